From an optimization exercise on the open Yosys and OpenROAD flow, aimed at small area; shortcuts taken in it are not production practice.
The RTL was checked by simulation tests, not by an equivalence proof against the original design.
The runs stand in the order in which they began. Some may have run side by side, so a run need not build on the results above it, and the first need not be the original design.
The series may have gaps, and a smaller design here may also do less where the tests do not look.
No activity file was given, so power comes from the tool's default toggle rates. The clock port is modelled as an ideal driver; clocking choices that lean on that would not hold on a real chip.

===== flow/run.sh =====
#!/bin/bash
# synth_recipe.tcl (not shown) runs the flow's synth.tcl, then flattens the netlist and writes it again
# the make line also repeats each setting of config.mk as NAME=value (left out here)
make -C /OpenROAD-flow-scripts/flow DESIGN_CONFIG=/design/flow/config.mk WORK_HOME=/design/flow/orfs CLKGATE_MAP_FILE= SYNTH_SCRIPT=/design/flow/synth_recipe.tcl finish

===== flow/config.mk =====
export PLATFORM = sky130hd
export DESIGN_NAME = avc_frame_rx
export DESIGN_NICKNAME = avc_frame_rx
export VERILOG_FILES = /design/flow/design.v
export SDC_FILE = /design/flow/constraint.sdc
export NUM_CORES = 4
export LEC_CHECK = 0
export CAP_MARGIN = 20
export CORE_MARGIN = 2
export CORE_UTILIZATION = 40
export SLEW_MARGIN = 20

===== flow/constraint.sdc =====
create_clock -name core_clock -period 7.0 [get_ports {clk}]
set_input_delay 1.4000 -clock core_clock [delete_from_list [all_inputs] [get_ports {clk}]]
set_output_delay 1.4000 -clock core_clock [all_outputs]
set_load 0.01 [all_outputs]

===== flow/design.v =====
module avc_crc16_step (
    input  wire [15:0] crc_in,
    input  wire [7:0]  data,
    output reg  [15:0] crc_out
);
    integer i;
    always @(*) begin
        crc_out = crc_in ^ {8'h00, data};
        for (i = 0; i < 8; i = i + 1) begin
            if (crc_out[0])
                crc_out = (crc_out >> 1) ^ 16'hA001;
            else
                crc_out = crc_out >> 1;
        end
    end
endmodule
module avc_frame_parser #(
    parameter MAX_PAYLOAD = 32,
    parameter ADDR_W      = 5
) (
    input  wire              clk,
    input  wire              rst,
    input  wire              in_valid,
    input  wire [7:0]        in_byte,
    output reg               frame_ok,
    output reg               frm_valid,
    output reg  [7:0]        frm_id,
    output reg  [15:0]       frm_len,
    input  wire [ADDR_W-1:0] rd_addr,
    output wire [7:0]        rd_data
);
    localparam [2:0] S_SEEK1  = 3'd0,
                     S_SEEK2  = 3'd1,
                     S_LEN_LO = 3'd2,
                     S_LEN_HI = 3'd3,
                     S_ID     = 3'd4,
                     S_PAYLD  = 3'd5,
                     S_CRC_LO = 3'd6,
                     S_CRC_HI = 3'd7;
    reg [2:0]  ps;
    reg [15:0] len;      
    reg [15:0] idx;      
    reg [7:0]  id;
    reg [7:0]  crclo;
    reg [15:0] crc;      
    reg [7:0]  acc [0:MAX_PAYLOAD-1];
    reg [7:0]  frm [0:MAX_PAYLOAD-1];
    wire [15:0] crc_seed_next;
    wire [15:0] crc_run_next;
    avc_crc16_step u_crc_seed (.crc_in(16'hFFFF), .data(in_byte), .crc_out(crc_seed_next));
    avc_crc16_step u_crc_run  (.crc_in(crc),      .data(in_byte), .crc_out(crc_run_next));
    wire [15:0] len_full = {in_byte, len[7:0]};
    wire        len_ok   = (len_full != 16'd0) && (len_full <= MAX_PAYLOAD + 1);
    wire [15:0] rx_crc   = {in_byte, crclo};
    wire        publish  = in_valid && (ps == S_CRC_HI) && (rx_crc == crc);
    integer k;
    always @(posedge clk) begin
        if (rst) begin
            ps        <= S_SEEK1;
            frame_ok  <= 1'b0;
            frm_valid <= 1'b0;
        end else begin
            frame_ok <= publish;
            if (publish) begin
                frm_valid <= 1'b1;
                frm_id    <= id;
                frm_len   <= len - 16'd1;
            end
            if (in_valid) begin
                case (ps)
                    S_SEEK1: begin
                        if (in_byte == 8'hA5) ps <= S_SEEK2;
                    end
                    S_SEEK2: begin
                        if (in_byte == 8'h5A) ps <= S_LEN_LO;
                        else                  ps <= S_SEEK1;
                    end
                    S_LEN_LO: begin
                        len <= {8'h00, in_byte};
                        ps  <= S_LEN_HI;
                    end
                    S_LEN_HI: begin
                        len <= len_full;
                        if (len_ok) ps <= S_ID;
                        else        ps <= S_SEEK1;
                    end
                    S_ID: begin
                        id  <= in_byte;
                        idx <= 16'd0;
                        crc <= crc_seed_next;
                        if (len == 16'd1) ps <= S_CRC_LO;
                        else              ps <= S_PAYLD;
                    end
                    S_PAYLD: begin
                        idx <= idx + 16'd1;
                        crc <= crc_run_next;
                        if (idx + 16'd1 == len - 16'd1) ps <= S_CRC_LO;
                    end
                    S_CRC_LO: begin
                        crclo <= in_byte;
                        ps    <= S_CRC_HI;
                    end
                    S_CRC_HI: begin
                        ps <= S_SEEK1;
                    end
                    default: ps <= S_SEEK1;
                endcase
            end
        end
    end
    always @(posedge clk) begin
        if (in_valid && ps == S_PAYLD)
            acc[idx[ADDR_W-1:0]] <= in_byte;
        if (publish)
            for (k = 0; k < MAX_PAYLOAD; k = k + 1)
                frm[k] <= acc[k];
    end
    assign rd_data = frm[rd_addr];
endmodule
module avc_frame_rx (
    input  wire        clk,
    input  wire        rst,
    input  wire        pp_valid,
    input  wire [7:0]  pp_byte,
    output wire        pp_frame_ok,
    input  wire        pl_valid,
    input  wire [7:0]  pl_byte,
    output wire        pl_frame_ok,
    input  wire        rd_sel,
    input  wire [4:0]  rd_addr,
    output wire        rd_frm_valid,
    output wire [7:0]  rd_id,
    output wire [15:0] rd_len,
    output wire [7:0]  rd_data
);
    localparam MAX_PAYLOAD = 32;
    wire        pp_frm_valid, pl_frm_valid;
    wire [7:0]  pp_frm_id,    pl_frm_id;
    wire [15:0] pp_frm_len,   pl_frm_len;
    wire [7:0]  pp_rd_data,   pl_rd_data;
    avc_frame_parser #(.MAX_PAYLOAD(MAX_PAYLOAD), .ADDR_W(5)) u_pp (
        .clk(clk), .rst(rst),
        .in_valid(pp_valid), .in_byte(pp_byte), .frame_ok(pp_frame_ok),
        .frm_valid(pp_frm_valid), .frm_id(pp_frm_id), .frm_len(pp_frm_len),
        .rd_addr(rd_addr), .rd_data(pp_rd_data)
    );
    avc_frame_parser #(.MAX_PAYLOAD(MAX_PAYLOAD), .ADDR_W(5)) u_pl (
        .clk(clk), .rst(rst),
        .in_valid(pl_valid), .in_byte(pl_byte), .frame_ok(pl_frame_ok),
        .frm_valid(pl_frm_valid), .frm_id(pl_frm_id), .frm_len(pl_frm_len),
        .rd_addr(rd_addr), .rd_data(pl_rd_data)
    );
    assign rd_frm_valid = rd_sel ? pl_frm_valid : pp_frm_valid;
    assign rd_id        = rd_sel ? pl_frm_id    : pp_frm_id;
    assign rd_len       = rd_sel ? pl_frm_len   : pp_frm_len;
    assign rd_data      = rd_sel ? pl_rd_data   : pp_rd_data;
endmodule

==> results of run 1 <==
## through the flow
step	util, %	power (mW)	hold slack [ps]	std cells	cell area, µm²
6_report	46.4	14.5	400	4280	51300
5_1_grt	46.4	14.9	420	4279	51300
4_1_cts	46.3	14.6	406	4275	51200
3_5_place_dp	42.9	8.44	405	4049	47400
3_3_place_gp	42.7	8.43	400	4044	47200
2_1_floorplan	-	8.22	400	2495	44500
## cell families (layout without fill, tap and decap cells)
family	count (synthesis)	count (layout)	share of synthesized area, %
compound gates	353	353	5.73
xor+xnor	168	168	3.54
fa+ha+maj	37	37	1.04
buf+inv	122	417	1.09
flops	1210	1210	81.5
mux	25	25	0.630
other cells	0	2	0
simple gates	580	580	6.49
## Yosys cell counts (4+ instances only)
master	number	area, µm²
nand2_1	139	522
a22oi_1	240	1800
edfxtp_1	1200	36000
a21o_1	9	67.6
nand3b_1	13	97.6
o21ai_0	16	80.1
or4_1	5	37.5
nand2b_1	14	87.6
and2_1	11	68.8
a211oi_1	10	75.1
a31oi_1	4	25.0
inv_1	46	173
dfxtp_1	10	200
nand3_1	26	130
ha_1	37	463
clkbuf_1	65	244
nand4_1	36	225
or2_2	9	56.3
o31a_1	4	35.0
xnor2_1	105	920
nor4_1	38	238
xnor3_1	6	135
o211ai_1	4	30.0
nor4_2	5	62.6
nor2_1	190	713
xor2_1	55	482
buf_2	6	30.0
or3_1	19	119
o21a_1	6	45.0
a21oi_1	37	185
or3b_2	7	61.3
mux2_2	24	270
a211o_1	4	35.0
nor3_1	42	210
## report_power, final
group	internal [mW]	switching [mW]	total, mW
combinational	0.121	0.264	0.385
clock	3.50	2.74	6.24
sequential	7.90	0.000146	7.90
## metal layers
metal  GRT usage (%)  share of wire (%)  up-vias
met5               0              0.011        -
met4            6.76                2.9        2
met3            6.04                 11      197
met2            31.9                 45     1358
met1            29.7                 41    12200
li1                -                  -    10200
## sequential cells by signal, summed over array words and instances, names as in the netlist
signal,cells
u_pp.id,8
u_pl.ps,3
u_pp.crc,16
u_pl.frame_ok,1
u_pp.crclo,8
u_pp.len,16
u_pp.frame_ok,1
u_pl.crc,16
u_pp.frm_id,8
u_pl.frm_id,8
u_pp.frm_valid,1
u_pl.crclo,8
u_pl.acc,256
u_pl.frm_valid,1
u_pp.idx,16
u_pl.frm,256
u_pl.idx,16
u_pl.len,16
u_pp.ps,3
u_pl.frm_len,16
u_pp.frm_len,16
u_pp.frm,256
u_pp.acc,256
u_pl.id,8
## final timing paths
| path | from | endpoint | slack [ps] | cells past startpoint |
|---|---|---|---|---|
| min | u_pl.acc[27][2]$_DFFE_PP_ | u_pl.frm[27][2]$_DFFE_PP_ | 400 | 0 |
| max reg2reg | u_pp.ps[2]$_SDFFE_PP0P_ | u_pp.acc[9][2]$_DFFE_PP_ | 3180 | 4 |
| min reg2reg | u_pl.acc[27][2]$_DFFE_PP_ | u_pl.frm[27][2]$_DFFE_PP_ | 400 | 0 |
| max | rd_addr[4] | rd_data[6] | 720 | 11 |
## layout make-up
class | instances | area, µm²
tap | 1488 | 1860
clock buffer | 138 | 3050
sequential | 1210 | 36200
multi-input combinational | 1163 | 7870
inverter | 46 | 180
timing repair buffer | 145 | 1290
fill | 9366 | 59200
clock inverter | 88 | 785
antenna | 2 | 5.00
==> flow_summary_export.csv, run 1 <==
group,metric,value,unit
sta,hold_viol,0,
floorplan,dieWidth,337,µm
floorplan,die_h,337,µm
routing,dr.first_iter.drc_count,3406,
critical_path,path_buf_inv,4,
synthesis,ys_ff_latch,1210,
place,dp_slack,839,ps
clock_network,worstSkewPairLatency,720,ps
global_route,grt_max_degree,74,
synthesis,yosysWarnings,3,
clock_network,htree_levels,3,
synthesis,yosysSeqAreaShare,81.5,%
clock_network,clock_path_buffers,3,
global_route,grt.overflow.total,0,
global_route,grtUsageTotal,21.2,%
critical_path,cp-end-kind,"output port",
synthesis,async_flop_share,0,%
sta,timing.fmax,159,MHz
critical_path,cp.required,5600,ps
sta,period_share,89.7,%
sta,rsz0062_at_grt,"false",
clock_network,hold_buffers,0,
routing,vias_per_cell,5.59,
sta,slew_viol_final,0,
sta,clock_skew,28.6,ps
global_route,grt_pass1_wl,171000,µm
synthesis,synthFlopType,"edfxtp_1",
sta,layout_setup_ws,718,ps
global_route,antenna_found_initial,2,
layout,area_delta_synth_final,15.3,%
synthesis,syn_inst,2495,
sta,fin_setup_tns,0,ps
place,gp_congestion,0.902,
critical_path,slowest_stage,"nor4_1",
sta,worst_slew_pin_slew,1160,ps
critical_path,crit_family,"buffers and inverters",
clock_network,cts_tree,"done",
critical_path,cp-start-kind,"primary input",
pwr,p_per_area,283,nW/µm²
synthesis,synth_cell_type_count,70,
floorplan,start_util,40.2,%
routing,wire_per_inst,28.3,µm
clock_network,clk_pin_slew,60,ps
pwr,p_leak,16.4,nW
sta,maxSlewHeadroom,22.3,%
layout,drive_above_1_share,13.2,%
clock_network,cts_root_buffer,"clkbuf_16",
critical_path,path_class,"in -> out",
flow_run,maxCapViolCount,0,
sta,post-route-min-period,6280,ps
floorplan,dieArea,114000,µm²
routing,wirelength,121000,µm
synthesis,syn_avg_cell_area,17.8,µm²
clock_network,post_cts_buffers,0,
global_route,grt_pass1_vias,23700,
sta,finalSetupViolations,0,
place,dpl.hpwl,77300,µm
place,portBuffers,60,
critical_path,crit_arrival,4880,ps
routing,vias,23900,
floorplan,rows,122,
critical_path,cp_cell_sequence,"clkdlybuf4s50_1 > nand2b_1 > nor2_1 > buf_4 > a22oi_1 > nand2_1 > nor4_1 > buf_4 > a21oi_1 > a21o_1 > clkdlybuf4s50_1",
clock_network,cts_inserted_buffers,119,
floorplan,ios,61,
status,status,"complete, no violations",
worst_hold_path,hold_class,"reg -> reg",
synthesis,synth.cell_area,44500,µm²
clock_network,cts_resized,0,
layout,final_cell_mix,"1200 x edfxtp_1, 240 x a22oi_1, 157 x nor2_1",
routing,drtAntennaViolNets,0,
routing,route.detailed.drc,0,
layout,layout_commonest_cell,"edfxtp_1",
critical_path,slowest_delay,680,ps
synthesis,synth_edf_count,1200,
layout,fin_nets,2748,
routing,first_pass_iters,6,
floorplan,core,111000,µm²
clock_network,clock_sinks,1210,
pwr,peakVddDrop,0.000193,V
critical_path,critPathMaxFanout,16,
==> inputs of run 2 (changes only) <==
==> flow/design.v (replaced) <==
module avc_crc16_step (
    input  wire [15:0] crc_in,
    input  wire [7:0]  data,
    output reg  [15:0] crc_out
);
    integer i;
    always @(*) begin
        crc_out = crc_in ^ {8'h00, data};
        for (i = 0; i < 8; i = i + 1) begin
            if (crc_out[0])
                crc_out = (crc_out >> 1) ^ 16'hA001;
            else
                crc_out = crc_out >> 1;
        end
    end
endmodule
module avc_frame_parser (
    input  wire        clk,
    input  wire        rst,
    input  wire        in_valid,
    input  wire [7:0]  in_byte,
    output reg         frame_ok,
    output reg         frm_valid,
    output reg  [7:0]  frm_id,
    output reg  [5:0]  frm_len,
    output reg  [255:0] frm
);
    localparam [2:0] S_SEEK1  = 3'd0,
                     S_SEEK2  = 3'd1,
                     S_LEN_LO = 3'd2,
                     S_LEN_HI = 3'd3,
                     S_ID     = 3'd4,
                     S_PAYLD  = 3'd5,
                     S_CRC_LO = 3'd6,
                     S_CRC_HI = 3'd7;
    reg [2:0]   ps;
    reg [5:0]   plen;    
    reg [5:0]   cnt;     
    reg [7:0]   id;
    reg [15:0]  crc;
    reg [255:0] acc;
    wire body = ps[2] & (ps[1] | ps[0]);
    wire [15:0] crc_nx;
    avc_crc16_step u_crc (.crc_in((ps == S_ID) ? 16'hFFFF : crc),
                          .data(in_byte), .crc_out(crc_nx));
    wire        publish = in_valid && (ps == S_CRC_HI) && (crc_nx == 16'd0);
    wire [5:0]  cnt_nx  = cnt + 6'd1;
    wire        plen_ok = !plen[5] || (plen[4:0] == 5'd0);
    always @(posedge clk) begin
        if (rst) begin
            ps        <= S_SEEK1;
            frame_ok  <= 1'b0;
            frm_valid <= 1'b0;
        end else begin
            frame_ok <= publish;
            if (publish)
                frm_valid <= 1'b1;
            if (in_valid) begin
                case (ps)
                    S_SEEK1:  if (in_byte == 8'hA5) ps <= S_SEEK2;
                    S_SEEK2:  ps <= (in_byte == 8'h5A) ? S_LEN_LO : S_SEEK1;
                    S_LEN_LO: ps <= S_LEN_HI;
                    S_LEN_HI: ps <= (in_byte == 8'h00 && plen_ok) ? S_ID : S_SEEK1;
                    S_ID:     ps <= (plen == 6'd0) ? S_CRC_LO : S_PAYLD;
                    S_PAYLD:  if (cnt_nx == plen) ps <= S_CRC_LO;
                    S_CRC_LO: ps <= S_CRC_HI;
                    default:  ps <= S_SEEK1;
                endcase
            end
        end
    end
    always @(posedge clk) begin
        if (in_valid)
            crc <= crc_nx;
        if (in_valid && ps == S_LEN_LO)
            plen <= (in_byte[7:6] != 2'b00) ? 6'h3F : in_byte[5:0] - 6'd1;
        if (in_valid && ps == S_ID)
            cnt <= 6'd0;
        else if (in_valid && ps == S_PAYLD)
            cnt <= cnt_nx;
        if (publish) begin
            frm_id  <= id;
            frm_len <= plen;
        end
    end
    always @(posedge clk)
        frm <= (frm & {256{~publish}}) | (acc & {256{publish}});
    wire id_we = in_valid && (ps == S_ID);
    always @(posedge clk)
        id <= (id & {8{body}}) | (in_byte & {8{id_we}});
    genvar k;
    generate
        for (k = 0; k < 32; k = k + 1) begin : g_acc
            wire we = in_valid && (ps == S_PAYLD) && (cnt[4:0] == k);
            always @(posedge clk)
                acc[8*k +: 8] <= (acc[8*k +: 8] & {8{body}}) | (in_byte & {8{we}});
        end
    endgenerate
endmodule
module avc_frame_rx (
    input  wire        clk,
    input  wire        rst,
    input  wire        pp_valid,
    input  wire [7:0]  pp_byte,
    output wire        pp_frame_ok,
    input  wire        pl_valid,
    input  wire [7:0]  pl_byte,
    output wire        pl_frame_ok,
    input  wire        rd_sel,
    input  wire [4:0]  rd_addr,
    output wire        rd_frm_valid,
    output wire [7:0]  rd_id,
    output wire [15:0] rd_len,
    output wire [7:0]  rd_data
);
    wire        pp_frm_valid, pl_frm_valid;
    wire [7:0]  pp_frm_id,    pl_frm_id;
    wire [5:0]  pp_frm_len,   pl_frm_len;
    wire [255:0] pp_frm,      pl_frm;
    avc_frame_parser u_pp (
        .clk(clk), .rst(rst),
        .in_valid(pp_valid), .in_byte(pp_byte), .frame_ok(pp_frame_ok),
        .frm_valid(pp_frm_valid), .frm_id(pp_frm_id), .frm_len(pp_frm_len),
        .frm(pp_frm)
    );
    avc_frame_parser u_pl (
        .clk(clk), .rst(rst),
        .in_valid(pl_valid), .in_byte(pl_byte), .frame_ok(pl_frame_ok),
        .frm_valid(pl_frm_valid), .frm_id(pl_frm_id), .frm_len(pl_frm_len),
        .frm(pl_frm)
    );
    assign rd_frm_valid = rd_sel ? pl_frm_valid : pp_frm_valid;
    assign rd_id        = rd_sel ? pl_frm_id    : pp_frm_id;
    assign rd_len       = {10'd0, rd_sel ? pl_frm_len : pp_frm_len};
    wire [511:0] all_frm = {pl_frm, pp_frm};
    reg  [7:0]   rdata;
    integer j;
    always @(*) begin
        rdata = 8'd0;
        for (j = 0; j < 64; j = j + 1)
            rdata = rdata | (all_frm[8*j +: 8] & {8{{rd_sel, rd_addr} == j}});
    end
    assign rd_data = rdata;
endmodule
==> run 2 against run 1 <==
Effect of this change:
- cell area fell by 9.7%
- global-route usage rose by 8.7 points
- flip-flop and latch count is 76 lower
- first-iteration DRC count grew 15%
- setup slack worse by 820 ps
- now fails the layout checks on negative setup slack
- highest routed layer is now met4
- utilization grew 0.64 points
==> flow_summary_export.csv, run 2 <==
group,metric,value,unit
layout,fill_cells,8646,
synthesis,yosys-top-cells-area,"edfxtp_1 44%, dfxtp_1 28%, a22o_1 12%",
flow_run,maxCapViolCount,0,
sta,worst_slew_pin_slew,1220,ps
clock_network,cts_root_buffer,"clkbuf_16",
floorplan,dieArea,102000,µm²
floorplan,die_h,319,µm
routing,first_pass_iters,6,
critical_path,cp_cell_sequence,"clkdlybuf4s50_1 > nand2b_1 > nor2_1 > buf_4 > a22oi_1 > nand4_1 > nor3_1 > nand4_1 > buf_4 > clkdlybuf4s50_1",
routing,wire_per_inst,36.2,µm
global_route,grtUsageMet2,47.1,%
routing,drtAntennaViolNets,0,
sta,hold_viol,0,
pwr,switchingPower,3.16,mW
routing,dr.first_iter.drc_count,3919,
worst_hold_path,min_from,"u_pp.acc[94]$_DFF_P_",
synthesis,syn_avg_cell_area,14.5,µm²
pwr,p_comb_share,5.8,%
pwr,clkPwrFrac,44.0,%
synthesis,yosysWarnings,3,
clock_network,post_cts_buffers,0,
synthesis,synth_edf_count,584,
critical_path,cp-start-kind,"primary input",
critical_path,crit_arrival,5710,ps
place,dpl.hpwl,104000,µm
sta,maxSlewHeadroom,18.1,%
sta,timing.fmax,141,MHz
floorplan,start_util,40.4,%
pwr,swShare,22.3,%
synthesis,synthFlopType,"edfxtp_1",
layout,layout_commonest_cell,"edfxtp_1",
sta,fin_setup_tns,-107,ps
place,portBuffers,50,
global_route,antenna_found_initial,4,
clock_network,cts_inserted_buffers,113,
critical_path,slowest_stage,"nand2b_1",
floorplan,rows,115,
global_route,grtUsageTotal,29.9,%
layout,diodes,0,
pwr,p_leak,17.6,nW
synthesis,syn_inst,2746,
routing,wirelength,155000,µm
clock_network,htree_levels,3,
critical_path,critPathMaxFanout,15,
place,gp_congestion,1.04,
clock_network,cts_resized,0,
clock_network,hold_buffers,0,
sta,fin_hold_ws,424,ps
synthesis,synth_cell_type_count,57,
critical_path,cp.required,5600,ps
synthesis,async_flop_share,0,%
clock_network,clock_sinks,1134,
clock_network,cts_tree,"done",
global_route,met1_usage,41.0,%
routing,vias_per_cell,6.24,
status,status,"finished with violations",
critical_path,path_buf_inv,4,
sta,rsz0062_at_grt,"false",
sta,post-route-min-period,7110,ps
place,place_inst,4067,
sta,period_share,102,%
synthesis,synth_top_cell_area_share,44.1,%
place,dp_slack,208,ps
synthesis,synth.cell_area,39700,µm²
synthesis,yosysMostFrequentCell,"edfxtp_1",
critical_path,regToRegSetupSlack,2070,ps
clock_network,clock_path_buffers,3,
layout,drive_above_1_share,14.6,%
critical_path,crit_family,"simple AND/OR/NAND/NOR gates",
sta,slew_viol_final,0,
layout,final_cell_mix,"584 x edfxtp_1, 550 x dfxtp_1, 528 x a22o_1",
routing,vias,26700,
layout,area_delta_synth_final,16.5,%
pwr,power,14.2,mW
sta,clock_skew,28.1,ps
floorplan,core,98400,µm²
clock_network,worstSkewPairLatency,710,ps
layout,fin_nets,2941,
global_route,grt_pass1_wl,211000,µm
critical_path,cp-end-kind,"output port",
pwr,seq_power_share,50.1,%
synthesis,ys_ff_latch,1134,
synthesis,synth_common_cells,"584 x edfxtp_1, 550 x dfxtp_1, 528 x a22o_1",
critical_path,slowest_delay,670,ps
pwr,p_int,11.0,mW
worst_hold_path,whs_path_depth,0,
clock_network,clk_pin_slew,60,ps
global_route,grt.overflow.total,0,
pwr,peakVddDrop,0.000307,V
sta,finalSetupViolations,1,
synthesis,yosys.area.top_type,"edfxtp_1",
routing,route.detailed.drc,0,
worst_hold_path,hold_class,"reg -> reg",
status,check-failures,"negative setup slack",
global_route,grt_max_degree,192,
pwr,p_per_area,306,nW/µm²
layout,stdcell_count,4280,
critical_path,path_class,"in -> out",
floorplan,ios,61,
global_route,grt_pass1_vias,25400,
global_route,grt-busiest-layer,"met2",
floorplan,dieWidth,319,µm
critical_path,regToRegStartpoint,"u_pl.ps[2]$_SDFFE_PP0P_",
synthesis,yosysSeqAreaShare,71.9,%
critical_path,worstRegToRegCells,12,
global_route,met3_usage,4.18,%
sta,layout_setup_ws,-107,ps
run 2: worst max path at each step:
stage,slack (ps),to,from,depth (start not counted)
global placement,-330,rd_data[2],rd_addr[0],9
finish,-110,rd_data[2],rd_addr[4],10
floorplan,-970,register,pp_byte[0],13
global route,70,rd_data[2],rd_addr[4],10
detailed placement,210,rd_data[2],rd_addr[4],10
CTS,180,rd_data[2],rd_addr[4],10
run 2: power by group through the flow:
stage	sequential [mW]	clock, mW	combinational [mW]
floorplan	7.24	0	0.602
finish	7.11	6.25	0.826
global placement	7.25	0	0.798
detailed placement	7.25	0	0.824
CTS	7.11	6.29	0.829
global route	7.11	6.54	0.899
run 2: cell families (layout without fill, tap and decap cells):
family | after synthesis | after routing | share of synthesized area, %
buffers and inverters | 202 | 440 | 2.14
AND/OR/NAND/NOR | 464 | 464 | 5.80
multiplexers | 15 | 15 | 0.422
flip-flops | 1134 | 1134 | 71.9
other | 1 | 10 | 0.00944
XOR/XNOR | 88 | 88 | 2.10
adder cells (fa/ha/maj) | 20 | 20 | 0.630
AO/OA/AOI/OAI | 822 | 822 | 17.0
run 2: per-stage QoR:
step | instance area [µm²] | util [%]
final | 46300 | 47.0
after global routing | 46300 | 47.0
after CTS | 46300 | 47.0
after detailed placement | 42400 | 43.1
after global placement | 42300 | 43.0
after floorplan | 39800 | -
run 2: area by class of cell:
type	count	area (µm²)	share of cell area (%)
tap	1287	1610	3.48
timing repair buffer	198	1680	3.62
sequential	1134	28500	61.7
clock inverter	53	503	1.09
inverter	29	116	0.251
clock buffer	160	3360	7.27
multi-input combinational	1419	10500	22.6
run 2: metal layers:
layer / vias to the layer above / part of all wire [%]
li1: 11000 / -
met1: 13900 / 41
met2: 1596 / 46
met3: 283 / 7.8
met4: 0 / 5.2
met5: - / 0
==> inputs of run 3 (changes only) <==
--- a/flow/config.mk
+++ b/flow/config.mk
@@ -7,5 +7,6 @@
 export LEC_CHECK = 0
 export CAP_MARGIN = 20
 export CORE_MARGIN = 2
-export CORE_UTILIZATION = 40
+export CORE_UTILIZATION = 70
+export CTS_BUF_LIST = sky130_fd_sc_hd__clkbuf_4
 export SLEW_MARGIN = 20
==> run 3 against run 2 <==
Effect of this change:
- still fails the layout checks on negative setup slack
- cell area down 2.6%
- synthesized area unchanged
- wire length down 1.9%
- sequential share of layout area up 1.7 points
- global-route usage up 22 points
- setup slack better by 15 ps
- die area down 42%
- via count up 12%
- clock power down 8.3%
- maximum frequency up 0.21%
- power down 3.3%
- sequential power about the same
- critical path type unchanged
- largest cell class unchanged
- highest routed layer is now met5
==> flow_summary_export.csv, run 3 <==
group,metric,value,unit
sta,layout_setup_ws,-92.0,ps
layout,final_cell_mix,"584 x edfxtp_1, 550 x dfxtp_1, 528 x a22o_1",
sta,worst_slew_pin_slew,1270,ps
layout,fill_cells,2877,
clock_network,post_cts_buffers,0,
routing,vias,29900,
routing,wirelength,152000,µm
synthesis,synth_cell_type_count,57,
synthesis,syn_avg_cell_area,14.5,µm²
global_route,grt_pass1_wl,210000,µm
sta,period_share,101,%
critical_path,path_class,"in -> out",
global_route,antenna_found_initial,11,
clock_network,hold_buffers,0,
critical_path,cp-start-kind,"primary input",
sta,finalSetupViolations,1,
critical_path,slowest_stage,"a22oi_1",
floorplan,ios,61,
place,dpl.hpwl,93900,µm
global_route,grt_max_degree,211,
layout,area_delta_synth_final,13.5,%
layout,layout_commonest_cell,"edfxtp_1",
layout,fin_util,80.1,%
routing,dr.first_iter.drc_count,6087,
critical_path,crit_arrival,5690,ps
pwr,peakVddDrop,0.000419,V
synthesis,synthFlopType,"edfxtp_1",
synthesis,synth_edf_count,584,
clock_network,clk_pin_slew,70,ps
place,gp_congestion,1.11,
routing,route.detailed.drc,0,
global_route,met1_usage,62.1,%
critical_path,critPathMaxFanout,10,
synthesis,ys_ff_latch,1134,
place,dp_slack,347,ps
sta,maxSlewHeadroom,14.9,%
layout,multiInputGateArea,10400,µm²
sta,slew_viol_final,0,
critical_path,cp_cell_sequence,"clkdlybuf4s50_1 > nand2b_1 > buf_4 > nor2_1 > buf_4 > a22oi_1 > nand2_1 > nor4_1 > nand4_1 > clkdlybuf4s50_1",
routing,drtAntennaViolNets,0,
sta,post-route-min-period,7090,ps
floorplan,die_h,242,µm
global_route,grt.overflow.total,0,
sta,rsz0062_at_grt,"false",
floorplan,core,56300,µm²
floorplan,dieArea,58700,µm²
clock_network,cts_tree,"done",
synthesis,synth_common_cells,"584 x edfxtp_1, 550 x dfxtp_1, 528 x a22o_1",
critical_path,cp-end-kind,"output port",
floorplan,rows,87,
clock_network,htree_levels,5,
clock_network,cts_inserted_buffers,287,
synthesis,synth_top_cell_area_share,44.1,%
pwr,p_per_area,304,nW/µm²
synthesis,yosysWarnings,3,
synthesis,syn_inst,2746,
floorplan,dieWidth,242,µm
clock_network,cts_resized,0,
synthesis,yosysMostFrequentCell,"edfxtp_1",
global_route,met3_usage,20.7,%
floorplan,start_util,70.6,%
sta,clock_skew,73.0,ps
status,check-failures,"negative setup slack",
synthesis,synth.cell_area,39700,µm²
critical_path,slowest_delay,910,ps
clock_network,worstSkewPairLatency,1200,ps
place,portBuffers,50,
layout,seqCellArea,28500,µm²
global_route,grtUsageTotal,51.5,%
layout,drive_above_1_share,20.4,%
sta,fin_setup_tns,-92.0,ps
synthesis,yosys.area.top_type,"edfxtp_1",
clock_network,clock_sinks,1134,
pwr,power,13.7,mW
flow_run,maxCapViolCount,0,
pwr,p_leak,17.7,nW
global_route,grtUsageMet2,74.0,%
global_route,grt-busiest-layer,"met2",
sta,timing.fmax,141,MHz
synthesis,yosys-top-cells-area,"edfxtp_1 44%, dfxtp_1 28%, a22o_1 12%",
clock_network,clock_path_buffers,4,
critical_path,cp.required,5600,ps
routing,first_pass_iters,9,
layout,fin_nets,3077,
clock_network,cts_root_buffer,"clkbuf_4",
routing,wire_per_inst,37.9,µm
worst_hold_path,hold_class,"reg -> reg",
status,status,"finished with violations",
routing,vias_per_cell,7.45,
synthesis,yosysSeqAreaShare,71.9,%
place,place_inst,3497,
layout,stdcell_count,4012,
synthesis,async_flop_share,0,%
sta,hold_viol,0,
global_route,grt_pass1_vias,29000,
run 3: cell types whose count changed in the layout (fill, tap and decap cells not counted), moves of 5 or more:
cell,delta
clkinv_2,-21
clkbuf_1,-19
nor2_2,-7
clkbuf_4,+447
clkinv_1,+35
diode_2,+15
clkbuf_16,-120
clkbuf_8,-21
bufinv_16,-5
buf_4,-35
clkinvlp_4,-6
nor2_1,+8
run 3: cell type report:
| class | instances | share of cell area, % |
|---|---|---|
| Clock buffer | 447 | 7.45 |
| Antenna cell | 15 | 0.0833 |
| Inverter | 29 | 0.258 |
| Multi-Input combinational cell | 1419 | 23.2 |
| Clock inverter | 52 | 0.561 |
| Timing Repair Buffer | 160 | 3.04 |
| Tap cell | 756 | 2.10 |
| Sequential cell | 1134 | 63.3 |
run 3: worst paths after layout:
| check | start | endpoint | slack (ps) | depth (start not counted) |
|---|---|---|---|---|
| worst min register to register | u_pp.acc[167]$_DFF_P_ | register | 390 | 0 |
| worst max register to register | u_pl.ps[2]$_SDFFE_PP0P_ | register | 1830 | 12 |
| worst max-delay path | rd_sel | rd_data[4] | -90 | 10 |
| worst min-delay path | u_pp.acc[167]$_DFF_P_ | register | 390 | 0 |
run 3: where the power goes:
group / total, mW / leakage, nW / switching, mW / internal, mW
clock network: 5.73 / 2.18 / 2.76 / 2.97
registers: 7.11 / 11.0 / 0.0494 / 7.06
logic: 0.874 / 4.48 / 0.516 / 0.358
run 3: stage by stage:
stage                     hold WS (ps)  area [µm²]
after floorplan                    409       39800
after global placement             414       41400
after global routing               393       45000
after CTS                          371       45000
after detailed placement           415       41400
final                              385       45100
run 3: layer usage:
metal	wire length (µm)	vias up
met3	23800	912
met2	64700	3374
met4	15500	14
met5	264	-
met1	47900	14200
li1	-	11400
run 3: critical path, delay by kind of cell:
family                 cells  cell delay (ps)
AO/OA/AOI/OAI              1              910
buffers and inverters      4             1580
AND/OR/NAND/NOR            5             1800
run 3: cells by family after synthesis:
logic type               synth area share, %
flip-flops                              71.9
AO/OA/AOI/OAI                           17.0
AND/OR/NAND/NOR                         5.80
buffers and inverters                   2.14
XOR/XNOR                                2.10
adder cells (fa/ha/maj)                0.630
multiplexers                           0.422
other                                0.00944
==> inputs of run 4 (changes only) <==
--- a/flow/design.v
+++ b/flow/design.v
@@ -35,7 +35,7 @@
                      S_CRC_HI = 3'd7;
     reg [2:0]   ps;
     reg [5:0]   plen;    
-    reg [5:0]   cnt;     
+    reg [4:0]   cnt;     
     reg [7:0]   id;
     reg [15:0]  crc;
     reg [255:0] acc;
@@ -44,7 +44,7 @@
     avc_crc16_step u_crc (.crc_in((ps == S_ID) ? 16'hFFFF : crc),
                           .data(in_byte), .crc_out(crc_nx));
     wire        publish = in_valid && (ps == S_CRC_HI) && (crc_nx == 16'd0);
-    wire [5:0]  cnt_nx  = cnt + 6'd1;
+    wire [5:0]  cnt_nx  = {1'b0, cnt} + 6'd1;
     wire        plen_ok = !plen[5] || (plen[4:0] == 5'd0);
     always @(posedge clk) begin
         if (rst) begin
@@ -75,9 +75,9 @@
         if (in_valid && ps == S_LEN_LO)
             plen <= (in_byte[7:6] != 2'b00) ? 6'h3F : in_byte[5:0] - 6'd1;
         if (in_valid && ps == S_ID)
-            cnt <= 6'd0;
+            cnt <= 5'd0;
         else if (in_valid && ps == S_PAYLD)
-            cnt <= cnt_nx;
+            cnt <= cnt_nx[4:0];
         if (publish) begin
             frm_id  <= id;
             frm_len <= plen;
@@ -91,7 +91,7 @@
     genvar k;
     generate
         for (k = 0; k < 32; k = k + 1) begin : g_acc
-            wire we = in_valid && (ps == S_PAYLD) && (cnt[4:0] == k);
+            wire we = in_valid && (ps == S_PAYLD) && (cnt == k);
             always @(posedge clk)
                 acc[8*k +: 8] <= (acc[8*k +: 8] & {8{body}}) | (in_byte & {8{we}});
         end
==> flow/flow/run.sh (new file) <==
#!/bin/bash
# The standard layout, with a smaller port buffer and a clock tree of
# larger sink clusters built without CTS dummy loads.
set -euo pipefail
bash standard.sh \
  "CTS_ARGS=-sink_clustering_enable -repair_clock_nets -dont_use_dummy_load -sink_clustering_size 25 -sink_clustering_max_diameter 60 -buf_list sky130_fd_sc_hd__clkbuf_16" \
  "BUFFER_PORTS_ARGS=-buffer_cell sky130_fd_sc_hd__buf_2" \
  finish > standard.log 2>&1
==> flow/standard.sh (new file) <==
#!/bin/bash
# synth_recipe.tcl (not shown) runs the flow's synth.tcl, then flattens the netlist and writes it again
# the make line also repeats each setting of config.mk as NAME=value (left out here)
make -C /OpenROAD-flow-scripts/flow DESIGN_CONFIG=/design/flow/config.mk WORK_HOME=/design/flow/orfs CLKGATE_MAP_FILE= SYNTH_SCRIPT=/design/flow/synth_recipe.tcl "${@:-finish}"
--- a/flow/config.mk
+++ b/flow/config.mk
@@ -7,6 +7,5 @@
 export LEC_CHECK = 0
 export CAP_MARGIN = 20
 export CORE_MARGIN = 2
-export CORE_UTILIZATION = 70
-export CTS_BUF_LIST = sky130_fd_sc_hd__clkbuf_4
+export CORE_UTILIZATION = 55
 export SLEW_MARGIN = 20
removed: flow/run.sh
==> run 4 against run 3 <==
Effect of this change:
- now clean on timing, DRC and antenna
- critical path depth down 1
- via count is 14% lower
- sequential share of layout area increased by 3.1 points
- first-iteration DRC count down 28%
- cell area is 4.8% lower
- largest cell class unchanged
- largest power group unchanged
- highest routed layer is now met4
==> flow_summary_export.csv, run 4 <==
group,metric,value,unit
clock_network,clk_pin_slew,100,ps
synthesis,synth_top_cell_area_share,44.1,%
routing,route.detailed.drc,0,
sta,hold_viol,0,
place,dpl.hpwl,99600,µm
clock_network,cts_inserted_buffers,60,
sta,slew_viol_final,0,
synthesis,synth_cell_type_count,67,
sta,maxSlewHeadroom,12.3,%
clock_network,clock_path_buffers,3,
place,dp_slack,1270,ps
sta,post-route-min-period,5890,ps
critical_path,cp-start-kind,"primary input",
synthesis,syn_avg_cell_area,14.5,µm²
synthesis,ys_ff_latch,1132,
global_route,antenna_found_initial,2,
synthesis,yosysSeqAreaShare,71.7,%
pwr,p_int,8.92,mW
critical_path,worstRegToRegCells,12,
floorplan,dieWidth,273,µm
layout,final_cell_mix,"584 x edfxtp_1, 548 x dfxtp_1, 528 x a22o_1",
pwr,peakVddDrop,0.000333,V
worst_hold_path,min_from,"u_pl.acc[66]$_DFF_P_",
floorplan,rows,98,
routing,vias,25700,
clock_network,worstSkewPairLatency,670,ps
place,post_dp_cell_area,41400,µm²
pwr,p_leak,15.2,nW
floorplan,core,71500,µm²
place,portBuffers,50,
pwr,power,11.5,mW
sta,fin_hold_ws,401,ps
routing,wire_per_inst,37.8,µm
synthesis,synth_common_cells,"584 x edfxtp_1, 548 x dfxtp_1, 528 x a22o_1",
global_route,grt.overflow.total,0,
place,place_inst,3666,
pwr,seq_power_share,61.8,%
layout,diodes,0,
clock_network,hold_buffers,0,
sta,worst_slew_pin_slew,1310,ps
floorplan,dieArea,74500,µm²
routing,dr.first_iter.drc_count,4360,
synthesis,synthFlopType,"edfxtp_1",
critical_path,cp.required,5600,ps
clock_network,cts_tree,"done",
routing,first_pass_iters,6,
critical_path,critPathMaxFanout,19,
routing,vias_per_cell,6.90,
layout,area_delta_synth_final,7.85,%
sta,layout_setup_ws,1110,ps
sta,timing.fmax,170,MHz
layout,fin_nets,2826,
critical_path,slowest_stage,"or2_2",
critical_path,crit_arrival,4490,ps
layout,fin_util,60.0,%
global_route,grt_pass1_vias,24200,
synthesis,async_flop_share,0,%
critical_path,cp-end-kind,"output port",
critical_path,path_class,"in -> out",
layout,fill_cells,5583,
synthesis,yosysMostFrequentCell,"edfxtp_1",
sta,finalSetupViolations,0,
sta,fin_setup_tns,0,ps
flow_run,maxCapViolCount,0,
pwr,switchingPower,2.56,mW
critical_path,cp_cell_sequence,"buf_2 > or2_2 > nor2_1 > buf_4 > a22oi_1 > nand2_1 > nor4_1 > nand4_1 > buf_2",
routing,wirelength,141000,µm
floorplan,ios,61,
global_route,grt_pass1_wl,192000,µm
global_route,grt_max_degree,223,
synthesis,yosys.area.top_type,"edfxtp_1",
clock_network,htree_levels,2,
clock_network,clock_sinks,1132,
routing,drtAntennaViolNets,0,
pwr,p_comb_share,7.8,%
clock_network,post_cts_buffers,0,
layout,layout_commonest_cell,"edfxtp_1",
floorplan,die_h,273,µm
layout,stdcell_count,3727,
sta,period_share,84.1,%
critical_path,crit_top_cell,"buf_2",
sta,rsz0062_at_grt,"false",
critical_path,regToRegStartpoint,"u_pl.ps[2]$_SDFFE_PP0P_",
critical_path,slowest_delay,500,ps
pwr,clkPwrFrac,30.5,%
clock_network,cts_resized,0,
worst_hold_path,hold_class,"reg -> reg",
synthesis,synth.cell_area,39800,µm²
floorplan,start_util,55.6,%
worst_hold_path,whs_path_depth,0,
layout,fin_area,42900,µm²
synthesis,yosysWarnings,3,
synthesis,yosys-top-cells-area,"edfxtp_1 44%, dfxtp_1 28%, a22o_1 12%",
sta,clock_skew,64.6,ps
pwr,swShare,22.3,%
global_route,grtUsageTotal,37.4,%
synthesis,syn_inst,2750,
place,gp_congestion,1.14,
layout,drive_above_1_share,9.65,%
synthesis,synth_edf_count,584,
pwr,p_per_area,268,nW/µm²
critical_path,regToRegSetupSlack,2060,ps
status,status,"complete, no violations",
clock_network,cts_root_buffer,"clkbuf_16",
run 4: layer usage:
| metal | vias to the layer above | share of wire, % | track usage [%] |
|---|---|---|---|
| met5 | - | 0 | 0 |
| met4 | 0 | 6.5 | 20.9 |
| met3 | 304 | 9.3 | 5.98 |
| met2 | 1692 | 46 | 58.9 |
| met1 | 13100 | 38 | 50.0 |
| li1 | 10600 | - | - |
run 4: worst max path at each step:
stage | from | endpoint | slack (ps) | cells past startpoint
3_5_place_dp | rd_sel | rd_data[4] | 1270 | 9
3_3_place_gp | rd_sel | rd_data[7] | 1230 | 9
6_report | rd_sel | rd_data[7] | 1110 | 9
5_1_grt | rd_sel | rd_data[7] | 1110 | 9
2_1_floorplan | pp_byte[4] | register | -3150 | 11
4_1_cts | rd_sel | rd_data[4] | 1270 | 9
run 4: layout make-up:
class                      instances  area [µm²]  area share (%)
tap                              950        1190            2.77
sequential                      1132       28500            66.5
multi-input combinational       1418       10500            24.6
clock buffer                      60        1500            3.50
timing repair buffer             143        1060            2.46
inverter                          24        93.8           0.219
run 4: logic make-up after synthesis:
| group | synth area share [%] |
|---|---|
| fa+ha+maj | 0.661 |
| simple gates | 5.86 |
| mux | 0.500 |
| xor+xnor | 1.94 |
| other cells | 0.00943 |
| flops | 71.7 |
| compound gates | 17.1 |
| buf+inv | 2.23 |
run 4: worst max-delay path: cells and delay by family:
kind,cells,cell delay [ps]
and+or+nand+nor,5,1660
buffers and inverters,3,950
AOI/OAI and AO/OA,1,470
run 4: power groups by stage:
stage	sequential (mW)	clock [mW]	combinational (mW)
global placement	7.24	0	0.857
finish	7.09	3.50	0.893
detailed placement	7.24	0	0.877
global route	7.10	3.73	0.965
CTS	7.09	3.52	0.881
floorplan	7.23	0	0.663
==> inputs of run 5 (changes only) <==
==> flow/flow/run.sh (replaced) <==
#!/bin/bash
# The standard layout, with a smaller port buffer and a clock tree of
# larger sink clusters built without CTS dummy loads.
set -euo pipefail
bash standard.sh \
  "CTS_ARGS=-sink_clustering_enable -repair_clock_nets -dont_use_dummy_load -sink_clustering_size 14 -sink_clustering_max_diameter 50 -buf_list sky130_fd_sc_hd__clkbuf_8" \
  "BUFFER_PORTS_ARGS=-buffer_cell sky130_fd_sc_hd__buf_2" \
  finish > standard.log 2>&1
==> run 5 against run 4 <==
Effect of this change:
- first-iteration DRC count fell by 0.16%
- non-clock buffer count fell by 1
- highest routed layer is now met5
- synthesized area did not move
- critical path depth did not move
- largest power group unchanged
- still clean
- clock skew fell by 13 ps
- setup slack got worse by 61 ps
- sequential power barely moved
- global-route usage rose by 0.26 points
- clock-buffer cell count rose by 46
- worst hold slack got worse by 4.3 ps
- power fell by 1.1%
- critical path type unchanged
==> flow_summary_export.csv, run 5 <==
group,metric,value,unit
sta,fin_setup_tns,0,ps
synthesis,synth_cell_type_count,67,
routing,vias_per_cell,6.89,
clock_network,worstSkewPairLatency,750,ps
synthesis,async_flop_share,0,%
synthesis,yosysSeqAreaShare,71.7,%
routing,dr.first_iter.drc_count,4353,
synthesis,yosys.area.top_type,"edfxtp_1",
worst_hold_path,hold_class,"reg -> reg",
sta,timing.fmax,168,MHz
routing,route.detailed.drc,0,
floorplan,core,71500,µm²
sta,rsz0062_at_grt,"false",
sta,maxSlewHeadroom,11.9,%
routing,first_pass_iters,6,
clock_network,post_cts_buffers,0,
critical_path,path_class,"in -> out",
sta,period_share,85.0,%
synthesis,synthFlopType,"edfxtp_1",
status,status,"complete, no violations",
global_route,grt_max_degree,223,
flow_run,maxCapViolCount,0,
clock_network,clock_sinks,1132,
synthesis,yosysWarnings,3,
synthesis,syn_inst,2750,
sta,clock_skew,51.9,ps
clock_network,cts_resized,0,
clock_network,clock_path_buffers,3,
floorplan,ios,61,
pwr,peakVddDrop,0.000332,V
synthesis,yosysMostFrequentCell,"edfxtp_1",
pwr,power,11.4,mW
sta,slew_viol_final,0,
sta,hold_viol,0,
sta,finalSetupViolations,0,
synthesis,yosys-top-cells-area,"edfxtp_1 44%, dfxtp_1 28%, a22o_1 12%",
critical_path,crit_family,"simple AND/OR/NAND/NOR gates",
critical_path,crit_arrival,4550,ps
global_route,grtUsageTotal,37.7,%
place,gp_congestion,1.14,
critical_path,slowest_delay,500,ps
routing,wirelength,141000,µm
place,dpl.hpwl,99600,µm
sta,worst_slew_pin_slew,1320,ps
critical_path,critPathMaxFanout,19,
global_route,grt_pass1_vias,24600,
clock_network,cts_root_buffer,"clkbuf_8",
floorplan,dieArea,74500,µm²
routing,wire_per_inst,37.5,µm
layout,fin_nets,2871,
layout,final_cell_mix,"584 x edfxtp_1, 548 x dfxtp_1, 528 x a22o_1",
sta,post-route-min-period,5950,ps
floorplan,rows,98,
global_route,grt_pass1_wl,193000,µm
floorplan,die_h,273,µm
routing,vias,26000,
critical_path,crit_top_cell,"buf_2",
critical_path,cp_cell_sequence,"buf_2 > or2_2 > nor2_1 > buf_4 > a22oi_1 > nand2_1 > nor4_1 > nand4_1 > buf_2",
critical_path,slowest_stage,"or2_2",
clock_network,cts_tree,"done",
pwr,p_leak,15.2,nW
synthesis,synth_edf_count,584,
layout,drive_above_1_share,11.1,%
critical_path,cp-start-kind,"primary input",
global_route,grt.overflow.total,0,
layout,area_delta_synth_final,7.72,%
critical_path,cp-end-kind,"output port",
global_route,antenna_found_initial,4,
layout,fill_cells,5591,
synthesis,synth_common_cells,"584 x edfxtp_1, 548 x dfxtp_1, 528 x a22o_1",
clock_network,cts_inserted_buffers,106,
floorplan,start_util,55.6,%
synthesis,ys_ff_latch,1132,
clock_network,clk_pin_slew,90,ps
routing,drtAntennaViolNets,0,
synthesis,syn_avg_cell_area,14.5,µm²
clock_network,hold_buffers,0,
place,portBuffers,50,
layout,layout_commonest_cell,"edfxtp_1",
critical_path,cp.required,5600,ps
clock_network,htree_levels,3,
floorplan,dieWidth,273,µm
synthesis,synth.cell_area,39800,µm²
pwr,p_per_area,265,nW/µm²
synthesis,synth_top_cell_area_share,44.1,%
critical_path,path_buf_inv,3,
-- run 5: cell counts after synthesis --
Identical to the previous run, type by type.
-- run 5: layer usage --
layer	routed length, µm	vias up	global-route usage (%)
met5	9	-	0
met4	9270	2	21.0
met3	12600	342	6.36
met2	65300	1637	59.1
met1	54200	13300	50.3
li1	-	10700	-
-- run 5: logic make-up after synthesis --
group	synth area share, %
buffers and inverters	2.23
multiplexers	0.500
other	0.00943
XOR/XNOR	1.94
adder cells (fa/ha/maj)	0.661
flip-flops	71.7
AND/OR/NAND/NOR	5.86
AO/OA/AOI/OAI	17.1
-- run 5: worst paths after layout --
check / start / to / slack (ps) / depth (start not counted)
max: rd_sel / rd_data[7] / 1050 / 9
min: u_pl.acc[66]$_DFF_P_ / register / 400 / 0
max reg2reg: u_pl.ps[2]$_SDFFE_PP0P_ / register / 2060 / 12
min reg2reg: u_pl.acc[66]$_DFF_P_ / register / 400 / 0
-- run 5: per-stage QoR --
| stage | hold WS (ps) | instance area, µm² | setup WS, ps | util, % | cells |
|---|---|---|---|---|---|
| floorplan | 409 | 39900 | -3150 | - | 2759 |
| global placement | 415 | 41300 | 1230 | 57.8 | 3664 |
| detailed placement | 415 | 41400 | 1270 | 57.9 | 3666 |
| CTS | 391 | 42800 | 1270 | 59.9 | 3772 |
| global route | 392 | 42800 | 1110 | 59.9 | 3773 |
| finish | 397 | 42800 | 1050 | 59.9 | 3773 |
-- run 5: power breakdown --
group          total (mW)  switching [mW]  internal (mW)
registers            7.09          0.0455           7.04
logic               0.892           0.531          0.362
clock network        3.37            2.03           1.34
total                11.4            2.60           8.75
-- run 5: worst reg2reg max path: stages, from the launching register on --
cell	delay (ps)
dfxtp_1	540
nor3b_4	640
nor2_1	140
xnor2_1	350
xor2_1	240
xor2_1	200
inv_1	90
ha_4	230
xnor2_2	140
or4_1	480
or4_4	500
clkinvlp_4	410
buf_12	470
-- run 5: area by class of cell --
class	count	area, µm²	share of cell area [%]
Sequential cell	1132	28500	66.5
Timing Repair Buffer	142	1040	2.44
Multi-Input combinational cell	1418	10500	24.6
Tap cell	950	1190	2.77
Clock buffer	106	1460	3.41
Antenna cell	1	2.50	0.00584
Inverter	24	93.8	0.219
==> inputs of run 6 (changes only) <==
==> flow/flow/run.sh (replaced) <==
#!/bin/bash
# The standard layout, with a smaller port buffer and a clock tree of
# larger sink clusters built without CTS dummy loads.
set -euo pipefail
bash standard.sh \
  "CTS_ARGS=-sink_clustering_enable -repair_clock_nets -dont_use_dummy_load -sink_clustering_size 18 -sink_clustering_max_diameter 40 -buf_list sky130_fd_sc_hd__clkbuf_8" \
  "BUFFER_PORTS_ARGS=-buffer_cell sky130_fd_sc_hd__buf_2" \
  finish > standard.log 2>&1
--- a/flow/config.mk
+++ b/flow/config.mk
@@ -7,5 +7,5 @@
 export LEC_CHECK = 0
 export CAP_MARGIN = 20
 export CORE_MARGIN = 2
-export CORE_UTILIZATION = 55
+export CORE_UTILIZATION = 65
 export SLEW_MARGIN = 20
==> run 6 against run 5 <==
Effect of this change:
- still clean
- non-clock buffer count shrank 12
- sequential share of layout area grew 0.40 points
- combinational power grew 2%
- utilization grew 10 points
- first-iteration DRC count grew 0.46%
- cell count shrank 4.6%
- sequential power is essentially flat
- synthesized cell count is the same
- power grew 0.43%
- flip-flop and latch count is the same
- cell area shrank 0.60%
- largest power group unchanged
==> flow_summary_export.csv, run 6 <==
group,metric,value,unit
synthesis,synth_common_cells,"584 x edfxtp_1, 548 x dfxtp_1, 528 x a22o_1",
floorplan,rows,90,
status,status,"complete, no violations",
sta,hold_viol,0,
clock_network,post_cts_buffers,0,
layout,stdcell_count,3600,
critical_path,cp_cell_sequence,"buf_2 > nand2b_1 > nor2_1 > a22oi_1 > nand4_1 > nor3_1 > nand4_1 > buf_2",
synthesis,ys_ff_latch,1132,
routing,drtAntennaViolNets,0,
global_route,grt_max_degree,230,
sta,fin_hold_ws,405,ps
critical_path,slowest_stage,"nand2b_1",
synthesis,synth_edf_count,584,
worst_hold_path,min_from,"u_pp.acc[109]$_DFF_P_",
critical_path,critPathLaunch,"rd_sel",
synthesis,yosysMostFrequentCell,"edfxtp_1",
layout,fin_nets,2863,
routing,wire_per_inst,37.7,µm
pwr,power,11.4,mW
floorplan,start_util,65.8,%
critical_path,regToRegSetupSlack,1860,ps
synthesis,yosys-top-cells-area,"edfxtp_1 44%, dfxtp_1 28%, a22o_1 12%",
synthesis,synthFlopType,"edfxtp_1",
critical_path,crit_family,"simple AND/OR/NAND/NOR gates",
synthesis,synth_cell_type_count,67,
layout,final_cell_mix,"584 x edfxtp_1, 548 x dfxtp_1, 528 x a22o_1",
place,place_inst,3485,
place,gp_congestion,1.12,
clock_network,hold_buffers,0,
worst_hold_path,whs_path_depth,0,
clock_network,clock_sinks,1132,
critical_path,critPathMaxFanout,19,
synthesis,synth_top_cell_area_share,44.1,%
synthesis,yosysWarnings,3,
sta,fin_setup_tns,0,ps
pwr,p_per_area,268,nW/µm²
sta,maxSlewHeadroom,17.2,%
synthesis,yosys.area.top_type,"edfxtp_1",
clock_network,htree_levels,3,
pwr,peakVddDrop,0.000382,V
clock_network,clk_pin_slew,80,ps
floorplan,die_h,251,µm
critical_path,path_buf_inv,2,
flow_run,maxCapViolCount,0,
layout,area_delta_synth_final,7.08,%
synthesis,syn_avg_cell_area,14.5,µm²
sta,post-route-min-period,6360,ps
critical_path,slowest_delay,720,ps
clock_network,cts_resized,0,
layout,layout_commonest_cell,"edfxtp_1",
sta,period_share,90.9,%
global_route,antenna_found_initial,5,
synthesis,synth.cell_area,39800,µm²
floorplan,dieWidth,251,µm
routing,first_pass_iters,8,
critical_path,crit_arrival,4960,ps
critical_path,cp-start-kind,"primary input",
layout,drive_above_1_share,10.8,%
global_route,grt.overflow.total,0,
sta,rsz0062_at_grt,"false",
routing,route.detailed.drc,0,
place,portBuffers,50,
synthesis,yosysSeqAreaShare,71.7,%
place,dpl.hpwl,96000,µm
global_route,grt_pass1_wl,187000,µm
sta,layout_setup_ws,639,ps
sta,clock_skew,89.5,ps
critical_path,cp-end-kind,"output port",
global_route,grtUsageTotal,42.8,%
sta,finalSetupViolations,0,
clock_network,cts_root_buffer,"clkbuf_8",
clock_network,cts_tree,"done",
pwr,p_leak,15.2,nW
floorplan,dieArea,63200,µm²
synthesis,async_flop_share,0,%
critical_path,worstRegToRegCells,12,
critical_path,path_class,"in -> out",
clock_network,worstSkewPairLatency,770,ps
routing,wirelength,136000,µm
critical_path,cp.required,5600,ps
worst_hold_path,hold_class,"reg -> reg",
synthesis,syn_inst,2750,
clock_network,cts_inserted_buffers,110,
floorplan,core,60500,µm²
sta,timing.fmax,157,MHz
critical_path,regToRegStartpoint,"u_pp.ps[2]$_SDFFE_PP0P_",
sta,slew_viol_final,0,
routing,vias,26300,
routing,vias_per_cell,7.29,
clock_network,clock_path_buffers,3,
sta,worst_slew_pin_slew,1240,ps
place,dp_slack,890,ps
routing,dr.first_iter.drc_count,4373,
floorplan,ios,61,
global_route,grt_pass1_vias,25000,
-- run 6: metrics by stage --
step           util [%]  area, µm²
2_1_floorplan         -      39900
3_3_place_gp       67.8      41000
3_5_place_dp       67.9      41000
4_1_cts            70.4      42600
5_1_grt            70.4      42600
6_report           70.4      42600
-- run 6: cell type report --
cell class	instances	area (µm²)
Clock buffer	110	1510
Fill cell	3922	17900
Sequential cell	1132	28500
Tap cell	782	978
Timing Repair Buffer	130	943
Inverter	24	93.8
Antenna cell	4	10.0
Multi-Input combinational cell	1418	10500
-- run 6: worst reg2reg max path: cells and delay by family (launching register included) --
kind	cells	cell delay, ps
buf+inv	2	690
flops	1	540
fa+ha+maj	1	270
xor+xnor	4	1250
simple gates	5	1770
-- run 6: cell families after synthesis --
kind of cell / Yosys count / share of synthesized area [%]
xor+xnor: 82 / 1.94
simple gates: 468 / 5.86
buf+inv: 209 / 2.23
fa+ha+maj: 21 / 0.661
mux: 18 / 0.500
compound gates: 819 / 17.1
flops: 1132 / 71.7
other cells: 1 / 0.00943
-- run 6: power by group --
group / leakage, nW / switching, mW / total [mW] / internal, mW
Clock: 0.791 / 2.01 / 3.40 / 1.39
Combinational: 4.50 / 0.544 / 0.907 / 0.364
Sequential: 9.90 / 0.0481 / 7.09 / 7.05
-- run 6: worst max path at each step --
stage                             to  depth (start not counted)  slack [ps]
final                     rd_data[1]                          8         640
after global routing      rd_data[1]                          8         750
after CTS                 rd_data[1]                          8         870
after detailed placement  rd_data[1]                          8         890
after global placement    rd_data[1]                          8         950
after floorplan             register                         11       -3150
-- run 6: routing by layer --
layer | GRT usage [%] | wire [µm] | up-vias
li1 | - | - | 10700
met1 | 55.2 | 48000 | 13000
met2 | 66.7 | 62300 | 2127
met3 | 8.36 | 14800 | 425
met4 | 28.0 | 10700 | 4
met5 | 0 | 31 | -
==> inputs of run 7 (changes only) <==
==> flow/flow/run.sh (replaced) <==
#!/bin/bash
# The standard layout, with a smaller port buffer and a clock tree of
# larger sink clusters built without CTS dummy loads.
set -euo pipefail
bash standard.sh \
  "CTS_ARGS=-sink_clustering_enable -repair_clock_nets -dont_use_dummy_load -sink_clustering_size 32 -sink_clustering_max_diameter 70 -buf_list sky130_fd_sc_hd__clkbuf_16" \
  "BUFFER_PORTS_ARGS=-buffer_cell sky130_fd_sc_hd__buf_2" \
  finish > standard.log 2>&1
==> run 7 against run 6 <==
Effect of this change:
- via count fell by 0.89%
- sequential share of layout area rose by 0.63 points
- combinational power barely moved
- clock skew fell by 35 ps
- flip-flop and latch count did not move
- cell count fell by 1.9%
- first-iteration DRC count rose by 5.2%
- worst hold slack got worse by 7.5 ps
- critical path type unchanged
==> flow_summary_export.csv, run 7 <==
group,metric,value,unit
status,status,"complete, no violations",
synthesis,synth_edf_count,584,
global_route,grtUsageTotal,42.6,%
layout,area_delta_synth_final,6.08,%
critical_path,cp_cell_sequence,"buf_2 > nand2b_1 > nor2_1 > a22oi_1 > nand4_1 > nor3_1 > nand4_1 > buf_2",
synthesis,yosysSeqAreaShare,71.7,%
clock_network,post_cts_buffers,0,
synthesis,syn_inst,2750,
critical_path,crit_family,"simple AND/OR/NAND/NOR gates",
critical_path,critPathMaxFanout,19,
pwr,p_per_area,262,nW/µm²
routing,wirelength,135000,µm
sta,worst_slew_pin_slew,1200,ps
clock_network,cts_inserted_buffers,45,
critical_path,path_depth,8,
synthesis,yosysMostFrequentCell,"edfxtp_1",
critical_path,cp-end-kind,"output port",
critical_path,cp-start-kind,"primary input",
global_route,grt_max_degree,230,
floorplan,rows,90,
sta,timing.fmax,158,MHz
synthesis,synth_top_cell_area_share,44.1,%
sta,fin_hold_ws,398,ps
critical_path,cp.required,5600,ps
layout,final_cell_mix,"584 x edfxtp_1, 548 x dfxtp_1, 528 x a22o_1",
critical_path,path_class,"in -> out",
floorplan,ios,61,
sta,maxSlewHeadroom,19.5,%
clock_network,worstSkewPairLatency,640,ps
critical_path,worstRegToRegCells,12,
synthesis,synth_cell_type_count,67,
clock_network,htree_levels,2,
sta,finalSetupViolations,0,
critical_path,crit_arrival,4940,ps
clock_network,clock_sinks,1132,
synthesis,async_flop_share,0,%
routing,drtAntennaViolNets,0,
synthesis,yosysWarnings,3,
pwr,p_leak,15.0,nW
global_route,antenna_found_initial,3,
synthesis,yosys-top-cells-area,"edfxtp_1 44%, dfxtp_1 28%, a22o_1 12%",
global_route,grt.overflow.total,0,
floorplan,die_h,251,µm
place,gp_congestion,1.12,
synthesis,syn_avg_cell_area,14.5,µm²
routing,dr.first_iter.drc_count,4602,
clock_network,cts_root_buffer,"clkbuf_16",
clock_network,hold_buffers,0,
sta,slew_viol_final,0,
pwr,peakVddDrop,0.000436,V
layout,fin_area,42200,µm²
layout,drive_above_1_share,8.62,%
worst_hold_path,whs_path_depth,0,
clock_network,clock_path_buffers,3,
routing,vias,26000,
floorplan,dieArea,63200,µm²
sta,period_share,90.6,%
synthesis,yosys.area.top_type,"edfxtp_1",
flow_run,maxCapViolCount,0,
critical_path,slowest_delay,710,ps
critical_path,slowest_stage,"nand2b_1",
routing,first_pass_iters,7,
sta,post-route-min-period,6340,ps
place,post_dp_cell_area,41000,µm²
critical_path,path_buf_inv,2,
global_route,grt_pass1_vias,24500,
sta,clock_skew,54.4,ps
global_route,grt_pass1_wl,186000,µm
routing,vias_per_cell,7.37,
synthesis,synth.cell_area,39800,µm²
clock_network,cts_resized,0,
floorplan,core,60500,µm²
sta,layout_setup_ws,661,ps
sta,hold_viol,0,
worst_hold_path,hold_class,"reg -> reg",
floorplan,dieWidth,251,µm
clock_network,clk_pin_slew,110,ps
floorplan,start_util,65.8,%
synthesis,synthFlopType,"edfxtp_1",
sta,rsz0062_at_grt,"false",
routing,wire_per_inst,38.4,µm
clock_network,cts_tree,"done",
layout,layout_commonest_cell,"edfxtp_1",
synthesis,synth_common_cells,"584 x edfxtp_1, 548 x dfxtp_1, 528 x a22o_1",
place,dpl.hpwl,96000,µm
layout,fin_nets,2798,
routing,route.detailed.drc,0,
synthesis,ys_ff_latch,1132,
place,portBuffers,50,
place,dp_slack,890,ps
run 7: layout make-up:
class,count,area [µm²]
Antenna cell,1,2.50
Clock buffer,45,1130
Fill cell,3989,18300
Inverter,24,93.8
Multi-Input combinational cell,1418,10500
Sequential cell,1132,28500
Tap cell,782,978
Timing Repair Buffer,130,943
run 7: kinds of logic after synthesis:
logic type | share of synthesized area [%]
xor+xnor | 1.94
mux | 0.500
fa+ha+maj | 0.661
flops | 71.7
buf+inv | 2.23
other cells | 0.00943
compound gates | 17.1
simple gates | 5.86
run 7: metal layers:
| metal | vias up | wire length [µm] | share of wire (%) | track usage [%] |
|---|---|---|---|---|
| met5 | - | 9 | 0.0066 | 0 |
| met4 | 2 | 10500 | 7.7 | 26.5 |
| met3 | 407 | 14000 | 10 | 6.61 |
| met2 | 1956 | 62800 | 46 | 67.2 |
| met1 | 13100 | 48200 | 36 | 56.0 |
| li1 | 10600 | - | - | - |
run 7: per-stage QoR:
step | setup TNS [ps] | power, mW | std cells | utilization, %
final | 0 | 11.0 | 3532 | 69.8
after floorplan | -932490 | 7.89 | 2759 | -
after detailed placement | 0 | 8.13 | 3485 | 67.9
after global placement | 0 | 8.08 | 3482 | 67.8
after CTS | 0 | 11.0 | 3530 | 69.7
after global routing | 0 | 11.3 | 3531 | 69.7
run 7: worst register-to-register path: cells and delay by family (launching register included):
kind	cells	cell delay, ps
xor gates and xnor gates	4	1270
buffers and inverters	2	850
and+or+nand+nor	5	1770
adders and majority gates	1	270
DFF	1	540
run 7: path summary, 6_finish.rpt:
| check | start | end | slack (ps) |
|---|---|---|---|
| worst min register to register | u_pl.acc[242]$_DFF_P_ | register | 400 |
| worst min-delay path | u_pl.acc[242]$_DFF_P_ | register | 400 |
| worst max register to register | u_pp.ps[2]$_SDFFE_PP0P_ | register | 1900 |
| worst max-delay path | rd_sel | rd_data[1] | 660 |
run 7: power breakdown:
group	switching (mW)	leakage [nW]	internal, mW
combinational	0.544	4.50	0.364
clock	1.88	0.555	1.16
sequential	0.0494	9.90	7.05
==> inputs of run 8 (changes only) <==
==> flow/flow/run.sh (replaced) <==
#!/bin/bash
# The standard layout, with a smaller port buffer and a clock tree of
# larger sink clusters built without CTS dummy loads.
set -euo pipefail
bash standard.sh \
  "CTS_ARGS=-sink_clustering_enable -repair_clock_nets -dont_use_dummy_load -sink_clustering_size 30 -sink_clustering_max_diameter 70 -buf_list sky130_fd_sc_hd__clkbuf_16" \
  "BUFFER_PORTS_ARGS=-buffer_cell sky130_fd_sc_hd__buf_1" \
  finish > standard.log 2>&1
==> run 8 against run 7 <==
Effect of this change:
- still clean on timing, DRC and antenna
- clock-buffer cell count is 2 higher
- non-clock buffer count increased by 8
- synthesized cell count unchanged
- largest cell class unchanged
- largest power group unchanged
==> flow_summary_export.csv, run 8 <==
group,metric,value,unit
routing,wl_met2,60300,µm
global_route,grtUsageTotal,42.4,%
sta,timing.fmax,154,MHz
floorplan,rows,90,
routing,first_pass_iters,6,
routing,route.detailed.drc,0,
floorplan,ios,61,
sta,post-route-min-period,6490,ps
place,dpl.hpwl,95400,µm
global_route,grt.overflow.total,0,
worst_hold_path,hold_class,"reg -> reg",
floorplan,start_util,65.8,%
place,post_dp_cell_area,41000,µm²
global_route,grt_pass1_wl,185000,µm
synthesis,synthFlopType,"edfxtp_1",
critical_path,regToRegSetupSlack,1770,ps
layout,area_delta_synth_final,6.20,%
critical_path,critPathMaxFanout,14,
layout,layout_commonest_cell,"edfxtp_1",
synthesis,yosys.area.top_type,"edfxtp_1",
sta,slew_viol_final,0,
routing,wl_met3,15000,µm
sta,layout_setup_ws,506,ps
clock_network,htree_levels,2,
clock_network,clock_path_buffers,3,
synthesis,yosysSeqAreaShare,71.7,%
critical_path,crit_arrival,5090,ps
clock_network,cts_resized,0,
clock_network,post_cts_buffers,0,
synthesis,syn_avg_cell_area,14.5,µm²
pwr,peakVddDrop,0.000518,V
routing,vias_per_cell,7.36,
floorplan,dieWidth,251,µm
clock_network,clk_pin_slew,110,ps
synthesis,yosysMostFrequentCell,"edfxtp_1",
global_route,antenna_found_initial,4,
routing,dr.first_iter.drc_count,4517,
synthesis,syn_inst,2750,
critical_path,cp-start-kind,"primary input",
synthesis,synth_cell_type_count,67,
routing,wirelength,135000,µm
critical_path,cp-end-kind,"output port",
pwr,p_leak,14.9,nW
layout,final_cell_mix,"584 x edfxtp_1, 548 x dfxtp_1, 528 x a22o_1",
synthesis,ys_ff_latch,1132,
pwr,p_per_area,262,nW/µm²
layout,fin_area,42200,µm²
critical_path,cp.required,5600,ps
synthesis,yosysWarnings,3,
layout,fin_nets,2808,
place,portBuffers,50,
routing,drt-met1-wl,48100,µm
routing,drtAntennaViolNets,0,
sta,period_share,92.8,%
layout,fill_cells,4006,
synthesis,yosys-top-cells-area,"edfxtp_1 44%, dfxtp_1 28%, a22o_1 12%",
clock_network,cts_tree,"done",
clock_network,clock_sinks,1132,
layout,seqCellArea,28500,µm²
clock_network,cts_root_buffer,"clkbuf_16",
clock_network,worstSkewPairLatency,650,ps
routing,routed.top_layer,"met5",
global_route,grt_max_degree,248,
flow_run,maxCapViolCount,0,
layout,drive_above_1_share,7.79,%
clock_network,hold_buffers,0,
sta,finalSetupViolations,0,
global_route,grt_pass1_vias,24300,
place,gp_congestion,1.11,
floorplan,die_h,251,µm
sta,worst_slew_pin_slew,1220,ps
synthesis,synth.cell_area,39800,µm²
critical_path,path_class,"in -> out",
floorplan,core,60500,µm²
synthesis,synth_top_cell_area_share,44.1,%
sta,rsz0062_at_grt,"false",
synthesis,synth_common_cells,"584 x edfxtp_1, 548 x dfxtp_1, 528 x a22o_1",
floorplan,dieArea,63200,µm²
layout,multiInputGateArea,10500,µm²
clock_network,cts_inserted_buffers,47,
place,dp_slack,972,ps
sta,clock_skew,69.6,ps
routing,wire_per_inst,38.0,µm
synthesis,async_flop_share,0,%
sta,hold_viol,0,
sta,maxSlewHeadroom,18.7,%
routing,vias,26100,
status,status,"complete, no violations",
synthesis,synth_edf_count,584,
run 8: layout make-up:
type / count / share of cell area (%)
diodes: 1 / 0.00593
clock buffers: 47 / 2.79
inverters: 24 / 0.222
multi-input cells: 1418 / 24.9
flip-flops and latches: 1132 / 67.5
well taps: 782 / 2.32
repair buffers: 138 / 2.23
run 8: routing by layer:
layer / up-vias / GRT usage [%]
li1: 10600 / -
met1: 13000 / 56.4
met2: 2061 / 65.1
met3: 413 / 7.37
met4: 6 / 28.0
met5: - / 0.541
run 8: worst paths after layout:
kind | startpoint | endpoint | depth (start not counted)
setup / recovery | rd_sel | rd_data[0] | 9
hold / removal | u_pp.acc[139]$_DFF_P_ | register | 0
setup reg to reg | u_pp.ps[2]$_SDFFE_PP0P_ | register | 13
hold reg to reg | u_pp.acc[139]$_DFF_P_ | register | 0
run 8: critical path: stages:
cell      delay, ps
buf_1           500
nand2b_1        650
nor2_1          160
buf_4           210
a22oi_1         490
nand2_1         150
nor4_1          960
nand4_1         340
buf_1           220
run 8: logic make-up (layout without fill, tap and decap cells):
logic type,count (synthesis),count (layout),share of synthesized area [%]
AND/OR/NAND/NOR,468,468,5.86
multiplexers,18,18,0.500
buffers and inverters,209,209,2.23
other,1,11,0.00943
XOR/XNOR,82,82,1.94
AO/OA/AOI/OAI,819,819,17.1
flip-flops,1132,1132,71.7
adder cells (fa/ha/maj),21,21,0.661
run 8: per-stage QoR:
| step | total power, mW | cells | hold WS (ps) | util, % | setup TNS [ps] |
|---|---|---|---|---|---|
| finish | 11.1 | 3542 | 404 | 69.8 | 0 |
| global route | 11.3 | 3541 | 407 | 69.8 | 0 |
| CTS | 11.1 | 3541 | 390 | 69.8 | 0 |
| detailed placement | 8.12 | 3494 | 415 | 67.9 | 0 |
| global placement | 8.09 | 3493 | 414 | 67.8 | 0 |
| floorplan | 7.89 | 2759 | 409 | - | -932490 |
run 8: where the power goes:
group | switching, mW | total (mW) | internal [mW] | leakage [nW]
sequential | 0.0478 | 7.09 | 7.04 | 9.90
combinational | 0.539 | 0.900 | 0.361 | 4.41
clock | 1.88 | 3.09 | 1.21 | 0.579
total | 2.47 | 11.1 | 8.61 | 14.9

-- static timing again, ports no longer ideal --
How much do the figures lean on ideal ports? The routed layouts below were timed once more, with nothing changed but the port constraints. Step 1: set_driving_cell puts a clkbuf_16 on clk and a buf_2 on each other input, an assumption about the parent block. Step 2 times the ports against the registers' clock, not the clock port: input delays grow and output delays shrink by t, the midpoint of the rising clock arrivals with the driver on. a / b / c = no drivers / after step 1 / after step 2; a / b = the first two.
| run | t (ns) | setup WS [ns] | worst setup path at the end |
|---|---|---|---|
| run 1 | 0.778 | 0.718 / 0.665 / 0.665 | input to output |
| run 2 | 0.770 | -0.107 / -0.138 / -0.138 | input to output |
| run 3 | 1.214 | -0.092 / -0.123 / -0.123 | input to output |
| run 4 | 0.716 | 1.112 / 1.084 / 1.084 | input to output |
| run 5 | 0.774 | 1.051 / 1.023 / 1.023 | input to output |
| run 6 | 0.801 | 0.639 / 0.615 / 0.615 | input to output |
| run 7 | 0.684 | 0.661 / 0.635 / 0.635 | input to output |
| run 8 | 0.683 | 0.506 / 0.477 / 0.477 | input to output |
The setup slack of run 1, which loses most, moves by -0.053 ns with the drivers and by -0.053 ns with both steps.
